From an optimization exercise on the open Yosys and OpenROAD flow, aimed at small area and few clock cycles per item; shortcuts taken in it are not production practice. Function was checked by simulation only, so behaviour that the tests miss may differ from the original. The runs stand in the order in which they began. Some may have run side by side, so a run need not build on the results above it, and the first need not be the original design. Not every run is shown, and edits may drop behaviour that the tests do not exercise.

===== config.mk =====
export PLATFORM = sky130hd
export DESIGN_NAME = softspi_exp
export DESIGN_NICKNAME = softspi_exp
export VERILOG_FILES = /design/flow/design.v
export SDC_FILE = /design/flow/constraint.sdc
export NUM_CORES = 4
export LEC_CHECK = 0
export CAP_MARGIN = 20
export CORE_MARGIN = 2
export CORE_UTILIZATION = 40
export SLEW_MARGIN = 20

===== constraint.sdc =====
create_clock -name core_clock -period 10.0 [get_ports {clk}]
set_input_delay 2.0000 -clock core_clock [delete_from_list [all_inputs] [get_ports {clk}]]
set_output_delay 2.0000 -clock core_clock [all_outputs]
set_load 0.01 [all_outputs]

===== design.v =====
module softspi_exp (
    input  wire        clk,
    input  wire        rst,           
    input  wire        cmd_valid,
    output wire        cmd_ready,
    input  wire [31:0] cmd,
    input  wire [31:0] now,           
    output reg         rsp_valid,
    output reg  [15:0] rsp_data,
    output reg         rsp_refused,
    output reg         pins_oe,       
    output reg         out_data,
    output reg         out_clk,       
    output reg         out_latch,
    output reg         in_latch,      
    output reg         in_clk,        
    input  wire        in_data,
    output reg         dac_cs,
    output reg         dac_data,
    output reg         adc_convst,
    input  wire        adc_data
);
    localparam [2:0] T_OUT_SETUP  = 3'd2;
    localparam [2:0] T_IN_SETTLE  = 3'd3;
    localparam [2:0] T_ADC_SETTLE = 3'd2;
    localparam [2:0] T_CONVST_LOW = 3'd2;
    localparam [31:0] INTERVAL    = 32'd30;
    localparam [7:0] DAC_HI_A     = 8'h18;
    localparam [7:0] DAC_HI_B     = 8'h19;
    function [23:0] dac_init_word(input [2:0] idx);
        case (idx)
            3'd0:    dac_init_word = 24'h200003;   
            3'd1:    dac_init_word = 24'h300003;   
            3'd2:    dac_init_word = 24'h1F8000;   
            3'd3:    dac_init_word = 24'h380001;   
            default: dac_init_word = 24'h020000;   
        endcase
    endfunction
    localparam [2:0] DAC_INIT_LAST = 3'd4;
    localparam [7:0] OP_START = 8'h01, OP_STOP  = 8'h02,
                     OP_WPIN  = 8'h10, OP_WPORT = 8'h11,
                     OP_SCAN  = 8'h20, OP_RPIN  = 8'h21,
                     OP_SETCH = 8'h30,
                     OP_CONV  = 8'h40, OP_RSMP  = 8'h41, OP_RCH = 8'h42,
                     OP_TASK  = 8'h50;
    localparam [4:0] S_IDLE     = 5'd0,
                     S_ST_CFG   = 5'd1,    
                     S_ST_DRV   = 5'd2,    
                     S_LO_DATA  = 5'd3,    
                     S_LO_WAIT  = 5'd4,
                     S_LO_CLK0  = 5'd5,
                     S_LO_CLK1  = 5'd6,
                     S_LO_LAT1  = 5'd7,
                     S_LO_LAT0  = 5'd8,
                     S_DT_CS0   = 5'd9,    
                     S_DT_DATA  = 5'd10,
                     S_DT_CLK1  = 5'd11,
                     S_DT_CLK0  = 5'd12,
                     S_DT_CS1   = 5'd13,
                     S_SI_LAT0  = 5'd14,   
                     S_SI_LAT1  = 5'd15,
                     S_SI_CLK0  = 5'd16,
                     S_SI_W1    = 5'd17,
                     S_SI_SMP   = 5'd18,
                     S_SI_W2    = 5'd19,
                     S_SI_CLK1  = 5'd20,
                     S_RS_CS0   = 5'd21,   
                     S_RS_CLK0  = 5'd22,
                     S_RS_W1    = 5'd23,
                     S_RS_SMP   = 5'd24,
                     S_RS_CLK1  = 5'd25,
                     S_RS_W2    = 5'd26,
                     S_RS_CS1   = 5'd27,
                     S_CV_LO    = 5'd28,   
                     S_CV_WAIT  = 5'd29,
                     S_CV_HI    = 5'd30;
    reg [4:0]  state;
    reg [7:0]  op;           
    reg [23:0] out_state;
    reg [7:0]  in_cache0, in_cache1;
    reg [15:0] adc_buf [0:7];
    reg [31:0] last;
    reg        primed;
    reg        enabled;
    reg [23:0] out_w;        
    reg [23:0] dac_w;        
    reg [2:0]  dac_idx;      
    reg [15:0] in_sr;        
    reg [127:0] smp_sr;      
    reg [6:0]  bitcnt;
    reg [2:0]  waitcnt;
    integer i;
    wire [7:0]  c_op  = cmd[31:24];
    wire [7:0]  c_idx = cmd[15:8];
    wire [7:0]  c_ch  = cmd[23:16];
    reg c_legal;
    always @(*) begin
        case (c_op)
            OP_START, OP_STOP, OP_SCAN, OP_CONV, OP_RSMP, OP_TASK:
                c_legal = (cmd[23:0] == 24'd0);
            OP_WPIN:
                c_legal = (cmd[23:16] == 8'd0) && (cmd[7:1] == 7'd0);
            OP_RPIN, OP_RCH:
                c_legal = (cmd[23:16] == 8'd0) && (cmd[7:0] == 8'd0);
            OP_WPORT, OP_SETCH:
                c_legal = 1'b1;
            default:
                c_legal = 1'b0;
        endcase
    end
    wire [15:0] in16    = {in_cache1, in_cache0};
    wire [31:0] elapsed = now - last;
    wire        due     = primed || (elapsed >= INTERVAL);
    assign cmd_ready = (state == S_IDLE);
    wire   accept    = cmd_valid && cmd_ready;
    always @(posedge clk) begin
        if (rst) begin
            state       <= S_IDLE;
            op          <= 8'd0;
            out_state   <= 24'd0;
            in_cache0   <= 8'd0;
            in_cache1   <= 8'd0;
            for (i = 0; i < 8; i = i + 1)
                adc_buf[i] <= 16'd0;
            last        <= 32'd0;
            primed      <= 1'b0;
            enabled     <= 1'b0;
            out_w       <= 24'd0;
            dac_w       <= 24'd0;
            dac_idx     <= 3'd0;
            in_sr       <= 16'd0;
            smp_sr      <= 128'd0;
            bitcnt      <= 7'd0;
            waitcnt     <= 3'd0;
            rsp_valid   <= 1'b0;
            rsp_data    <= 16'd0;
            rsp_refused <= 1'b0;
            pins_oe     <= 1'b0;
            out_data    <= 1'b0;
            out_clk     <= 1'b0;
            out_latch   <= 1'b0;
            in_latch    <= 1'b1;
            in_clk      <= 1'b1;
            dac_cs      <= 1'b1;
            dac_data    <= 1'b0;
            adc_convst  <= 1'b1;
        end else begin
            rsp_valid <= 1'b0;
            case (state)
            S_IDLE: begin
                if (accept) begin
                    op          <= c_op;
                    rsp_data    <= 16'd0;
                    rsp_refused <= 1'b0;
                    if (!c_legal) begin
                        rsp_refused <= 1'b1;
                        rsp_valid   <= 1'b1;
                    end else begin
                        case (c_op)
                        OP_START: state <= S_ST_CFG;
                        OP_STOP: begin
                            pins_oe   <= 1'b0;
                            in_cache0 <= 8'd0;
                            in_cache1 <= 8'd0;
                            out_state <= 24'd0;
                            enabled   <= 1'b0;
                            rsp_valid <= 1'b1;
                        end
                        OP_WPIN: begin
                            if (c_idx < 8'd24) begin
                                out_state[c_idx[4:0]] <= cmd[0];
                                out_w                 <= out_state;
                                out_w[c_idx[4:0]]     <= cmd[0];
                                bitcnt                <= 7'd0;
                                state                 <= S_LO_DATA;
                            end else begin
                                rsp_valid <= 1'b1;
                            end
                        end
                        OP_WPORT: begin
                            out_state <= cmd[23:0];
                            out_w     <= cmd[23:0];
                            bitcnt    <= 7'd0;
                            state     <= S_LO_DATA;
                        end
                        OP_SCAN:  state <= S_SI_LAT0;
                        OP_RPIN: begin
                            rsp_data  <= (c_idx < 8'd16) ? {15'd0, in16[c_idx[3:0]]} : 16'd0;
                            rsp_valid <= 1'b1;
                        end
                        OP_SETCH: begin
                            if (c_ch < 8'd2) begin
                                dac_w <= {(c_ch[0] ? DAC_HI_B : DAC_HI_A), cmd[15:0]};
                                state <= S_DT_CS0;
                            end else begin
                                rsp_valid <= 1'b1;
                            end
                        end
                        OP_CONV:  state <= S_CV_LO;
                        OP_RSMP:  state <= S_RS_CS0;
                        OP_RCH: begin
                            rsp_data  <= (c_idx < 8'd8) ? adc_buf[c_idx[2:0]] : 16'd0;
                            rsp_valid <= 1'b1;
                        end
                        OP_TASK: begin
                            if (enabled && due) begin
                                last   <= now;
                                primed <= 1'b0;
                                state  <= S_SI_LAT0;
                            end else begin
                                rsp_valid <= 1'b1;
                            end
                        end
                        default: rsp_valid <= 1'b1;
                        endcase
                    end
                end
            end
            S_ST_CFG: begin
                pins_oe <= 1'b1;
                state   <= S_ST_DRV;
            end
            S_ST_DRV: begin
                out_data   <= 1'b0;
                out_clk    <= 1'b0;
                out_latch  <= 1'b0;
                in_latch   <= 1'b1;
                in_clk     <= 1'b1;
                dac_cs     <= 1'b1;
                dac_data   <= 1'b0;
                adc_convst <= 1'b1;
                out_state  <= 24'd0;
                out_w      <= 24'd0;
                in_cache0  <= 8'd0;
                in_cache1  <= 8'd0;
                for (i = 0; i < 8; i = i + 1)
                    adc_buf[i] <= 16'd0;
                bitcnt     <= 7'd0;
                state      <= S_LO_DATA;
            end
            S_LO_DATA: begin
                out_data <= out_w[23];
                waitcnt  <= T_OUT_SETUP - 3'd1;
                state    <= S_LO_WAIT;
            end
            S_LO_WAIT: begin
                if (waitcnt == 3'd0)
                    state <= S_LO_CLK0;
                else
                    waitcnt <= waitcnt - 3'd1;
            end
            S_LO_CLK0: begin
                out_clk <= 1'b0;
                state   <= S_LO_CLK1;
            end
            S_LO_CLK1: begin
                out_clk <= 1'b1;
                out_w   <= {out_w[22:0], 1'b0};
                if (bitcnt == 7'd23) begin
                    state <= S_LO_LAT1;
                end else begin
                    bitcnt <= bitcnt + 7'd1;
                    state  <= S_LO_DATA;
                end
            end
            S_LO_LAT1: begin
                out_latch <= 1'b1;
                state     <= S_LO_LAT0;
            end
            S_LO_LAT0: begin
                out_latch <= 1'b0;
                if (op == OP_START) begin
                    dac_idx <= 3'd0;
                    dac_w   <= dac_init_word(3'd0);
                    state   <= S_DT_CS0;
                end else begin
                    rsp_valid <= 1'b1;
                    state     <= S_IDLE;
                end
            end
            S_DT_CS0: begin
                dac_cs <= 1'b0;
                bitcnt <= 7'd0;
                state  <= S_DT_DATA;
            end
            S_DT_DATA: begin
                dac_data <= dac_w[23];
                state    <= S_DT_CLK1;
            end
            S_DT_CLK1: begin
                out_clk <= 1'b1;
                state   <= S_DT_CLK0;
            end
            S_DT_CLK0: begin
                out_clk <= 1'b0;
                dac_w   <= {dac_w[22:0], 1'b0};
                if (bitcnt == 7'd23) begin
                    state <= S_DT_CS1;
                end else begin
                    bitcnt <= bitcnt + 7'd1;
                    state  <= S_DT_DATA;
                end
            end
            S_DT_CS1: begin
                dac_cs <= 1'b1;
                if (op == OP_START && dac_idx != DAC_INIT_LAST) begin
                    dac_idx <= dac_idx + 3'd1;
                    dac_w   <= dac_init_word(dac_idx + 3'd1);
                    state   <= S_DT_CS0;
                end else begin
                    if (op == OP_START) begin
                        primed  <= 1'b1;
                        enabled <= 1'b1;
                    end
                    rsp_valid <= 1'b1;
                    state     <= S_IDLE;
                end
            end
            S_SI_LAT0: begin
                in_latch <= 1'b0;
                state    <= S_SI_LAT1;
            end
            S_SI_LAT1: begin
                in_latch <= 1'b1;
                bitcnt   <= 7'd0;
                state    <= S_SI_CLK0;
            end
            S_SI_CLK0: begin
                in_clk  <= 1'b0;
                waitcnt <= T_IN_SETTLE - 3'd1;
                state   <= S_SI_W1;
            end
            S_SI_W1: begin
                if (waitcnt == 3'd0)
                    state <= S_SI_SMP;
                else
                    waitcnt <= waitcnt - 3'd1;
            end
            S_SI_SMP: begin
                in_sr   <= {in_sr[14:0], in_data};
                waitcnt <= T_IN_SETTLE - 3'd1;
                state   <= S_SI_W2;
            end
            S_SI_W2: begin
                if (waitcnt == 3'd0)
                    state <= S_SI_CLK1;
                else
                    waitcnt <= waitcnt - 3'd1;
            end
            S_SI_CLK1: begin
                in_clk <= 1'b1;
                if (bitcnt == 7'd15) begin
                    in_cache0 <= in_sr[15:8];
                    in_cache1 <= in_sr[7:0];
                    if (op == OP_TASK) begin
                        state <= S_RS_CS0;
                    end else begin
                        rsp_valid <= 1'b1;
                        state     <= S_IDLE;
                    end
                end else begin
                    bitcnt <= bitcnt + 7'd1;
                    state  <= S_SI_CLK0;
                end
            end
            S_RS_CS0: begin
                in_latch <= 1'b0;
                bitcnt   <= 7'd0;
                state    <= S_RS_CLK0;
            end
            S_RS_CLK0: begin
                in_clk  <= 1'b0;
                waitcnt <= T_ADC_SETTLE - 3'd1;
                state   <= S_RS_W1;
            end
            S_RS_W1: begin
                if (waitcnt == 3'd0)
                    state <= S_RS_SMP;
                else
                    waitcnt <= waitcnt - 3'd1;
            end
            S_RS_SMP: begin
                smp_sr <= {smp_sr[126:0], adc_data};
                state  <= S_RS_CLK1;
            end
            S_RS_CLK1: begin
                in_clk  <= 1'b1;
                waitcnt <= T_ADC_SETTLE - 3'd1;
                state   <= S_RS_W2;
            end
            S_RS_W2: begin
                if (waitcnt != 3'd0) begin
                    waitcnt <= waitcnt - 3'd1;
                end else if (bitcnt == 7'd127) begin
                    state <= S_RS_CS1;
                end else begin
                    bitcnt <= bitcnt + 7'd1;
                    state  <= S_RS_CLK0;
                end
            end
            S_RS_CS1: begin
                in_latch <= 1'b1;
                for (i = 0; i < 8; i = i + 1)
                    adc_buf[i] <= smp_sr[127 - 16*i -: 16];
                if (op == OP_TASK) begin
                    state <= S_CV_LO;
                end else begin
                    rsp_valid <= 1'b1;
                    state     <= S_IDLE;
                end
            end
            S_CV_LO: begin
                adc_convst <= 1'b0;
                waitcnt    <= T_CONVST_LOW - 3'd1;
                state      <= S_CV_WAIT;
            end
            S_CV_WAIT: begin
                if (waitcnt == 3'd0)
                    state <= S_CV_HI;
                else
                    waitcnt <= waitcnt - 3'd1;
            end
            S_CV_HI: begin
                adc_convst <= 1'b1;
                rsp_valid  <= 1'b1;
                state      <= S_IDLE;
            end
            default: state <= S_IDLE;
            endcase
        end
    end
endmodule

===== run.sh =====
#!/bin/bash
# synth_recipe.tcl (not shown) runs the flow's synth.tcl, then flattens the netlist and writes it again
# the make line also repeats each setting of config.mk as NAME=value (left out here)
make -C /OpenROAD-flow-scripts/flow DESIGN_CONFIG=/design/flow/config.mk WORK_HOME=/design/flow/orfs CLKGATE_MAP_FILE= SYNTH_SCRIPT=/design/flow/synth_recipe.tcl finish

==> impl_metrics.csv, run 1 <==
group,metric,value,unit
outcome,status,"no timing/DRC/antenna violations",
placement,routabilityCongestion,0.935,
yosys,synthesis.area,21400,um^2
route,antenna_left,0,
route,vias_per_cell,5.84,
clock_network,cts-root-buf,"clkbuf_16",
timing,fmax,0.168,GHz
placement,dpl_cell_area,22800,um^2
floorplanning,core_area,52800,um^2
setup_path,crit_chain,"clkdlybuf4s50_1 -> inv_1 -> ha_1 -> fa_1 -> nand2b_1 -> a21oi_2 -> nor2_1 -> a2111o_1 -> a2111oi_0 -> nand4b_1 -> a2111oi_1 -> nand4_1 -> nor3_1 -> nand2b_1 -> o21ai_0 -> a211oi_1",
yosys,synthAdderAreaFrac,2.66,%
global_routing,grt_use_met2,36.8,%
cells_and_area,design_area,24400,um^2
global_routing,grt_pass1_wl,103000,um
floorplanning,start_util,40.6,%
clock_network,cts.sinks,447,
yosys,yosysTopAreaCell,"dfxtp_1",
setup_path,crit_slowest_cell,"clkdlybuf4s50_1",
placement,portBuffers,96,
cells_and_area,nFillCells,5209,
timing,maxSlewHeadroom,29.7,%
clock_network,cts_buffer_depth,3,
cells_and_area,layout_common_cells,"nand2_1 (464), dfxtp_1 (447), a21oi_1 (316)",
floorplanning,fp.dieArea,55500,um^2
cells_and_area,num_antenna_cells,0,
route,drc_errors,0,
cells_and_area,drive_gt1_share,6.62,%
clock_network,cts_tree,"done",
timing,rsz0062_at_grt,"no",
global_routing,gr-usage-all-layers,22.6,%
timing,tns,0,ps
timing,worst_pin_slew,1060,ps
setup_path,r2r_slack,5710,ps
floorplanning,die_y,236,um
setup_path,crit_path_end_kind,"register",
cells_and_area,layout_commonest_cell,"nand2_1",
clock_network,hold_buffers,0,
global_routing,grt_max_degree,117,
yosys,yosysTopAreaCellShare,41.7,%
clock_network,htree_num_levels,2,
setup_path,crit_family,"compound AO/OA/AOI/OAI gates",
yosys,synthCells,2687,
clock_network,postCtsSetupBuffers,0,
setup_path,cpMostUsedCell,"nand2b_1",
yosys,syn-num-nets,2801,
flow_run,maxCapViolCount,0,
global_routing,grt_overflow,0,
yosys,synthXorXnorAreaFrac,0.654,%
setup_path,critPathLaunchType,"input port",
yosys,synth_compound_area_share,26.0,%
clock_network,cts-buffers-inserted,50,
yosys,synth_cell_type_count,89,
cells_and_area,nets,2779,
yosys,synth.area.top_cells,"dfxtp_1 (42%), nand2_1 (8.2%), a21oi_1 (7.4%)",
setup_path,worstPathArrival,6400,ps
clock_network,cts_resized,0,
floorplanning,num_rows,84,
yosys,synth_edf_count,0,
yosys,async_flop_share,0,%
yosys,ys_seq_area_share,41.7,%
global_routing,antenna_found_initial,0,
setup_path,path_buf_inv,2,
global_routing,grt_pass1_vias,19100,
route,wl_per_cell,19.1,um
clock_network,clock_latency,610,ps
placement,dp_hpwl,41500,um
timing,finalHoldViolations,0,
yosys,synthSimpleGateAreaFrac,20.5,%
yosys,synth_flop_cell,"dfxtp_1",
yosys,ys_ff_latch,447,
timing,clock_skew,40.1,ps
setup_path,critPathKind,"input port to register",
route,vias,19800,
yosys,synth.mux.area_fraction,3.48,%
floorplanning,die_w,236,um
route,drt-initial-drc-count,1846,
setup_path,critPathMaxFanout,5,
hold_path,hp-class,"register to register",
route,wl,64600,um
timing,min_period,5940,ps
clock_network,clkTransAtPathRegs,60,ps
global_routing,grt.met1_usage,30.4,%
global_routing,top_usage_layer,"met2",
yosys,syn_area_per_cell,7.98,um^2
timing,setup_violations,0,
global_routing,use_met3,3.38,%
setup_path,required,10460,ps
setup_path,cp_slowest_stage_delay,480,ps
floorplanning,pin_count,97,
timing,drv_slew,0,
timing,final.period_utilization,59.4,%
yosys,synth_comb_area_leader,"compound AO/OA/AOI/OAI gates",
yosys,ys_warn_count,2,
route,dr.pass1.iters,6,
cells_and_area,area_delta_synth_final,14.0,%
==> layout make-up <==
cell class	count	area [um^2]	area share, %
sequential	447	8950	36.6
clock buffer	75	1470	6.00
timing repair buffer	131	1220	4.99
clock inverter	16	196	0.804
tap	688	861	3.52
multi-input combinational	1966	11500	47.0
inverter	69	259	1.06
==> cells by family after synthesis <==
kind of cell	count (synthesis)
buffers and inverters	274
AO/OA/AOI/OAI	828
flip-flops	447
adder cells (fa/ha/maj)	45
multiplexers	70
XOR/XNOR	16
AND/OR/NAND/NOR	1007
==> worst paths after layout <==
check / startpoint / endpoint / cells past startpoint
worst max-delay path: now[0] / rsp_valid / 16
worst min-delay path: in_cache0[3] / in_cache0[3] / 2
worst max register to register: last[0] / rsp_valid / 14
worst min register to register: in_cache0[3] / in_cache0[3] / 2
==> stage by stage <==
| stage | instances | util [%] | hold slack (ps) | setup WS, ps |
|---|---|---|---|---|
| detailed placement | 3300 | 43.1 | 444 | 3490 |
| finish | 3392 | 46.3 | 452 | 4060 |
| global route | 3392 | 46.3 | 475 | 3860 |
| floorplan | 2687 | - | 428 | 4800 |
| CTS | 3391 | 46.3 | 451 | 4100 |
| global placement | 3300 | 43.1 | 436 | 3510 |
==> layer usage <==
metal	vias to the layer above	share of wire, %
met5	-	0
met1	9553	46
met4	0	2.9
li1	9581	-
met2	578	46
met3	114	5.4
==> tightest hold or removal path, cell delays in order (launching register included) <==
cell and delay, ps:
dfxtp_1 310, nand2_1 50, a21oi_1 50
==> cell usage after synthesis (10+ instances only) <==
library cell and count:
nor3_1 48, o21ai_0 70, a211oi_1 73, a21oi_1 316, nor2b_1 21, mux2_2 17, clkbuf_1 172, buf_1 16
o22a_1 22, nand4_1 17, nand2_1 466, nor2_1 300, inv_1 69, dfxtp_1 447, nand2b_1 21, a222oi_1 27
a22oi_1 96, a22o_1 77, a31oi_1 10, nand3_1 42, ha_1 44, nor4_1 15, a221oi_1 19, buf_2 11
mux2i_1 51
==> flip-flops by register name, summed over array words and instances (netlist names), 5 cells and up <==
| signal | cells |
|---|---|
| state | 5 |
| bitcnt | 7 |
| smp_sr | 128 |
| out_w | 24 |
| last | 32 |
| in_cache0 | 8 |
| op | 8 |
| adc_buf | 128 |
| in_sr | 16 |
| out_state | 24 |
| rsp_data | 16 |
| dac_w | 24 |
| in_cache1 | 8 |
Testbench counts, summed over its fixed seeds: cycles 595,990, items 2,406.
Power of run 1 is not shown: the default activity estimate is doubtful for this run.
==> run 2, diff against run 1 <==
==> design.v (replaced) <==
module softspi_exp (
    input  wire        clk,
    input  wire        rst,           
    input  wire        cmd_valid,
    output wire        cmd_ready,
    input  wire [31:0] cmd,
    input  wire [31:0] now,           
    output reg         rsp_valid,
    output wire [15:0] rsp_data,
    output reg         rsp_refused,
    output reg         pins_oe,
    output reg         out_data,
    output reg         out_clk,
    output reg         out_latch,
    output reg         in_latch,
    output reg         in_clk,
    input  wire        in_data,
    output reg         dac_cs,
    output reg         dac_data,
    output reg         adc_convst,
    input  wire        adc_data
);
    localparam [3:0] S_IDLE  = 4'd0,
                     S_LAT   = 4'd1,    
                     S_LATCH = 4'd2,    
                     S_DAC   = 4'd3,    
                     S_SCAN  = 4'd4,    
                     S_READ  = 4'd5,    
                     S_CONV  = 4'd6,    
                     S_RPIN  = 4'd7,    
                     S_RCH   = 4'd8;    
    reg [3:0]  state;
    reg [23:0] out_state;
    reg        out_zero;       
    reg        in_zero;        
    reg        adc_zero;       
    reg [31:0] last;
    reg        primed;
    reg        enabled;
    reg [130:0] aring;
    reg [15:0]  iring;
    reg [16:0]  dring;
    reg [7:0]   ph_a;          
    reg [3:0]   ph_i;          
    reg [6:0]  bc;             
    reg [2:0]  sub;            
    reg [1:0]  st;             
    reg [4:0]  ridx;           
    reg        wv;             
    reg        is_wpin;
    reg        is_task;
    reg [2:0]  widx;           
    reg        k_rch, k_rpin;  
    reg        lp;             
    wire [7:0] c_op  = cmd[31:24];
    wire [7:0] c_idx = cmd[15:8];
    wire [7:0] c_ch  = cmd[23:16];
    wire z23 = (cmd[23:0] == 24'd0);
    wire z_hi = (cmd[23:16] == 8'd0);
    wire z_lo = (cmd[7:0] == 8'd0);
    wire d_start = (c_op == 8'h01) && z23;
    wire d_stop  = (c_op == 8'h02) && z23;
    wire d_wpin  = (c_op == 8'h10) && z_hi && (cmd[7:1] == 7'd0);
    wire d_wport = (c_op == 8'h11);
    wire d_scan  = (c_op == 8'h20) && z23;
    wire d_rpin  = (c_op == 8'h21) && z_hi && z_lo;
    wire d_setch = (c_op == 8'h30);
    wire d_conv  = (c_op == 8'h40) && z23;
    wire d_rsmp  = (c_op == 8'h41) && z23;
    wire d_rch   = (c_op == 8'h42) && z_hi && z_lo;
    wire d_task  = (c_op == 8'h50) && z23;
    wire c_legal = d_start | d_stop | d_wpin | d_wport | d_scan | d_rpin |
                   d_setch | d_conv | d_rsmp | d_rch | d_task;
    wire [32:0] bw;
    wire [31:0] elapsed;
    assign bw[0] = 1'b0;
    genvar gi;
    generate
        for (gi = 0; gi < 32; gi = gi + 1) begin : g_sub
            assign elapsed[gi] = now[gi] ^ last[gi] ^ bw[gi];
            assign bw[gi + 1]  = (~now[gi] & last[gi]) | (~(now[gi] ^ last[gi]) & bw[gi]);
        end
    endgenerate
    wire        due     = primed || (|elapsed[31:5]) || (&elapsed[4:1]);
    assign cmd_ready = (state == S_IDLE);
    wire   accept    = cmd_valid && cmd_ready;
    wire [15:0] a_tap;
    genvar gj;
    generate
        for (gj = 0; gj < 16; gj = gj + 1) begin : g_tap
            assign a_tap[15 - gj] = aring[90 - 6 * gj];
        end
    endgenerate
    assign rsp_data = k_rch ? a_tap : {15'd0, k_rpin & iring[15]};
    reg [7:0] rch_pre;
    always @(*) begin
        case (ridx[2:0])
            3'd0: rch_pre = 8'd89;
            3'd1: rch_pre = 8'd54;
            3'd2: rch_pre = 8'd19;
            3'd3: rch_pre = 8'd115;
            3'd4: rch_pre = 8'd80;
            3'd5: rch_pre = 8'd45;
            3'd6: rch_pre = 8'd10;
            default: rch_pre = 8'd106;
        endcase
    end
    wire rch_hit = (ph_a == rch_pre);
    wire [3:0] rp_k   = {ridx[3], ~ridx[2:0]};
    wire [3:0] rp_pre = {rp_k[3] ^ rp_k[0], rp_k[2:0]} + 4'd14;
    wire rpin_hit = (ph_i == rp_pre);
    reg [23:0] dword;
    always @(*) begin
        case (widx)
            3'd0: dword = 24'h200003;
            3'd1: dword = 24'h300003;
            3'd2: dword = 24'h1F8000;
            3'd3: dword = 24'h380001;
            3'd4: dword = 24'h020000;
            default: dword = 24'h180000;
        endcase
    end
    wire [4:0] dbit_m = bc[5:1];
    wire dac_bit = (widx == 3'd5 && dbit_m >= 5'd7) ? dring[16]
                                                    : dword[5'd23 - dbit_m];
    wire out_top = out_zero ? 1'b0 : out_state[23];
    wire out_b   = (is_wpin && bc[4:0] == ridx) ? wv : out_top;
    wire a_wr = (state == S_READ) && !in_clk && (sub == 3'd2);
    wire i_wr = (state == S_SCAN) && !in_clk && (sub == 3'd7);
    always @(posedge clk) begin
        aring <= {aring[129:0], a_wr ? adc_data : aring[130]};
        iring <= {iring[14:0], i_wr ? in_data : iring[15]};
        ph_a  <= a_wr && bc == 7'd0 ? 8'd0 : (ph_a == 8'd130 ? 8'd0 : ph_a + 8'd1);
        ph_i  <= i_wr && bc == 7'd0 ? 4'd0 : ph_i + 4'd1;
    end
    integer m;
    always @(posedge clk) begin
        if (accept) begin
            for (m = 7; m < 24; m = m + 1)
                dring[(16 - 2 * m + 34) % 17] <= cmd[23 - m];
        end else begin
            dring <= {dring[15:0], dring[16]};
        end
    end
    wire fire = d_task && enabled && due;
    always @(posedge clk) begin
        if (accept && fire)
            last <= now;
        if (accept) begin
            ridx <= cmd[12:8];
            wv   <= cmd[0];
        end
    end
    wire out_rot = (state == S_LAT) && !out_clk && (out_b == out_data) && (st == 2'd3);
    always @(posedge clk) begin
        if (accept && d_wport)
            out_state <= cmd[23:0];
        else if (out_rot)
            out_state <= {out_state[22:0], out_b};
    end
    always @(posedge clk) begin
        if (rst) begin
            state       <= S_IDLE;
            out_zero    <= 1'b1;
            in_zero     <= 1'b1;
            adc_zero    <= 1'b1;
            primed      <= 1'b0;
            enabled     <= 1'b0;
            rsp_valid   <= 1'b0;
            rsp_refused <= 1'b0;
            k_rch       <= 1'b0;
            k_rpin      <= 1'b0;
            pins_oe     <= 1'b0;
            out_data    <= 1'b0;
            out_clk     <= 1'b0;
            out_latch   <= 1'b0;
            in_latch    <= 1'b1;
            in_clk      <= 1'b1;
            dac_cs      <= 1'b1;
            dac_data    <= 1'b0;
            adc_convst  <= 1'b1;
            st          <= 2'd0;
        end else begin
            rsp_valid <= 1'b0;
            st <= (st == 2'd3) ? 2'd3 : st + 2'd1;
            case (state)
            S_IDLE: begin
                if (accept) begin
                    rsp_refused <= !c_legal;
                    k_rch   <= 1'b0;
                    k_rpin  <= 1'b0;
                    is_wpin <= d_wpin;
                    is_task <= d_task;
                    widx    <= 3'd7;
                    bc      <= 7'd23;
                    sub     <= 3'd0;
                    lp      <= 1'b0;
                    if (d_start) begin
                        pins_oe  <= 1'b1;
                        out_zero <= 1'b1;
                        in_zero  <= 1'b1;
                        adc_zero <= 1'b1;
                        primed   <= 1'b1;
                        enabled  <= 1'b1;
                        widx     <= 3'd0;
                        state    <= S_LAT;
                    end else if (d_stop) begin
                        pins_oe   <= 1'b0;
                        in_zero   <= 1'b1;
                        out_zero  <= 1'b1;
                        enabled   <= 1'b0;
                        rsp_valid <= 1'b1;
                    end else if (d_wpin && c_idx < 8'd24) begin
                        state <= S_LAT;
                    end else if (d_wport) begin
                        out_zero <= 1'b0;
                        state    <= S_LAT;
                    end else if (d_scan) begin
                        state <= S_SCAN;
                    end else if (d_rpin && c_idx < 8'd16 && !in_zero) begin
                        k_rpin <= 1'b1;
                        state  <= S_RPIN;
                    end else if (d_setch && c_ch < 8'd2) begin
                        widx  <= 3'd5;
                        bc    <= 7'd0;
                        state <= S_DAC;
                    end else if (d_conv) begin
                        state <= S_CONV;
                    end else if (d_rsmp) begin
                        state <= S_READ;
                    end else if (d_rch && c_idx < 8'd8 && !adc_zero) begin
                        k_rch <= 1'b1;
                        state <= S_RCH;
                    end else if (fire) begin
                        primed <= 1'b0;
                        state  <= S_SCAN;
                    end else begin
                        rsp_valid <= 1'b1;
                    end
                end
            end
            S_LAT: begin
                if (out_clk) begin
                    out_clk <= 1'b0;
                    if (out_b != out_data) begin
                        out_data <= out_b;
                        st       <= 2'd0;
                    end
                end else if (out_b != out_data) begin
                    out_data <= out_b;
                    st       <= 2'd0;
                end else if (st == 2'd3) begin
                    out_clk <= 1'b1;
                    bc      <= bc - 7'd1;
                    if (bc[4:0] == 5'd0)
                        state <= S_LATCH;
                end
            end
            S_LATCH: begin
                if (!out_latch) begin
                    out_latch <= 1'b1;
                end else begin
                    out_latch <= 1'b0;
                    out_clk   <= 1'b0;
                    out_zero  <= 1'b0;
                    bc        <= 7'd0;
                    if (widx == 3'd0) begin
                        state <= S_DAC;
                    end else begin
                        rsp_valid <= 1'b1;
                        state     <= S_IDLE;
                    end
                end
            end
            S_DAC: begin
                if (bc == 7'd48) begin
                    dac_cs <= 1'b1;
                    bc     <= 7'd0;
                    if (widx < 3'd4) begin
                        widx <= widx + 3'd1;
                    end else begin
                        rsp_valid <= 1'b1;
                        state     <= S_IDLE;
                    end
                end else begin
                    bc <= bc + 7'd1;
                    if (!bc[0]) begin
                        dac_cs   <= 1'b0;
                        out_clk  <= 1'b1;
                        dac_data <= dac_bit;
                    end else begin
                        out_clk  <= 1'b0;
                    end
                end
            end
            S_SCAN: begin
                if (!lp) begin
                    if (in_latch) begin
                        in_latch <= 1'b0;
                    end else begin
                        in_latch <= 1'b1;
                        lp       <= 1'b1;
                        bc       <= 7'd0;
                    end
                end else if (in_clk) begin
                    in_clk <= 1'b0;
                    sub    <= 3'd0;
                end else if (sub != 3'd7) begin
                    sub <= sub + 3'd1;
                end else begin
                    in_clk <= 1'b1;
                    bc     <= bc + 7'd1;
                    if (bc[3:0] == 4'd15) begin
                        in_zero <= 1'b0;
                        if (is_task) begin
                            state <= S_READ;
                        end else begin
                            rsp_valid <= 1'b1;
                            state     <= S_IDLE;
                        end
                    end
                end
            end
            S_READ: begin
                if (in_latch) begin
                    in_latch <= 1'b0;
                    sub      <= 3'd2;
                    bc       <= 7'd0;
                end else if (in_clk) begin
                    if (sub == 3'd3) begin
                        in_latch <= 1'b1;
                        adc_zero <= 1'b0;
                        if (is_task) begin
                            adc_convst <= 1'b0;
                            sub        <= 3'd0;
                            state      <= S_CONV;
                        end else begin
                            rsp_valid <= 1'b1;
                            state     <= S_IDLE;
                        end
                    end else if (sub == 3'd2) begin
                        in_clk <= 1'b0;
                        sub    <= 3'd0;
                    end else begin
                        sub <= sub + 3'd1;
                    end
                end else if (sub != 3'd2) begin
                    sub <= sub + 3'd1;
                end else begin
                    in_clk <= 1'b1;
                    bc     <= bc + 7'd1;
                    sub    <= (bc == 7'd127) ? 3'd3 : 3'd0;
                end
            end
            S_CONV: begin
                if (adc_convst) begin
                    adc_convst <= 1'b0;
                    sub        <= 3'd0;
                end else if (sub != 3'd2) begin
                    sub <= sub + 3'd1;
                end else begin
                    adc_convst <= 1'b1;
                    rsp_valid  <= 1'b1;
                    state      <= S_IDLE;
                end
            end
            S_RPIN: begin
                if (rpin_hit) begin
                    rsp_valid <= 1'b1;
                    state     <= S_IDLE;
                end
            end
            S_RCH: begin
                if (rch_hit) begin
                    rsp_valid <= 1'b1;
                    state     <= S_IDLE;
                end
            end
            default: state <= S_IDLE;
            endcase
        end
    end
endmodule
==> impl_metrics.csv, run 2 <==
group,metric,value,unit
setup_path,r2r_slack,-1960,ps
floorplanning,die_y,168,um
setup_path,crit_slowest_cell,"fa_1",
timing,fmax,0.0770,GHz
global_routing,gr-usage-all-layers,16.3,%
clock_network,cts-root-buf,"clkbuf_16",
route,wl_per_cell,16.3,um
cells_and_area,layout_commonest_cell,"dfxtp_1",
yosys,ys_seq_area_share,59.1,%
clock_network,cts_buffer_depth,3,
cells_and_area,design_area,13200,um^2
clock_network,cts.sinks,277,
global_routing,antenna_found_initial,0,
yosys,synth_commonest_cells,"dfxtp_1 (199), nand2_1 (105), edfxtp_1 (78), nor2_1 (58), inv_1 (56)",
floorplanning,num_rows,59,
cells_and_area,largest_register,"aring",
outcome,failed_checks,"negative setup slack",
cells_and_area,nets,1144,
cells_and_area,num_antenna_cells,0,
yosys,async_flop_share,0,%
route,drt-initial-drc-count,439,
setup_path,cpMostUsedCell,"fa_2",
yosys,syn_area_per_cell,11.6,um^2
global_routing,grt_pass1_wl,37100,um
clock_network,cts_tree,"done",
cells_and_area,layout_common_cells,"dfxtp_1 (199), nand2_1 (105), clkdlybuf4s50_1 (93)",
floorplanning,fp.dieArea,28100,um^2
route,drc_errors,0,
yosys,synth_edf_count,78,
timing,rsz0062_at_grt,"yes",
route,dr.pass1.iters,4,
global_routing,grt_pass1_vias,6910,
yosys,synth.area.top_cells,"dfxtp_1 (37%), edfxtp_1 (22%), fa_1 (5.6%)",
setup_path,cp_slowest_stage_delay,500,ps
cells_and_area,drive_gt1_share,14.6,%
floorplanning,core_area,26200,um^2
cells_and_area,largest_reg_flops,131,
cells_and_area,top_regs,"aring (131), last (32), out_state (24)",
floorplanning,die_w,168,um
placement,dp_hpwl,15900,um
timing,worst_pin_slew,935,ps
route,vias,7025,
clock_network,htree_num_levels,1,
floorplanning,start_util,40.9,%
route,antenna_left,0,
yosys,ys_ff_latch,277,
timing,drv_slew,0,
timing,finalHoldViolations,0,
cells_and_area,area_delta_synth_final,23.1,%
setup_path,critPathLaunchType,"input port",
yosys,synth_flop_cell,"dfxtp_1",
clock_network,clock_latency,550,ps
global_routing,grt_max_degree,29,
outcome,status,"complete, but fails checks",
setup_path,critPathMaxFanout,4,
placement,dpl_cell_area,12100,um^2
global_routing,grt_overflow,0,
cells_and_area,seqCellArea,6330,um^2
yosys,ys_warn_count,1,
yosys,synthCells,925,
setup_path,crit_path_end_kind,"register",
hold_path,hp-class,"register to register",
cells_and_area,utilization,50.3,%
timing,maxSlewHeadroom,37.5,%
yosys,yosys.cell_count.top_type,"dfxtp_1",
flow_run,maxCapViolCount,0,
timing,clock_skew,14.9,ps
clock_network,clkTransAtPathRegs,60,ps
yosys,syn-num-nets,1042,
placement,portBuffers,96,
placement,routabilityCongestion,0.823,
timing,setup_violations,37,
timing,min_period,12990,ps
setup_path,critPathKind,"input port to register",
cells_and_area,multi_input_area,4130,um^2
clock_network,cts-buffers-inserted,29,
floorplanning,pin_count,97,
yosys,yosysTopAreaCell,"dfxtp_1",
yosys,yosysTopAreaCellShare,37.2,%
yosys,synth_cell_type_count,88,
yosys,synthesis.area,10700,um^2
route,wl,22600,um
setup_path,worstPathArrival,13450,ps
timing,fin_ws,-2990,ps
route,vias_per_cell,5.08,
setup_path,required,10460,ps
timing,final.period_utilization,130,%
cells_and_area,nFillCells,2296,
==> run 2: changes by cell type after synthesis, sizes merged, moves of 78 or more <==
cell,change
nand2,-361
edfxtp,+78
clkbuf,-151
a21oi,-288
a22oi,-92
dfxtp,-248
nor2,-242
==> run 2: what timing repair did <==
item                                    in CTS  in global routing
resized for setup                           19                  3
setup buffers                                4                  3
endpoints found under the setup margin      37                 37
pin swaps                                   11                  3
cloned                                       1                  0
endpoints found under the hold margin        0                  0
hold buffers                                 0                  0
==> run 2: cells by family after synthesis <==
group	after synthesis	synth area share (%)
AOI/OAI and AO/OA	127	8.07
xor gates and xnor gates	26	2.13
adders and majority gates	48	7.71
buffers and inverters	94	3.71
DFF	277	59.1
muxes	28	2.98
and+or+nand+nor	325	16.3
==> run 2: metrics by stage <==
step | hold WS (ps) | setup slack (ps) | setup TNS, ps | cells
2_1_floorplan | 310 | -3210 | -117460 | 925
3_3_place_gp | 310 | -4190 | -153420 | 1324
3_5_place_dp | 312 | -4400 | -160690 | 1324
4_1_cts | 323 | -3040 | -111880 | 1381
5_1_grt | 325 | -3340 | -121770 | 1383
6_report | 324 | -2990 | -110020 | 1383
==> run 2: critical path: cells and delay by family <==
family	cells	cell delay (ps)
and+or+nand+nor	6	680
AOI/OAI and AO/OA	1	170
buffers and inverters	4	360
adders and majority gates	30	10220
==> run 2: cell type report <==
class                      instances  area share, %
multi-input combinational        555           31.3
sequential                       277           48.0
tap                              335           3.18
inverter                          57           1.68
timing repair buffer             107           8.16
clock buffer                      45           7.12
clock inverter                     7          0.579
==> run 2: layer usage <==
layer	vias up	part of all wire, %	global-route usage [%]
li1	3462	-	-
met1	3312	48	23.9
met2	201	44	24.3
met3	50	5.3	3.17
met4	0	2.7	5.37
met5	-	0	0
==> run 2: path summary, 6_finish.rpt <==
check	start	end	cells past startpoint
max	now[0]	state[1]	41
min	aring[75]	aring[76]	0
max reg2reg	last[0]	state[1]	40
min reg2reg	aring[75]	aring[76]	0
Testbench counts for the RTL of run 2, summed over its fixed seeds: cycles 523,658, items 2,406.
Power of run 2 is not shown: the default activity estimate is doubtful for this run.
==> run 3, diff against run 2 <==
--- a/design.v
+++ b/design.v
@@ -73,13 +73,9 @@
                    d_setch | d_conv | d_rsmp | d_rch | d_task;
-    wire [32:0] bw;
-    wire [31:0] elapsed;
-    assign bw[0] = 1'b0;
-    genvar gi;
-    generate
-        for (gi = 0; gi < 32; gi = gi + 1) begin : g_sub
-            assign elapsed[gi] = now[gi] ^ last[gi] ^ bw[gi];
-            assign bw[gi + 1]  = (~now[gi] & last[gi]) | (~(now[gi] ^ last[gi]) & bw[gi]);
-        end
-    endgenerate
-    wire        due     = primed || (|elapsed[31:5]) || (&elapsed[4:1]);
+    wire [5:0]  el_lo  = {1'b0, now[4:0]} - {1'b0, last[4:0]};
+    wire [26:0] el_t   = now[31:5] ^ last[31:5];
+    wire [26:0] el_a   = ~now[31:5] & last[31:5];
+    wire        el_eq  = ~|el_t;
+    wire        el_p1  = el_t[0] & (&(el_t[26:1] ~^ el_a[25:0]));
+    wire        el_hz  = el_lo[5] ? el_p1 : el_eq;
+    wire        due    = primed || !el_hz || (&el_lo[4:1]);
     assign cmd_ready = (state == S_IDLE);
--- a/config.mk
+++ b/config.mk
@@ -9,3 +9,4 @@
 export CORE_MARGIN = 2
-export CORE_UTILIZATION = 40
+export CORE_UTILIZATION = 65
+export CTS_BUF_LIST = sky130_fd_sc_hd__clkbuf_8 sky130_fd_sc_hd__clkbuf_4
 export SLEW_MARGIN = 20
==> impl_metrics.csv, run 3 <==
group,metric,value,unit
setup_path,required,8000,ps
hold_path,hp-class,"register to register",
clock_network,hold_buffers,0,
cells_and_area,layout_commonest_cell,"dfxtp_1",
global_routing,grt_use_met2,40.1,%
yosys,synthCells,949,
global_routing,top_usage_layer,"met2",
timing,finalHoldViolations,0,
floorplanning,pin_count,97,
yosys,synth_commonest_cells,"dfxtp_1 (199), nand2_1 (99), edfxtp_1 (78), nor2_1 (61), ha_1 (47)",
yosys,yosys.cell_count.top_type,"dfxtp_1",
clock_network,cts-root-buf,"clkbuf_8",
timing,tns,0,ps
global_routing,grt.met1_usage,38.0,%
yosys,synth_cell_type_count,85,
cells_and_area,area_delta_synth_final,19.0,%
yosys,yosysTopAreaCellShare,36.7,%
global_routing,grt_pass1_wl,37200,um
setup_path,crit_path_end_kind,"output port",
yosys,yosysTopAreaCell,"dfxtp_1",
clock_network,cts_resized,0,
clock_network,clkTransAtPathRegs,70,ps
floorplanning,fp.dieArea,17800,um^2
route,wl_per_cell,17.7,um
clock_network,postCtsSetupBuffers,0,
yosys,syn-num-nets,1066,
floorplanning,num_rows,47,
global_routing,gr-usage-all-layers,26.4,%
clock_network,cts_buffer_depth,3,
global_routing,antenna_found_initial,0,
setup_path,critPathKind,"register to output port",
floorplanning,start_util,65.9,%
cells_and_area,largest_register,"aring",
timing,drv_slew,0,
floorplanning,die_y,133,um
setup_path,critPathMaxFanout,25,
clock_network,cts_tree,"done",
timing,fmax,0.224,GHz
cells_and_area,nets,1174,
route,vias_per_cell,5.70,
timing,rsz0062_at_grt,"no",
yosys,synth.area.top_cells,"dfxtp_1 (37%), edfxtp_1 (22%), ha_1 (5.4%)",
cells_and_area,num_antenna_cells,0,
yosys,ys_seq_area_share,58.3,%
route,antenna_left,0,
clock_network,htree_num_levels,2,
route,drc_errors,0,
route,drt-initial-drc-count,708,
timing,clock_skew,16.2,ps
placement,dp_hpwl,15500,um
clock_network,clock_latency,550,ps
yosys,synthesis.area,10900,um^2
cells_and_area,drive_gt1_share,11.8,%
yosys,syn_area_per_cell,11.4,um^2
route,vias,7462,
yosys,ys_ff_latch,277,
timing,setup_violations,0,
yosys,synth_edf_count,78,
yosys,synth_flop_cell,"dfxtp_1",
clock_network,cts.sinks,277,
floorplanning,die_w,133,um
global_routing,use_met3,5.14,%
setup_path,worstPathArrival,2470,ps
timing,final.period_utilization,44.7,%
global_routing,grt_max_degree,33,
timing,worst_pin_slew,891,ps
yosys,async_flop_share,0,%
timing,maxSlewHeadroom,39.7,%
global_routing,grt_overflow,0,
timing,min_period,4470,ps
placement,routabilityCongestion,0.907,
placement,portBuffers,96,
cells_and_area,layout_common_cells,"dfxtp_1 (199), nand2_1 (99), clkdlybuf4s50_1 (96)",
route,wl,23100,um
yosys,ys_warn_count,1,
floorplanning,core_area,16500,um^2
cells_and_area,largest_reg_flops,131,
clock_network,cts-buffers-inserted,42,
global_routing,grt_pass1_vias,7098,
route,dr.pass1.iters,6,
outcome,status,"no timing/DRC/antenna violations",
setup_path,critPathLaunchType,"register",
flow_run,maxCapViolCount,0,
cells_and_area,top_regs,"aring (131), last (32), out_state (24)",
[run 3: path summary, 6_finish.rpt]
check / start / end / slack [ps] / cells past startpoint
worst min register to register: aring[67] / aring[68] / 320 / 0
worst max-delay path: state[1] / cmd_ready / 5530 / 3
worst max register to register: state[1] / out_state[4] / 6580 / 6
worst min-delay path: aring[67] / aring[68] / 320 / 0
[run 3: stage by stage]
stage,worst slack (ps),hold slack (ps),instances,instance area (um^2),utilization (%)
after floorplan,4190,310,949,10900,-
after global placement,5260,311,1233,12000,72.7
after detailed placement,5260,312,1233,12000,72.8
after CTS,5550,322,1309,12900,78.5
after global routing,5470,325,1309,12900,78.5
final,5530,322,1309,12900,78.5
[run 3: area by class of cell]
class | instances | area (um^2)
clock buffers | 67 | 828
clock inverters | 9 | 103
fillers | 1051 | 3550
repair buffers | 98 | 976
multi-input cells | 591 | 4230
well taps | 220 | 275
flip-flops and latches | 277 | 6330
inverters | 47 | 176
[run 3: cells by family after synthesis]
kind of cell	share of synthesized area [%]
AO/OA/AOI/OAI	8.25
adder cells (fa/ha/maj)	5.60
XOR/XNOR	4.36
flip-flops	58.3
multiplexers	3.57
buffers and inverters	3.00
AND/OR/NAND/NOR	17.0
[run 3: critical path, stage by stage (launching register included)]
cell             delay, ps
dfxtp_1                570
or4_4                  620
inv_2                  170
clkdlybuf4s50_1        560
[run 3: layer usage]
layer / vias up / wire, um / part of all wire, %
met5: - / 0 / 0
met4: 0 / 661 / 2.9
met3: 51 / 1540 / 6.6
met2: 297 / 10400 / 45
met1: 3496 / 10500 / 45
li1: 3618 / - / -
Testbench counts for the RTL of run 3, summed over its fixed seeds: cycles 523,658, items 2,406.
Power of run 3 is not shown: the default activity estimate is doubtful for this run.
==> run 4, diff against run 3 <==
--- a/config.mk
+++ b/config.mk
@@ -9,4 +9,3 @@
 export CORE_MARGIN = 2
-export CORE_UTILIZATION = 65
-export CTS_BUF_LIST = sky130_fd_sc_hd__clkbuf_8 sky130_fd_sc_hd__clkbuf_4
+export CORE_UTILIZATION = 40
 export SLEW_MARGIN = 20
==> impl_metrics.csv, run 4 <==
group,metric,value,unit
timing,worst_pin_slew,915,ps
cells_and_area,layout_commonest_cell,"dfxtp_1",
yosys,ys_warn_count,1,
setup_path,path_buf_inv,2,
cells_and_area,largest_register,"aring",
yosys,syn-num-nets,1066,
clock_network,clock_latency,550,ps
outcome,status,"no timing/DRC/antenna violations",
placement,portBuffers,96,
cells_and_area,num_antenna_cells,0,
cells_and_area,layout_common_cells,"dfxtp_1 (199), nand2_1 (99), clkdlybuf4s50_1 (96)",
route,dr.pass1.iters,5,
clock_network,cts_tree,"done",
hold_path,hp-class,"register to register",
yosys,async_flop_share,0,%
floorplanning,start_util,40.5,%
route,drc_errors,0,
setup_path,crit_slowest_cell,"or4_4",
cells_and_area,area_delta_synth_final,20.4,%
timing,finalHoldViolations,0,
clock_network,cts.sinks,277,
clock_network,postCtsSetupBuffers,0,
timing,clock_skew,12.4,ps
timing,setup_violations,0,
yosys,synth_cell_type_count,85,
clock_network,cts_resized,0,
route,vias_per_cell,5.10,
setup_path,required,8000,ps
global_routing,grt_max_degree,31,
global_routing,grt_pass1_wl,37000,um
route,wl_per_cell,15.9,um
placement,dp.cells,1356,
setup_path,crit_chain,"or4_4 -> inv_2 -> clkdlybuf4s50_1",
yosys,yosysTopAreaCell,"dfxtp_1",
floorplanning,die_y,169,um
timing,min_period,4470,ps
timing,maxSlewHeadroom,38.2,%
flow_run,maxCapViolCount,0,
global_routing,grt_overflow,0,
floorplanning,core_area,26800,um^2
cells_and_area,utilization,48.8,%
global_routing,antenna_found_initial,0,
setup_path,critPathLaunchType,"register",
yosys,synthesis.area,10900,um^2
yosys,syn_area_per_cell,11.4,um^2
floorplanning,num_rows,60,
floorplanning,die_w,169,um
route,drt-initial-drc-count,408,
clock_network,cts_buffer_depth,3,
setup_path,worstPathArrival,2470,ps
cells_and_area,largest_reg_flops,131,
floorplanning,fp.dieArea,28500,um^2
clock_network,cts-buffers-inserted,27,
setup_path,crit_family,"buffers and inverters",
clock_network,clkTransAtPathRegs,60,ps
clock_network,cts-root-buf,"clkbuf_16",
timing,fmax,0.224,GHz
yosys,yosysTopAreaCellShare,36.7,%
setup_path,crit_path_end_kind,"output port",
placement,dp_hpwl,16000,um
route,antenna_left,0,
setup_path,cp_slowest_stage_delay,630,ps
clock_network,hold_buffers,0,
yosys,synth.area.top_cells,"dfxtp_1 (37%), edfxtp_1 (22%), ha_1 (5.4%)",
clock_network,htree_num_levels,1,
cells_and_area,layout.cells.non_filler,1406,
yosys,synth_edf_count,78,
global_routing,gr-usage-all-layers,16.1,%
global_routing,grt_pass1_vias,6834,
route,wl,22400,um
yosys,synth_commonest_cells,"dfxtp_1 (199), nand2_1 (99), edfxtp_1 (78), nor2_1 (61), ha_1 (47)",
yosys,ys_ff_latch,277,
yosys,yosys.cell_count.top_type,"dfxtp_1",
yosys,synthCells,949,
placement,place_ws,4930,ps
yosys,ys_seq_area_share,58.3,%
timing,fin_ws,5530,ps
cells_and_area,top_regs,"aring (131), last (32), out_state (24)",
cells_and_area,drive_gt1_share,9.39,%
floorplanning,pin_count,97,
yosys,synth_flop_cell,"dfxtp_1",
timing,rsz0062_at_grt,"no",
route,vias,7164,
timing,final.period_utilization,44.7,%
placement,routabilityCongestion,0.831,
setup_path,critPathKind,"register to output port",
cells_and_area,nets,1161,
setup_path,critPathMaxFanout,25,
timing,tns,0,ps
timing,drv_slew,0,
run 4: cell count changes in the layout (fill, tap and decap cells not counted), moves of 2 or more:
| cell | delta |
|---|---|
| buf_4 | +2 |
| clkbuf_1 | +5 |
| clkbuf_16 | +29 |
| clkbuf_4 | -15 |
| clkbuf_8 | -45 |
| clkinv_2 | +2 |
run 4: cell type report:
type,count,area (um^2)
Clock buffer,41,841
Fill cell,2389,13700
Multi-Input combinational cell,591,4220
Inverter,47,176
Tap cell,341,427
Clock inverter,9,87.6
Timing Repair Buffer,100,991
Sequential cell,277,6330
run 4: path summary, 6_finish.rpt:
kind / startpoint / to / slack [ps] / depth (start not counted)
min reg2reg: aring[91] / aring[92] / 320 / 0
max: state[1] / cmd_ready / 5530 / 3
min: aring[91] / aring[92] / 320 / 0
max reg2reg: state[1] / out_state[7] / 6460 / 6
run 4: kinds of logic after synthesis:
group	synth area share (%)
simple gates	17.0
fa+ha+maj	5.60
compound gates	8.25
xor+xnor	4.36
buf+inv	3.00
mux	3.57
flops	58.3
run 4: stage by stage:
stage / area [um^2] / hold slack (ps)
final: 13100 / 324
after global routing: 13100 / 329
after CTS: 13100 / 325
after detailed placement: 12100 / 312
after global placement: 12100 / 310
after floorplan: 10900 / 310
run 4: layer usage:
metal / track usage (%) / vias up / wire (um)
met2: 23.9 / 164 / 9690
li1: - / 3589 / -
met5: 0 / - / 0
met4: 4.05 / 0 / 345
met1: 24.2 / 3388 / 11300
met3: 2.83 / 23 / 1070
Power of run 4 is not shown: the default activity estimate is doubtful for this run.
==> run 5, diff against run 4 <==
--- a/design.v
+++ b/design.v
@@ -50,6 +50,4 @@
     reg        is_wpin;
-    reg        is_task;
-    reg [2:0]  widx;           
+    reg        chain;          
     reg        k_rch, k_rpin;  
-    reg        lp;             
     wire [7:0] c_op  = cmd[31:24];
@@ -109,3 +107,3 @@
     always @(*) begin
-        case (widx)
+        case (sub)
             3'd0: dword = 24'h200003;
@@ -119,8 +117,9 @@
     wire [4:0] dbit_m = bc[5:1];
-    wire dac_bit = (widx == 3'd5 && dbit_m >= 5'd7) ? dring[16]
+    wire dac_bit = (sub[2] && sub[0] && dbit_m >= 5'd7) ? dring[16]
                                                     : dword[5'd23 - dbit_m];
     wire out_top = out_zero ? 1'b0 : out_state[23];
-    wire out_b   = (is_wpin && bc[4:0] == ridx) ? wv : out_top;
+    wire out_b   = (is_wpin && bc[4:0] == ~ridx) ? wv : out_top;
     wire a_wr = (state == S_READ) && !in_clk && (sub == 3'd2);
     wire i_wr = (state == S_SCAN) && !in_clk && (sub == 3'd7);
+    wire i_first = (bc[3:0] == 4'd0);
     always @(posedge clk) begin
@@ -129,3 +128,3 @@
         ph_a  <= a_wr && bc == 7'd0 ? 8'd0 : (ph_a == 8'd130 ? 8'd0 : ph_a + 8'd1);
-        ph_i  <= i_wr && bc == 7'd0 ? 4'd0 : ph_i + 4'd1;
+        ph_i  <= i_wr && i_first ? 4'd0 : ph_i + 4'd1;
     end
@@ -188,7 +187,5 @@
                     is_wpin <= d_wpin;
-                    is_task <= d_task;
-                    widx    <= 3'd7;
-                    bc      <= 7'd23;
+                    chain   <= d_start | d_task;
+                    bc      <= 7'd8;
                     sub     <= 3'd0;
-                    lp      <= 1'b0;
                     if (d_start) begin
@@ -200,3 +197,2 @@
                         enabled  <= 1'b1;
-                        widx     <= 3'd0;
                         state    <= S_LAT;
@@ -219,3 +215,3 @@
                     end else if (d_setch && c_ch < 8'd2) begin
-                        widx  <= 3'd5;
+                        sub   <= 3'd5;
                         bc    <= 7'd0;
@@ -249,4 +245,4 @@
                     out_clk <= 1'b1;
-                    bc      <= bc - 7'd1;
-                    if (bc[4:0] == 5'd0)
+                    bc      <= bc + 7'd1;
+                    if (bc[4:0] == 5'd31)
                         state <= S_LATCH;
@@ -262,3 +258,4 @@
                     bc        <= 7'd0;
-                    if (widx == 3'd0) begin
+                    sub       <= 3'd0;
+                    if (chain) begin
                         state <= S_DAC;
@@ -274,4 +271,4 @@
                     bc     <= 7'd0;
-                    if (widx < 3'd4) begin
-                        widx <= widx + 3'd1;
+                    if (chain && sub != 3'd4) begin
+                        sub <= sub + 3'd1;
                     end else begin
@@ -292,3 +289,3 @@
             S_SCAN: begin
-                if (!lp) begin
+                if (!bc[4]) begin
                     if (in_latch) begin
@@ -297,4 +294,3 @@
                         in_latch <= 1'b1;
-                        lp       <= 1'b1;
-                        bc       <= 7'd0;
+                        bc       <= 7'd16;
                     end
@@ -310,3 +306,3 @@
                         in_zero <= 1'b0;
-                        if (is_task) begin
+                        if (chain) begin
                             state <= S_READ;
@@ -328,3 +324,3 @@
                         adc_zero <= 1'b0;
-                        if (is_task) begin
+                        if (chain) begin
                             adc_convst <= 1'b0;
==> flow/run.sh (new file) <==
#!/bin/bash
# The standard ORFS layout (standard.sh, unchanged synthesis, floorplan, power grid,
# placement, routing), with two settings changed:
#  - port buffers: one buf_1 per input and output port (buffer_ports -buffer_cell),
#    instead of the larger cell buffer_ports picks by default;
#  - clock tree: clkbuf_8 buffers, sink clusters of up to 16 flip-flops within 60 um,
#    no dummy loads.
# The make output goes to standard_flow.log; ORFS keeps each step's log under orfs/logs/.
set -euo pipefail
bash standard.sh \
  "BUFFER_PORTS_ARGS=-buffer_cell sky130_fd_sc_hd__buf_1" \
  "CTS_ARGS=-sink_clustering_enable -repair_clock_nets -dont_use_dummy_load -buf_list sky130_fd_sc_hd__clkbuf_8 -sink_clustering_size 16 -sink_clustering_max_diameter 60" \
  finish > standard_flow.log 2>&1
==> standard.sh (new file) <==
#!/bin/bash
# synth_recipe.tcl (not shown) runs the flow's synth.tcl, then flattens the netlist and writes it again
# the make line also repeats each setting of config.mk as NAME=value (left out here)
make -C /OpenROAD-flow-scripts/flow DESIGN_CONFIG=/design/flow/config.mk WORK_HOME=/design/flow/orfs CLKGATE_MAP_FILE= SYNTH_SCRIPT=/design/flow/synth_recipe.tcl "${@:-finish}"
--- a/config.mk
+++ b/config.mk
@@ -9,3 +9,3 @@
 export CORE_MARGIN = 2
-export CORE_UTILIZATION = 40
+export CORE_UTILIZATION = 65
 export SLEW_MARGIN = 20
removed: run.sh
==> impl_metrics.csv, run 5 <==
group,metric,value,unit
yosys,synthesis.area,10500,um^2
setup_path,reg2reg_from,"state[0]",
cells_and_area,top_regs,"aring (131), last (32), out_state (24)",
route,dr.pass1.iters,5,
floorplanning,fp.dieArea,17100,um^2
placement,dp_hpwl,16000,um
global_routing,grt_pass1_wl,35100,um
clock_network,postCtsSetupBuffers,0,
cells_and_area,design_area,11300,um^2
setup_path,r2r_slack,6280,ps
yosys,synth_cell_type_count,77,
timing,setup_violations,0,
floorplanning,die_w,131,um
cells_and_area,layout_common_cells,"dfxtp_1 (199), nand2_1 (104), buf_1 (96)",
cells_and_area,largest_reg_flops,131,
cells_and_area,largest_register,"aring",
yosys,ys_seq_area_share,59.2,%
placement,portBuffers,96,
clock_network,hold_buffers,0,
hold_path,whs_endpoint,"iring[4]",
clock_network,cts_buffer_depth,3,
yosys,synth_edf_count,74,
timing,drv_slew,0,
setup_path,worstPathArrival,4430,ps
placement,routabilityCongestion,0.948,
outcome,status,"no timing/DRC/antenna violations",
timing,final.period_utilization,42.4,%
route,drc_errors,0,
floorplanning,start_util,66.2,%
global_routing,grt_pass1_vias,6999,
cells_and_area,nFillCells,1196,
setup_path,cp_slowest_stage_delay,790,ps
global_routing,antenna_found_initial,0,
route,vias,7113,
yosys,syn-num-nets,1046,
yosys,synthCells,930,
route,maxUsedRoutingLayer,"met4",
cells_and_area,nets,1135,
setup_path,reg2reg_to,"out_state[0]",
cells_and_area,num_antenna_cells,0,
yosys,synth_flop_cell,"dfxtp_1",
hold_path,hp-class,"register to register",
global_routing,gr-usage-all-layers,26.0,%
setup_path,worstRegToRegCells,4,
clock_network,cts.sinks,273,
hold_path,hp-start,"iring[3]",
route,dr_wl_met3,1260,um
flow_run,maxCapViolCount,0,
yosys,syn_area_per_cell,11.3,um^2
clock_network,htree_num_levels,1,
floorplanning,pin_count,97,
setup_path,required,10190,ps
yosys,yosysTopAreaCell,"dfxtp_1",
yosys,ys_warn_count,1,
floorplanning,die_y,131,um
yosys,yosys.cell_count.top_type,"dfxtp_1",
route,wl_per_cell,17.9,um
route,antenna_left,0,
route,wl,22100,um
yosys,async_flop_share,0,%
setup_path,crit_slowest_cell,"a21o_1",
route,wl_met1,10000,um
timing,maxSlewHeadroom,33.5,%
hold_path,holdPathStages,0,
route,drt-initial-drc-count,557,
clock_network,clkTransAtPathRegs,90,ps
clock_network,cts-root-buf,"clkbuf_8",
clock_network,cts_tree,"done",
clock_network,cts-buffers-inserted,22,
clock_network,clock_latency,560,ps
setup_path,critPathKind,"input port to register",
timing,clock_skew,85.1,ps
timing,finalHoldViolations,0,
yosys,ys_ff_latch,273,
setup_path,critPathMaxFanout,25,
global_routing,grt_overflow,0,
route,wl_met2,10300,um
clock_network,cts_resized,0,
yosys,synth_commonest_cells,"dfxtp_1 (199), nand2_1 (104), edfxtp_1 (74), nor2_1 (64), inv_1 (49)",
cells_and_area,area_delta_synth_final,7.79,%
setup_path,crit_path_end_kind,"register",
floorplanning,core_area,15800,um^2
floorplanning,num_rows,46,
setup_path,critPathLaunchType,"input port",
placement,dpl_cell_area,11000,um^2
global_routing,grt_max_degree,33,
timing,rsz0062_at_grt,"no",
setup_path,crit_family,"simple AND/OR/NAND/NOR gates",
yosys,synth.area.top_cells,"dfxtp_1 (38%), edfxtp_1 (21%), ha_1 (5.5%)",
timing,worst_pin_slew,995,ps
cells_and_area,drive_gt1_share,7.37,%
cells_and_area,layout_commonest_cell,"dfxtp_1",
yosys,yosysTopAreaCellShare,38.0,%
timing,fmax,0.236,GHz
setup_path,crit_chain,"buf_1 -> nor4b_2 -> nand3_2 -> nor2_4 -> a21o_1",
timing,min_period,4240,ps
route,vias_per_cell,5.77,
timing,tns,0,ps
setup_path,path_buf_inv,1,
[run 5: kinds of logic after synthesis]
kind of cell               Yosys count  share of synthesized area (%)
muxes                               34                           3.56
DFF                                273                           59.2
buffers and inverters               83                           3.21
adders and majority gates           47                           5.68
xor gates and xnor gates            56                           4.68
and+or+nand+nor                    331                           16.4
AOI/OAI and AO/OA                  106                           7.20
[run 5: area by class of cell]
type	instances	area, um^2	area share (%)
Multi-Input combinational cell	574	3950	34.9
Inverter	49	184	1.63
Timing Repair Buffer	99	383	3.39
Clock buffer	22	303	2.68
Tap cell	216	270	2.39
Sequential cell	273	6210	55.0
[run 5: how the worst max path moves through the flow]
| stage | cells after the start | from | slack, ps | to |
|---|---|---|---|---|
| floorplan | 7 | now[2] | 4160 | last[0] |
| global placement | 4 | cmd_valid | 5030 | out_state[2] |
| detailed placement | 5 | cmd[24] | 4850 | out_state[3] |
| CTS | 5 | cmd[24] | 5460 | out_state[17] |
| global route | 5 | cmd[24] | 5510 | out_state[15] |
| finish | 5 | cmd[24] | 5760 | out_state[0] |
[run 5: per-stage QoR]
step / util [%] / setup WS, ps / instances / hold slack, ps
final: 71.3 / 5760 / 1233 / 287
after global routing: 71.3 / 5510 / 1233 / 300
after CTS: 71.3 / 5460 / 1233 / 292
after detailed placement: 69.4 / 4850 / 1211 / 312
after global placement: 69.4 / 5030 / 1211 / 311
after floorplan: - / 4160 / 930 / 310
[run 5: metal layers]
layer	track usage, %	up-vias
met4	5.63	0
met2	42.6	239
met5	0	-
li1	-	3413
met1	36.8	3416
met3	4.23	45
Testbench counts for the RTL of run 5, summed over its fixed seeds: cycles 523,658, items 2,406.
Power of run 5 is not shown: the default activity estimate is doubtful for this run.
==> run 6, diff against run 5 <==
--- a/design.v
+++ b/design.v
@@ -38,3 +38,3 @@
     reg        primed;
-    reg        enabled;
+    wire       enabled = pins_oe;    
     reg [130:0] aring;
@@ -46,3 +46,2 @@
     reg [2:0]  sub;            
-    reg [1:0]  st;             
     reg [4:0]  ridx;           
@@ -148,3 +147,4 @@
     end
-    wire out_rot = (state == S_LAT) && !out_clk && (out_b == out_data) && (st == 2'd3);
+    wire sub_ok  = sub[2] | (sub[1] & sub[0]);
+    wire out_rot = (state == S_LAT) && !out_clk && (out_b == out_data) && sub_ok;
     always @(posedge clk) begin
@@ -162,3 +162,2 @@
             primed      <= 1'b0;
-            enabled     <= 1'b0;
             rsp_valid   <= 1'b0;
@@ -176,8 +175,9 @@
             adc_convst  <= 1'b1;
-            st          <= 2'd0;
+            sub         <= 3'd0;
         end else begin
             rsp_valid <= 1'b0;
-            st <= (st == 2'd3) ? 2'd3 : st + 2'd1;
             case (state)
             S_IDLE: begin
+                if (sub != 3'd7)
+                    sub <= sub + 3'd1;
                 if (accept) begin
@@ -189,3 +189,2 @@
                     bc      <= 7'd8;
-                    sub     <= 3'd0;
                     if (d_start) begin
@@ -196,3 +195,2 @@
                         primed   <= 1'b1;
-                        enabled  <= 1'b1;
                         state    <= S_LAT;
@@ -202,3 +200,2 @@
                         out_zero  <= 1'b1;
-                        enabled   <= 1'b0;
                         rsp_valid <= 1'b1;
@@ -234,2 +231,4 @@
             S_LAT: begin
+                if (sub != 3'd7)
+                    sub <= sub + 3'd1;
                 if (out_clk) begin
@@ -238,3 +237,3 @@
                         out_data <= out_b;
-                        st       <= 2'd0;
+                        sub      <= 3'd0;
                     end
@@ -242,4 +241,4 @@
                     out_data <= out_b;
-                    st       <= 2'd0;
-                end else if (st == 2'd3) begin
+                    sub      <= 3'd0;
+                end else if (sub_ok) begin
                     out_clk <= 1'b1;
@@ -258,4 +257,4 @@
                     bc        <= 7'd0;
-                    sub       <= 3'd0;
                     if (chain) begin
+                        sub   <= 3'd0;
                         state <= S_DAC;
--- a/flow/run.sh
+++ b/flow/run.sh
@@ -5,3 +5,3 @@
 #    instead of the larger cell buffer_ports picks by default;
-#  - clock tree: clkbuf_8 buffers, sink clusters of up to 16 flip-flops within 60 um,
+#  - clock tree: clkbuf_8 buffers, sink clusters of up to 20 flip-flops within 60 um,
 #    no dummy loads.
@@ -11,3 +11,3 @@
   "BUFFER_PORTS_ARGS=-buffer_cell sky130_fd_sc_hd__buf_1" \
-  "CTS_ARGS=-sink_clustering_enable -repair_clock_nets -dont_use_dummy_load -buf_list sky130_fd_sc_hd__clkbuf_8 -sink_clustering_size 16 -sink_clustering_max_diameter 60" \
+  "CTS_ARGS=-sink_clustering_enable -repair_clock_nets -dont_use_dummy_load -buf_list sky130_fd_sc_hd__clkbuf_8 -sink_clustering_size 20 -sink_clustering_max_diameter 60" \
   finish > standard_flow.log 2>&1
==> impl_metrics.csv, run 6 <==
group,metric,value,unit
setup_path,critPathLaunchType,"input port",
cells_and_area,largest_register,"aring",
cells_and_area,top_regs,"aring (131), last (32), out_state (24)",
clock_network,cts-buffers-inserted,20,
cells_and_area,design_area,11300,um^2
floorplanning,die_y,131,um
route,vias_per_cell,5.87,
yosys,ys_ff_latch,271,
timing,min_period,5000,ps
clock_network,cts.sinks,271,
yosys,yosysTopAreaCell,"dfxtp_1",
placement,dp_hpwl,16700,um
global_routing,grt_max_degree,33,
floorplanning,num_rows,46,
clock_network,postCtsSetupBuffers,0,
cells_and_area,layout.cells.non_filler,1230,
yosys,syn-num-nets,1048,
timing,finalHoldViolations,0,
floorplanning,pin_count,97,
floorplanning,core_area,15800,um^2
yosys,ys_seq_area_share,58.3,%
cells_and_area,num_antenna_cells,0,
clock_network,clock_latency,560,ps
floorplanning,fp.dieArea,17200,um^2
floorplanning,start_util,66.5,%
setup_path,critPathMaxFanout,29,
timing,setup_violations,0,
timing,fmax,0.200,GHz
timing,tns,0,ps
clock_network,htree_num_levels,1,
setup_path,required,10140,ps
timing,maxSlewHeadroom,30.1,%
route,vias,7219,
hold_path,hp-class,"register to register",
setup_path,worstRegToRegCells,8,
placement,routabilityCongestion,0.927,
clock_network,clkTransAtPathRegs,110,ps
yosys,async_flop_share,0,%
timing,clock_skew,98.7,ps
global_routing,grt_pass1_wl,37100,um
cells_and_area,largest_reg_flops,131,
global_routing,antenna_found_initial,0,
placement,portBuffers,96,
global_routing,grt_pass1_vias,7302,
cells_and_area,layout_commonest_cell,"dfxtp_1",
cells_and_area,layout_common_cells,"dfxtp_1 (200), buf_1 (96), nand2_1 (90)",
cells_and_area,area_delta_synth_final,7.62,%
yosys,synthCells,931,
yosys,synth_cell_type_count,81,
timing,final.period_utilization,50.0,%
yosys,syn_area_per_cell,11.3,um^2
timing,drv_slew,0,
timing,rsz0062_at_grt,"no",
yosys,synth.area.top_cells,"dfxtp_1 (38%), edfxtp_1 (20%), ha_1 (5.6%)",
route,drc_errors,0,
cells_and_area,drive_gt1_share,7.30,%
yosys,synthesis.area,10500,um^2
placement,dp.cells,1210,
placement,dpl_cell_area,11000,um^2
cells_and_area,nets,1133,
timing,worst_pin_slew,1050,ps
yosys,synth_flop_cell,"dfxtp_1",
floorplanning,die_w,131,um
global_routing,grt_overflow,0,
setup_path,worstPathArrival,5140,ps
route,antenna_left,0,
clock_network,cts_resized,0,
yosys,yosys.cell_count.top_type,"dfxtp_1",
cells_and_area,multi_input_area,4070,um^2
yosys,ys_warn_count,1,
yosys,yosysTopAreaCellShare,38.1,%
clock_network,cts_tree,"done",
cells_and_area,seqCellArea,6140,um^2
setup_path,crit_path_end_kind,"register",
hold_path,holdPathStages,0,
clock_network,hold_buffers,0,
route,dr.pass1.iters,5,
clock_network,cts_buffer_depth,3,
route,wl,22900,um
route,wl_per_cell,18.6,um
flow_run,maxCapViolCount,0,
setup_path,critPathKind,"input port to register",
clock_network,cts-root-buf,"clkbuf_8",
yosys,synth_edf_count,71,
yosys,synth_commonest_cells,"dfxtp_1 (200), nand2_1 (90), edfxtp_1 (71), nor2_1 (54), inv_1 (48)",
cells_and_area,nFillCells,1197,
global_routing,gr-usage-all-layers,26.5,%
route,drt-initial-drc-count,563,
outcome,status,"no timing/DRC/antenna violations",
## run 6: final cells by class
cell class	instances	area share, %
inverters	49	1.62
flip-flops and latches	271	54.2
repair buffers	99	3.38
multi-input cells	575	36.0
well taps	216	2.39
clock buffers	20	2.43
## run 6: cells by family after synthesis
logic type	share of synthesized area [%]
multiplexers	3.77
AO/OA/AOI/OAI	8.33
XOR/XNOR	5.08
adder cells (fa/ha/maj)	5.78
flip-flops	58.3
AND/OR/NAND/NOR	15.6
buffers and inverters	3.14
## run 6: worst paths after layout
path                            startpoint            end  slack, ps
worst min-delay path             iring[10]      iring[11]        330
worst min register to register   iring[10]      iring[11]        330
worst max-delay path             cmd_valid  out_state[23]       5000
worst max register to register    state[1]  out_state[23]       5530
## run 6: routing by layer
| metal | vias up | part of all wire, % | track usage, % | wire, um |
|---|---|---|---|---|
| li1 | 3441 | - | - | - |
| met1 | 3482 | 44 | 35.5 | 10000 |
| met2 | 233 | 47 | 43.9 | 10800 |
| met3 | 63 | 5.2 | 3.94 | 1180 |
| met4 | 0 | 3.9 | 10.3 | 883 |
| met5 | - | 0 | 0 | 0 |
## run 6: per-stage QoR
step	util, %	hold slack (ps)	setup WS (ps)
after floorplan	-	310	3780
after global placement	69.8	313	4700
after detailed placement	69.8	312	4490
after CTS	71.5	332	4990
after global routing	71.5	331	4620
final	71.5	326	5000
## run 6: critical path: stages
cell and delay [ps]:
buf_1 200, nand2_1 540, inv_1 930, nand2_1 890, o41ai_2 210, buf_4 360
Testbench counts for the RTL of run 6, summed over its fixed seeds: cycles 523,658, items 2,406.
Power of run 6 is not shown: the default activity estimate is doubtful for this run.
==> run 7, diff against run 6 <==
--- a/design.v
+++ b/design.v
@@ -38,3 +38,3 @@
     reg        primed;
-    wire       enabled = pins_oe;    
+    reg        enabled;
     reg [130:0] aring;
@@ -46,2 +46,3 @@
     reg [2:0]  sub;            
+    reg [1:0]  st;             
     reg [4:0]  ridx;           
@@ -116,3 +117,3 @@
     wire [4:0] dbit_m = bc[5:1];
-    wire dac_bit = (sub[2] && sub[0] && dbit_m >= 5'd7) ? dring[16]
+    wire dac_bit = (sub[2] && sub[0] && dbit_m >= 5'd7) ? dring[1]
                                                     : dword[5'd23 - dbit_m];
@@ -147,4 +148,3 @@
     end
-    wire sub_ok  = sub[2] | (sub[1] & sub[0]);
-    wire out_rot = (state == S_LAT) && !out_clk && (out_b == out_data) && sub_ok;
+    wire out_rot = (state == S_LAT) && !out_clk && (out_b == out_data) && (st == 2'd3);
     always @(posedge clk) begin
@@ -162,2 +162,3 @@
             primed      <= 1'b0;
+            enabled     <= 1'b0;
             rsp_valid   <= 1'b0;
@@ -175,9 +176,8 @@
             adc_convst  <= 1'b1;
-            sub         <= 3'd0;
+            st          <= 2'd0;
         end else begin
             rsp_valid <= 1'b0;
+            st <= (st == 2'd3) ? 2'd3 : st + 2'd1;
             case (state)
             S_IDLE: begin
-                if (sub != 3'd7)
-                    sub <= sub + 3'd1;
                 if (accept) begin
@@ -189,2 +189,3 @@
                     bc      <= 7'd8;
+                    sub     <= 3'd0;
                     if (d_start) begin
@@ -195,2 +196,3 @@
                         primed   <= 1'b1;
+                        enabled  <= 1'b1;
                         state    <= S_LAT;
@@ -200,2 +202,3 @@
                         out_zero  <= 1'b1;
+                        enabled   <= 1'b0;
                         rsp_valid <= 1'b1;
@@ -213,3 +216,3 @@
                         sub   <= 3'd5;
-                        bc    <= 7'd0;
+                        bc    <= 7'd126;
                         state <= S_DAC;
@@ -231,4 +234,2 @@
             S_LAT: begin
-                if (sub != 3'd7)
-                    sub <= sub + 3'd1;
                 if (out_clk) begin
@@ -237,3 +238,3 @@
                         out_data <= out_b;
-                        sub      <= 3'd0;
+                        st       <= 2'd0;
                     end
@@ -241,4 +242,4 @@
                     out_data <= out_b;
-                    sub      <= 3'd0;
-                end else if (sub_ok) begin
+                    st       <= 2'd0;
+                end else if (st == 2'd3) begin
                     out_clk <= 1'b1;
@@ -257,4 +258,4 @@
                     bc        <= 7'd0;
+                    sub       <= 3'd0;
                     if (chain) begin
-                        sub   <= 3'd0;
                         state <= S_DAC;
@@ -267,3 +268,5 @@
             S_DAC: begin
-                if (bc == 7'd48) begin
+                if (bc[6]) begin
+                    bc <= bc + 7'd1;
+                end else if (bc == 7'd48) begin
                     dac_cs <= 1'b1;
--- a/flow/run.sh
+++ b/flow/run.sh
@@ -5,3 +5,3 @@
 #    instead of the larger cell buffer_ports picks by default;
-#  - clock tree: clkbuf_8 buffers, sink clusters of up to 20 flip-flops within 60 um,
+#  - clock tree: clkbuf_8 buffers, sink clusters of up to 16 flip-flops within 60 um,
 #    no dummy loads.
@@ -11,3 +11,3 @@
   "BUFFER_PORTS_ARGS=-buffer_cell sky130_fd_sc_hd__buf_1" \
-  "CTS_ARGS=-sink_clustering_enable -repair_clock_nets -dont_use_dummy_load -buf_list sky130_fd_sc_hd__clkbuf_8 -sink_clustering_size 20 -sink_clustering_max_diameter 60" \
+  "CTS_ARGS=-sink_clustering_enable -repair_clock_nets -dont_use_dummy_load -buf_list sky130_fd_sc_hd__clkbuf_8 -sink_clustering_size 16 -sink_clustering_max_diameter 60" \
   finish > standard_flow.log 2>&1
==> impl_metrics.csv, run 7 <==
group,metric,value,unit
timing,clock_skew,30.4,ps
yosys,yosysTopAreaCellShare,37.9,%
cells_and_area,nets,1102,
timing,rsz0062_at_grt,"no",
placement,dp_hpwl,15500,um
setup_path,cpMostUsedCell,"nand2_1",
clock_network,cts_buffer_depth,3,
cells_and_area,area_delta_synth_final,7.92,%
yosys,synthCells,881,
floorplanning,start_util,66.4,%
route,antenna_left,0,
yosys,synth_edf_count,74,
setup_path,crit_slowest_cell,"nand2_1",
cells_and_area,num_antenna_cells,0,
route,drc_errors,0,
yosys,synth_cell_type_count,79,
global_routing,top_usage_layer,"met2",
placement,routabilityCongestion,0.952,
timing,worst_pin_slew,1050,ps
yosys,ys_seq_area_share,59.0,%
yosys,synth.area.top_cells,"dfxtp_1 (38%), edfxtp_1 (21%), ha_1 (6.0%)",
setup_path,crit_chain,"buf_1 -> nand2_1 -> inv_1 -> nand2_1 -> o31ai_4 -> buf_8",
clock_network,hold_buffers,0,
setup_path,required,10210,ps
route,dr.pass1.iters,6,
timing,maxSlewHeadroom,29.2,%
setup_path,crit_path_end_kind,"register",
yosys,ys_warn_count,1,
clock_network,postCtsSetupBuffers,0,
timing,finalHoldViolations,0,
clock_network,cts_resized,0,
yosys,syn_area_per_cell,11.9,um^2
setup_path,critPathLaunchType,"input port",
cells_and_area,top_regs,"aring (131), last (32), out_state (24)",
placement,portBuffers,96,
floorplanning,num_rows,46,
yosys,synthesis.area,10500,um^2
clock_network,htree_num_levels,1,
yosys,async_flop_share,0,%
global_routing,use_met3,3.13,%
setup_path,cp_slowest_stage_delay,910,ps
cells_and_area,largest_reg_flops,131,
timing,final.period_utilization,46.5,%
setup_path,crit_cells,6,
global_routing,grt_pass1_vias,7043,
clock_network,cts_tree,"done",
yosys,synth_commonest_cells,"dfxtp_1 (199), edfxtp_1 (74), nor2_1 (57), inv_1 (56), ha_1 (50)",
cells_and_area,nFillCells,1158,
floorplanning,pin_count,97,
global_routing,grt_use_met2,42.7,%
setup_path,critPathMaxFanout,27,
yosys,yosysTopAreaCell,"dfxtp_1",
setup_path,crit_family,"buffers and inverters",
floorplanning,fp.dieArea,17200,um^2
setup_path,reg2reg_to,"out_state[2]",
setup_path,r2r_slack,5500,ps
timing,min_period,4650,ps
cells_and_area,drive_gt1_share,9.69,%
global_routing,grt_pass1_wl,35600,um
global_routing,antenna_found_initial,0,
timing,drv_slew,0,
yosys,ys_ff_latch,273,
route,vias_per_cell,5.80,
yosys,yosys.cell_count.top_type,"dfxtp_1",
global_routing,gr-usage-all-layers,25.2,%
cells_and_area,layout_commonest_cell,"dfxtp_1",
clock_network,clock_latency,530,ps
outcome,status,"no timing/DRC/antenna violations",
setup_path,critPathKind,"input port to register",
floorplanning,die_y,131,um
timing,setup_violations,0,
global_routing,grt.met1_usage,33.7,%
yosys,syn-num-nets,1001,
cells_and_area,largest_register,"aring",
hold_path,holdPathStages,0,
setup_path,path_buf_inv,3,
setup_path,worstRegToRegCells,7,
hold_path,hp-start,"iring[5]",
floorplanning,core_area,15800,um^2
cells_and_area,layout_common_cells,"dfxtp_1 (199), buf_1 (96), edfxtp_1 (74)",
floorplanning,die_w,131,um
clock_network,cts-buffers-inserted,21,
hold_path,hp-class,"register to register",
flow_run,maxCapViolCount,0,
global_routing,grt_overflow,0,
route,wl,21500,um
route,drt-initial-drc-count,383,
setup_path,worstPathArrival,4850,ps
hold_path,whs_endpoint,"iring[6]",
timing,fmax,0.215,GHz
yosys,synth_flop_cell,"dfxtp_1",
clock_network,cts-root-buf,"clkbuf_8",
clock_network,cts.sinks,273,
setup_path,reg2reg_from,"state[1]",
global_routing,grt_max_degree,33,
clock_network,clkTransAtPathRegs,90,ps
timing,tns,0,ps
route,vias,6936,
route,wl_per_cell,18.0,um
## run 7: per-stage QoR
stage	cell area (um^2)	hold WS, ps	instances	worst slack (ps)	util (%)
2_1_floorplan	10500	310	881	3050	-
4_1_cts	11300	334	1195	5290	71.6
5_1_grt	11300	340	1196	5130	71.7
3_3_place_gp	11000	311	1174	5020	69.7
3_5_place_dp	11000	312	1174	4750	69.7
6_report	11300	331	1196	5350	71.7
## run 7: final cells by class
| class | count | area, um^2 | area share, % |
|---|---|---|---|
| clock buffer | 21 | 289 | 2.55 |
| inverter | 56 | 210 | 1.85 |
| multi-input combinational | 531 | 3980 | 35.1 |
| sequential | 273 | 6210 | 54.7 |
| tap | 216 | 270 | 2.38 |
| timing repair buffer | 99 | 390 | 3.44 |
## run 7: cell families (layout without fill, tap and decap cells)
| logic type | Yosys count | after routing | synth area share, % |
|---|---|---|---|
| and+or+nand+nor | 258 | 258 | 13.7 |
| DFF | 273 | 273 | 59.0 |
| buffers and inverters | 77 | 176 | 3.31 |
| adders and majority gates | 51 | 51 | 6.14 |
| AOI/OAI and AO/OA | 115 | 115 | 7.71 |
| xor gates and xnor gates | 60 | 60 | 5.00 |
| muxes | 47 | 47 | 5.07 |
## run 7: how the worst max path moves through the flow
stage	slack [ps]	to	start
CTS	5290	out_state[2]	cmd_valid
floorplan	3050	last[0]	cmd[1]
global placement	5020	out_state[12]	cmd_valid
global route	5130	out_state[2]	cmd_valid
finish	5350	out_state[2]	cmd_valid
detailed placement	4750	out_state[13]	cmd_valid
## run 7: metal layers
layer	wire [um]	part of all wire, %
met4	715	3.3
met3	1270	5.9
met5	0	0
met1	9300	43
met2	10200	48
Testbench counts for the RTL of run 7, summed over its fixed seeds: cycles 523,954, items 2,406.
Power of run 7 is not shown: the default activity estimate is doubtful for this run.
==> run 8, diff against run 7 <==
--- a/design.v
+++ b/design.v
@@ -39,6 +39,6 @@
     reg        enabled;
-    reg [130:0] aring;
+    reg [127:0] aring;
     reg [15:0]  iring;
     reg [16:0]  dring;
-    reg [7:0]   ph_a;          
+    reg [6:0]   ph_a;          
     reg [3:0]   ph_i;          
@@ -88,13 +88,13 @@
     assign rsp_data = k_rch ? a_tap : {15'd0, k_rpin & iring[15]};
-    reg [7:0] rch_pre;
+    reg [6:0] rch_pre;
     always @(*) begin
         case (ridx[2:0])
-            3'd0: rch_pre = 8'd89;
-            3'd1: rch_pre = 8'd54;
-            3'd2: rch_pre = 8'd19;
-            3'd3: rch_pre = 8'd115;
-            3'd4: rch_pre = 8'd80;
-            3'd5: rch_pre = 8'd45;
-            3'd6: rch_pre = 8'd10;
-            default: rch_pre = 8'd106;
+            3'd0: rch_pre = 7'd89;
+            3'd1: rch_pre = 7'd57;
+            3'd2: rch_pre = 7'd25;
+            3'd3: rch_pre = 7'd121;
+            3'd4: rch_pre = 7'd90;
+            3'd5: rch_pre = 7'd58;
+            3'd6: rch_pre = 7'd26;
+            default: rch_pre = 7'd122;
         endcase
@@ -125,5 +125,5 @@
     always @(posedge clk) begin
-        aring <= {aring[129:0], a_wr ? adc_data : aring[130]};
+        aring <= {aring[126:0], a_wr ? adc_data : aring[127]};
         iring <= {iring[14:0], i_wr ? in_data : iring[15]};
-        ph_a  <= a_wr && bc == 7'd0 ? 8'd0 : (ph_a == 8'd130 ? 8'd0 : ph_a + 8'd1);
+        ph_a  <= a_wr && bc == 7'd0 ? 7'd0 : ph_a + 7'd1;
         ph_i  <= i_wr && i_first ? 4'd0 : ph_i + 4'd1;
@@ -323,3 +323,3 @@
                 end else if (in_clk) begin
-                    if (sub == 3'd3) begin
+                    if (sub == 3'd7) begin
                         in_latch <= 1'b1;
@@ -334,3 +334,3 @@
                         end
-                    end else if (sub == 3'd2) begin
+                    end else if (sub == 3'd3 || (sub == 3'd2 && bc != 7'd64)) begin
                         in_clk <= 1'b0;
@@ -345,3 +345,3 @@
                     bc     <= bc + 7'd1;
-                    sub    <= (bc == 7'd127) ? 3'd3 : 3'd0;
+                    sub    <= (bc == 7'd127) ? 3'd7 : 3'd0;
                 end
==> impl_metrics.csv, run 8 <==
group,metric,value,unit
outcome,status,"no timing/DRC/antenna violations",
cells_and_area,num_antenna_cells,0,
timing,rsz0062_at_grt,"no",
setup_path,path_buf_inv,3,
placement,dpl_cell_area,10700,um^2
route,antenna_left,0,
cells_and_area,design_area,11000,um^2
yosys,ys_warn_count,1,
route,vias,6926,
cells_and_area,area_delta_synth_final,8.37,%
yosys,ys_seq_area_share,60.1,%
cells_and_area,nFillCells,1091,
cells_and_area,seqCellArea,6130,um^2
cells_and_area,top_regs,"aring (128), last (32), out_state (24)",
route,wl_per_cell,18.1,um
setup_path,worstPathArrival,5220,ps
timing,drv_slew,0,
setup_path,crit_start,"cmd_valid",
setup_path,cp_slowest_stage_delay,910,ps
clock_network,hold_buffers,0,
floorplanning,start_util,66.8,%
placement,dp_hpwl,16100,um
timing,holdWs,294,ps
setup_path,r2r_slack,5590,ps
timing,finalHoldViolations,0,
setup_path,worstRegToRegCells,8,
yosys,syn_area_per_cell,11.2,um^2
global_routing,grt_pass1_vias,7021,
flow_run,maxCapViolCount,0,
global_routing,grt_overflow,0,
floorplanning,pin_count,97,
timing,setup_violations,0,
setup_path,crit_cells,6,
placement,portBuffers,96,
timing,clock_skew,81.4,ps
yosys,yosysTopAreaCell,"dfxtp_1",
setup_path,crit_chain,"buf_1 -> nand2_1 -> inv_1 -> nand2_1 -> o31ai_4 -> buf_6",
setup_path,critPathLaunchType,"input port",
yosys,syn-num-nets,1030,
placement,routabilityCongestion,0.909,
yosys,synth.area.top_cells,"dfxtp_1 (38%), edfxtp_1 (22%), ha_1 (5.6%)",
timing,min_period,5000,ps
cells_and_area,nets,1127,
clock_network,cts_resized,0,
setup_path,critPathKind,"input port to register",
setup_path,cpMostUsedCell,"nand2_1",
yosys,synth_commonest_cells,"dfxtp_1 (195), nand2_1 (104), edfxtp_1 (74), nor2_1 (58), inv_1 (53)",
route,wl,22000,um
setup_path,crit_slowest_cell,"inv_1",
timing,maxSlewHeadroom,31.4,%
route,dr.pass1.iters,7,
yosys,async_flop_share,0,%
yosys,synth_flop_cell,"dfxtp_1",
floorplanning,fp.dieArea,16700,um^2
clock_network,cts-buffers-inserted,22,
floorplanning,die_y,129,um
global_routing,grt_pass1_wl,35400,um
clock_network,postCtsSetupBuffers,0,
setup_path,crit_family,"simple AND/OR/NAND/NOR gates",
cells_and_area,largest_register,"aring",
floorplanning,die_w,129,um
setup_path,crit_path_end_kind,"register",
cells_and_area,drive_gt1_share,6.24,%
route,drt-initial-drc-count,457,
cells_and_area,layout_commonest_cell,"dfxtp_1",
setup_path,critPathMaxFanout,28,
global_routing,grt_max_degree,33,
timing,worst_pin_slew,1030,ps
timing,tns,0,ps
yosys,synthesis.area,10200,um^2
route,drc_errors,0,
yosys,synthCells,914,
clock_network,cts-root-buf,"clkbuf_8",
placement,dp.cells,1197,
yosys,yosysTopAreaCellShare,38.3,%
yosys,synth_edf_count,74,
cells_and_area,multi_input_area,3770,um^2
setup_path,required,10220,ps
yosys,ys_ff_latch,269,
setup_path,reg2reg_from,"state[0]",
clock_network,clock_latency,550,ps
clock_network,cts.sinks,269,
timing,final.period_utilization,50.0,%
clock_network,clkTransAtPathRegs,100,ps
clock_network,cts_tree,"done",
cells_and_area,layout.cells.non_filler,1220,
hold_path,hp-class,"register to register",
setup_path,setup.worst_path.end,"out_state[7]",
setup_path,reg2reg_to,"out_state[7]",
timing,fmax,0.200,GHz
cells_and_area,largest_reg_flops,128,
clock_network,htree_num_levels,1,
floorplanning,num_rows,45,
route,vias_per_cell,5.68,
yosys,yosys.cell_count.top_type,"dfxtp_1",
global_routing,gr-usage-all-layers,27.0,%
floorplanning,core_area,15300,um^2
global_routing,antenna_found_initial,0,
clock_network,cts_buffer_depth,3,
yosys,synth_cell_type_count,69,
cells_and_area,layout_common_cells,"dfxtp_1 (195), nand2_1 (104), buf_1 (96)",
[run 8: changes by cell type in the layout (fill, tap and decap cells not counted), moves of 5 or more]
cell	previous run	this run
nand2_1	39	104
o21ai_0	22	40
mux2_2	42	25
nor3_1	25	16
and3_1	5	13
a21oi_1	29	35
a31oi_1	3	8
o21a_1	6	1
xnor2_1	32	27
[run 8: cells by family after synthesis]
group	share of synthesized area [%]
adder cells (fa/ha/maj)	5.94
AND/OR/NAND/NOR	15.0
multiplexers	2.86
buffers and inverters	3.06
AO/OA/AOI/OAI	8.26
XOR/XNOR	4.79
flip-flops	60.1
[run 8: final cells by class]
type	count	area share, %
clock buffers	22	2.74
flip-flops and latches	269	55.4
inverters	54	1.83
well taps	211	2.39
repair buffers	98	3.43
multi-input cells	566	34.2
[run 8: routing by layer]
| metal | wire length, um | part of all wire (%) | vias up | track usage, % |
|---|---|---|---|---|
| li1 | - | - | 3375 | - |
| met1 | 9470 | 43 | 3256 | 35.1 |
| met2 | 10800 | 49 | 249 | 46.3 |
| met3 | 1160 | 5.3 | 46 | 4.17 |
| met4 | 590 | 2.7 | 0 | 9.40 |
| met5 | 0 | 0 | - | 0 |
[run 8: metrics by stage]
stage | utilization (%) | setup WS, ps
floorplan | - | 5010
global placement | 70.4 | 4660
detailed placement | 70.4 | 4450
CTS | 72.3 | 4990
global route | 72.4 | 4660
finish | 72.4 | 5000
[run 8: worst min path at each step]
stage               startpoint          to  depth (start not counted)
detailed placement  aring[118]  aring[119]                          0
floorplan            aring[99]  aring[100]                          0
finish                aring[1]    aring[2]                          0
global placement     aring[25]   aring[26]                          0
CTS                   aring[1]    aring[2]                          0
global route          aring[1]    aring[2]                          0
Testbench counts for the RTL of run 8, summed over its fixed seeds: cycles 525,393, items 2,406.
Power of run 8 is not shown: the default activity estimate is doubtful for this run.
==> run 9, diff against run 8 <==
--- a/design.v
+++ b/design.v
@@ -22,12 +22,10 @@
 );
-    localparam [3:0] S_IDLE  = 4'd0,
-                     S_LAT   = 4'd1,    
-                     S_LATCH = 4'd2,    
-                     S_DAC   = 4'd3,    
-                     S_SCAN  = 4'd4,    
-                     S_READ  = 4'd5,    
-                     S_CONV  = 4'd6,    
-                     S_RPIN  = 4'd7,    
-                     S_RCH   = 4'd8;    
-    reg [3:0]  state;
+    localparam [2:0] S_IDLE  = 3'd0,
+                     S_LAT   = 3'd1,    
+                     S_DAC   = 3'd2,    
+                     S_SCAN  = 3'd3,    
+                     S_READ  = 3'd4,    
+                     S_CONV  = 3'd5,    
+                     S_RSP   = 3'd6;    
+    reg [2:0]  state;
     reg [23:0] out_state;
@@ -38,3 +36,3 @@
     reg        primed;
-    reg        enabled;
+    wire       enabled = pins_oe;    
     reg [127:0] aring;
@@ -79,2 +77,11 @@
     assign cmd_ready = (state == S_IDLE);
+    wire fire    = d_task && enabled && due;
+    wire go_lat  = d_start | (d_wpin && c_idx < 8'd24) | d_wport;
+    wire go_dac  = d_setch && c_ch < 8'd2;
+    wire go_scan = d_scan | fire;
+    wire go_read = d_rsmp;
+    wire go_conv = d_conv;
+    wire go_rpin = d_rpin && c_idx < 8'd16 && !in_zero;
+    wire go_rch  = d_rch && c_idx < 8'd8 && !adc_zero;
+    wire go_rsp  = go_rpin | go_rch;
     wire   accept    = cmd_valid && cmd_ready;
@@ -139,3 +146,2 @@
     end
-    wire fire = d_task && enabled && due;
     always @(posedge clk) begin
@@ -148,3 +154,3 @@
     end
-    wire out_rot = (state == S_LAT) && !out_clk && (out_b == out_data) && (st == 2'd3);
+    wire out_rot = (state == S_LAT) && !bc[5] && !out_clk && (out_b == out_data) && (st == 2'd3);
     always @(posedge clk) begin
@@ -162,3 +168,2 @@
             primed      <= 1'b0;
-            enabled     <= 1'b0;
             rsp_valid   <= 1'b0;
@@ -184,49 +189,25 @@
                     rsp_refused <= !c_legal;
-                    k_rch   <= 1'b0;
-                    k_rpin  <= 1'b0;
+                    k_rch   <= go_rch;
+                    k_rpin  <= go_rpin;
                     is_wpin <= d_wpin;
                     chain   <= d_start | d_task;
-                    bc      <= 7'd8;
-                    sub     <= 3'd0;
-                    if (d_start) begin
-                        pins_oe  <= 1'b1;
+                    bc      <= go_dac ? 7'd126 : 7'd8;
+                    sub     <= go_dac ? 3'd5 : 3'd0;
+                    state   <= {go_read | go_conv | go_rsp,
+                                go_dac | go_scan | go_rsp,
+                                go_lat | go_scan | go_conv};
+                    rsp_valid <= !(go_lat | go_dac | go_scan | go_read | go_conv | go_rsp);
+                    if (d_start | d_stop) begin
+                        pins_oe  <= d_start;
                         out_zero <= 1'b1;
                         in_zero  <= 1'b1;
+                    end
+                    if (d_start) begin
                         adc_zero <= 1'b1;
                         primed   <= 1'b1;
-                        enabled  <= 1'b1;
-                        state    <= S_LAT;
-                    end else if (d_stop) begin
-                        pins_oe   <= 1'b0;
-                        in_zero   <= 1'b1;
-                        out_zero  <= 1'b1;
-                        enabled   <= 1'b0;
-                        rsp_valid <= 1'b1;
-                    end else if (d_wpin && c_idx < 8'd24) begin
-                        state <= S_LAT;
-                    end else if (d_wport) begin
+                    end
+                    if (d_wport)
                         out_zero <= 1'b0;
-                        state    <= S_LAT;
-                    end else if (d_scan) begin
-                        state <= S_SCAN;
-                    end else if (d_rpin && c_idx < 8'd16 && !in_zero) begin
-                        k_rpin <= 1'b1;
-                        state  <= S_RPIN;
-                    end else if (d_setch && c_ch < 8'd2) begin
-                        sub   <= 3'd5;
-                        bc    <= 7'd126;
-                        state <= S_DAC;
-                    end else if (d_conv) begin
-                        state <= S_CONV;
-                    end else if (d_rsmp) begin
-                        state <= S_READ;
-                    end else if (d_rch && c_idx < 8'd8 && !adc_zero) begin
-                        k_rch <= 1'b1;
-                        state <= S_RCH;
-                    end else if (fire) begin
+                    if (fire)
                         primed <= 1'b0;
-                        state  <= S_SCAN;
-                    end else begin
-                        rsp_valid <= 1'b1;
-                    end
                 end
@@ -234,3 +215,19 @@
             S_LAT: begin
-                if (out_clk) begin
+                if (bc[5]) begin
+                    if (!out_latch) begin
+                        out_latch <= 1'b1;
+                    end else begin
+                        out_latch <= 1'b0;
+                        out_clk   <= 1'b0;
+                        out_zero  <= 1'b0;
+                        bc        <= 7'd0;
+                        sub       <= 3'd0;
+                        if (chain) begin
+                            state <= S_DAC;
+                        end else begin
+                            rsp_valid <= 1'b1;
+                            state     <= S_IDLE;
+                        end
+                    end
+                end else if (out_clk) begin
                     out_clk <= 1'b0;
@@ -246,21 +243,2 @@
                     bc      <= bc + 7'd1;
-                    if (bc[4:0] == 5'd31)
-                        state <= S_LATCH;
-                end
-            end
-            S_LATCH: begin
-                if (!out_latch) begin
-                    out_latch <= 1'b1;
-                end else begin
-                    out_latch <= 1'b0;
-                    out_clk   <= 1'b0;
-                    out_zero  <= 1'b0;
-                    bc        <= 7'd0;
-                    sub       <= 3'd0;
-                    if (chain) begin
-                        state <= S_DAC;
-                    end else begin
-                        rsp_valid <= 1'b1;
-                        state     <= S_IDLE;
-                    end
                 end
@@ -360,10 +338,4 @@
             end
-            S_RPIN: begin
-                if (rpin_hit) begin
-                    rsp_valid <= 1'b1;
-                    state     <= S_IDLE;
-                end
-            end
-            S_RCH: begin
-                if (rch_hit) begin
+            S_RSP: begin
+                if (k_rch ? rch_hit : rpin_hit) begin
                     rsp_valid <= 1'b1;
==> impl_metrics.csv, run 9 <==
group,metric,value,unit
setup_path,reg2reg_from,"state[2]",
cells_and_area,top_regs,"aring (128), last (32), out_state (24)",
cells_and_area,area_delta_synth_final,8.10,%
floorplanning,die_w,129,um
route,antenna_left,0,
timing,setup_violations,0,
timing,rsz0062_at_grt,"no",
clock_network,htree_num_levels,1,
setup_path,critPathLaunchType,"input port",
timing,drv_slew,0,
hold_path,hp-start,"aring[64]",
route,wl,21700,um
placement,portBuffers,96,
cells_and_area,nFillCells,1137,
clock_network,cts-root-buf,"clkbuf_8",
timing,worst_pin_slew,986,ps
timing,finalHoldViolations,0,
setup_path,crit_path_end_kind,"register",
route,vias,7097,
floorplanning,pin_count,97,
yosys,yosys.cell_count.top_type,"dfxtp_1",
cells_and_area,layout_commonest_cell,"dfxtp_1",
timing,clock_skew,33.6,ps
timing,min_period,4730,ps
setup_path,worstPathArrival,4880,ps
yosys,synth.area.top_cells,"dfxtp_1 (38%), edfxtp_1 (22%), ha_1 (5.4%)",
floorplanning,die_y,129,um
setup_path,cp_slowest_stage_delay,920,ps
clock_network,hold_buffers,0,
setup_path,cpMostUsedCell,"nand2_2",
yosys,synthCells,908,
setup_path,critPathKind,"input port to register",
route,drt-initial-drc-count,591,
global_routing,grt_max_degree,33,
floorplanning,num_rows,45,
yosys,synth_commonest_cells,"dfxtp_1 (194), nand2_1 (95), edfxtp_1 (74), nor2_1 (56)",
yosys,synth_cell_type_count,71,
clock_network,cts.sinks,268,
global_routing,gr-usage-all-layers,26.7,%
route,wl_per_cell,18.0,um
yosys,yosysTopAreaCell,"dfxtp_1",
timing,maxSlewHeadroom,34.1,%
timing,final.period_utilization,47.3,%
yosys,async_flop_share,0,%
floorplanning,core_area,15300,um^2
yosys,syn-num-nets,1022,
clock_network,postCtsSetupBuffers,0,
cells_and_area,num_antenna_cells,0,
placement,dp_hpwl,15700,um
clock_network,cts_buffer_depth,3,
setup_path,crit_chain,"buf_1 -> nand2_2 -> inv_1 -> nand2_2 -> nand2_1",
route,vias_per_cell,5.87,
global_routing,grt_pass1_wl,35200,um
floorplanning,fp.dieArea,16700,um^2
cells_and_area,drive_gt1_share,6.31,%
yosys,ys_ff_latch,268,
yosys,ys_warn_count,1,
cells_and_area,layout_common_cells,"dfxtp_1 (194), buf_1 (96), nand2_1 (95)",
setup_path,crit_slowest_cell,"nand2_1",
global_routing,grt_pass1_vias,7032,
timing,tns,0,ps
floorplanning,start_util,66.7,%
outcome,status,"no timing/DRC/antenna violations",
clock_network,cts_resized,0,
route,dr.pass1.iters,6,
cells_and_area,largest_register,"aring",
cells_and_area,nets,1115,
clock_network,cts-buffers-inserted,21,
yosys,ys_seq_area_share,60.0,%
yosys,syn_area_per_cell,11.2,um^2
cells_and_area,largest_reg_flops,128,
setup_path,critPathMaxFanout,29,
setup_path,required,10150,ps
flow_run,maxCapViolCount,0,
yosys,synthesis.area,10200,um^2
setup_path,crit_start,"cmd_valid",
clock_network,cts_tree,"done",
yosys,synth_flop_cell,"dfxtp_1",
clock_network,clock_latency,540,ps
route,drc_errors,0,
global_routing,antenna_found_initial,0,
clock_network,clkTransAtPathRegs,90,ps
yosys,synth_edf_count,74,
placement,routabilityCongestion,0.922,
hold_path,hp-class,"register to register",
yosys,yosysTopAreaCellShare,38.2,%
global_routing,grt_overflow,0,
timing,fmax,0.212,GHz
## run 9: per-layer routing
layer / GRT usage (%) / part of all wire (%)
met1: 36.1 / 44
met2: 44.4 / 47
met3: 5.04 / 6.9
met4: 7.48 / 2.5
met5: 0 / 0
## run 9: through the flow
| step | instances | hold WS, ps | setup slack, ps | area, um^2 | util (%) |
|---|---|---|---|---|---|
| 6_report | 1210 | 308 | 5270 | 11000 | 72.0 |
| 5_1_grt | 1210 | 323 | 5010 | 11000 | 72.0 |
| 4_1_cts | 1210 | 311 | 5350 | 11000 | 72.0 |
| 3_5_place_dp | 1189 | 312 | 4750 | 10700 | 70.2 |
| 3_3_place_gp | 1189 | 310 | 4950 | 10700 | 70.2 |
| 2_1_floorplan | 908 | 310 | 4160 | 10200 | - |
## run 9: area by class of cell
type                            count  area [um^2]  area share (%)
Clock buffer                       21          289            2.63
Multi-Input combinational cell    563         3770            34.3
Sequential cell                   268         6110            55.5
Timing Repair Buffer              100          390            3.55
Inverter                           47          176            1.60
Tap cell                          211          264            2.40
## run 9: worst paths after layout
kind / end / slack [ps] / cells after the start
worst max-delay path: out_state[4] / 5270 / 5
worst min-delay path: aring[65] / 310 / 0
worst max register to register: out_state[4] / 5960 / 6
worst min register to register: aring[65] / 310 / 0
## run 9: cell families (layout without fill, tap and decap cells)
logic type / count (synthesis) / count (layout) / share of synthesized area (%)
simple gates: 313 / 313 / 15.7
flops: 268 / 268 / 60.0
compound gates: 128 / 128 / 8.28
buf+inv: 77 / 168 / 2.97
xor+xnor: 49 / 49 / 4.36
fa+ha+maj: 45 / 45 / 5.61
mux: 28 / 28 / 3.06
## run 9: worst max-delay path, delay by kind of cell
family,cells,cell delay [ps]
buffers and inverters,2,990
and+or+nand+nor,3,1850
Testbench counts for the RTL of run 9, summed over its fixed seeds: cycles 525,393, items 2,406.
Power of run 9 is not shown: the default activity estimate is doubtful for this run.
==> run 10, diff against run 9 <==
--- a/design.v
+++ b/design.v
@@ -44,3 +44,2 @@
     reg [2:0]  sub;            
-    reg [1:0]  st;             
     reg [4:0]  ridx;           
@@ -154,3 +153,3 @@
     end
-    wire out_rot = (state == S_LAT) && !bc[5] && !out_clk && (out_b == out_data) && (st == 2'd3);
+    wire out_rot = (state == S_LAT) && !bc[5] && !out_clk && (out_b == out_data) && (sub == 3'd3);
     always @(posedge clk) begin
@@ -181,6 +180,4 @@
             adc_convst  <= 1'b1;
-            st          <= 2'd0;
         end else begin
             rsp_valid <= 1'b0;
-            st <= (st == 2'd3) ? 2'd3 : st + 2'd1;
             case (state)
@@ -231,14 +228,18 @@
                     end
-                end else if (out_clk) begin
-                    out_clk <= 1'b0;
-                    if (out_b != out_data) begin
+                end else begin
+                    if (sub != 3'd3)
+                        sub <= sub + 3'd1;
+                    if (out_clk) begin
+                        out_clk <= 1'b0;
+                        if (out_b != out_data) begin
+                            out_data <= out_b;
+                            sub      <= 3'd0;
+                        end
+                    end else if (out_b != out_data) begin
                         out_data <= out_b;
-                        st       <= 2'd0;
+                        sub      <= 3'd0;
+                    end else if (sub == 3'd3) begin
+                        out_clk <= 1'b1;
+                        bc      <= bc + 7'd1;
                     end
-                end else if (out_b != out_data) begin
-                    out_data <= out_b;
-                    st       <= 2'd0;
-                end else if (st == 2'd3) begin
-                    out_clk <= 1'b1;
-                    bc      <= bc + 7'd1;
                 end
==> impl_metrics.csv, run 10 <==
group,metric,value,unit
clock_network,cts-root-buf,"clkbuf_8",
clock_network,htree_num_levels,1,
yosys,yosys.cell_count.top_type,"dfxtp_1",
hold_path,holdPathStages,0,
global_routing,grt_max_degree,33,
global_routing,gr-usage-all-layers,26.5,%
route,wl,21500,um
cells_and_area,layout_common_cells,"dfxtp_1 (192), buf_1 (96), nand2_1 (94)",
cells_and_area,design_area,10900,um^2
yosys,synth_commonest_cells,"dfxtp_1 (192), nand2_1 (94), edfxtp_1 (74), nor2_1 (63), inv_1 (48)",
setup_path,worstPathArrival,4790,ps
yosys,syn-num-nets,1016,
yosys,ys_ff_latch,266,
setup_path,worstRegToRegCells,6,
cells_and_area,nets,1109,
cells_and_area,num_antenna_cells,0,
hold_path,hp-class,"register to register",
floorplanning,num_rows,45,
yosys,yosysTopAreaCellShare,38.0,%
yosys,ys_warn_count,1,
placement,routabilityCongestion,0.973,
clock_network,cts-buffers-inserted,21,
cells_and_area,area_delta_synth_final,7.97,%
route,antenna_left,0,
global_routing,antenna_found_initial,0,
setup_path,critPathKind,"input port to register",
yosys,synth_edf_count,74,
yosys,synthesis.area,10100,um^2
cells_and_area,seqCellArea,6070,um^2
setup_path,reg2reg_to,"out_state[13]",
timing,min_period,4550,ps
timing,maxSlewHeadroom,41.5,%
setup_path,crit_path_end_kind,"register",
setup_path,r2r_slack,6120,ps
floorplanning,die_y,129,um
floorplanning,core_area,15200,um^2
setup_path,reg2reg_from,"state[0]",
timing,tns,0,ps
route,vias,6936,
timing,fmax,0.220,GHz
setup_path,critPathMaxFanout,28,
clock_network,postCtsSetupBuffers,0,
clock_network,cts.sinks,266,
floorplanning,pin_count,97,
yosys,ys_seq_area_share,59.9,%
yosys,synth.area.top_cells,"dfxtp_1 (38%), edfxtp_1 (22%), ha_1 (5.4%)",
timing,setup_violations,0,
global_routing,grt_overflow,0,
route,drt-initial-drc-count,620,
hold_path,whs_endpoint,"aring[33]",
yosys,async_flop_share,0,%
cells_and_area,multi_input_area,3770,um^2
global_routing,grt_pass1_wl,34800,um
placement,dpl_cell_area,10600,um^2
timing,final.period_utilization,45.5,%
cells_and_area,layout_commonest_cell,"dfxtp_1",
yosys,syn_area_per_cell,11.2,um^2
clock_network,cts_tree,"done",
setup_path,crit_family,"buffers and inverters",
clock_network,cts_resized,0,
clock_network,hold_buffers,0,
floorplanning,fp.dieArea,16600,um^2
yosys,synth_flop_cell,"dfxtp_1",
timing,holdWs,324,ps
timing,finalHoldViolations,0,
placement,portBuffers,96,
route,vias_per_cell,5.87,
cells_and_area,largest_register,"aring",
setup_path,path_buf_inv,3,
yosys,yosysTopAreaCell,"dfxtp_1",
timing,rsz0062_at_grt,"no",
cells_and_area,drive_gt1_share,7.05,%
floorplanning,start_util,66.6,%
global_routing,grt_pass1_vias,6815,
clock_network,clkTransAtPathRegs,90,ps
route,dr.pass1.iters,5,
clock_network,cts_buffer_depth,3,
cells_and_area,largest_reg_flops,128,
setup_path,crit_chain,"buf_1 -> nand2_2 -> inv_1 -> nand3_2 -> o31ai_4 -> buf_8",
clock_network,clock_latency,540,ps
cells_and_area,nFillCells,1103,
yosys,synth_cell_type_count,75,
outcome,status,"no timing/DRC/antenna violations",
cells_and_area,top_regs,"aring (128), last (32), out_state (24)",
setup_path,required,10240,ps
setup_path,crit_slowest_cell,"inv_1",
yosys,synthCells,902,
route,wl_per_cell,18.2,um
flow_run,maxCapViolCount,0,
placement,dp_hpwl,15300,um
timing,clock_skew,24.7,ps
setup_path,critPathLaunchType,"input port",
timing,drv_slew,0,
route,drc_errors,0,
floorplanning,die_w,129,um
timing,worst_pin_slew,877,ps
hold_path,hp-start,"aring[32]",
setup_path,cp_slowest_stage_delay,790,ps
run 10: cell type report:
class / instances / area share (%)
flip-flops and latches: 266 / 55.5
multi-input cells: 559 / 34.5
repair buffers: 99 / 3.57
clock buffers: 21 / 2.64
well taps: 188 / 2.15
inverters: 48 / 1.65
run 10: worst max path at each step:
stage,start,end,slack (ps),cells past startpoint
after floorplan,cmd[15],last[0],4760,7
after global placement,cmd_valid,out_state[13],4710,5
after detailed placement,cmd_valid,out_state[1],4520,5
after CTS,cmd_valid,out_state[13],5040,5
after global routing,cmd_valid,out_state[14],5240,6
final,cmd_valid,out_state[13],5450,6
run 10: logic make-up after synthesis:
| family | synth area share (%) |
|---|---|
| buffers and inverters | 3.05 |
| xor gates and xnor gates | 4.61 |
| and+or+nand+nor | 15.6 |
| adders and majority gates | 5.64 |
| DFF | 59.9 |
| AOI/OAI and AO/OA | 8.28 |
| muxes | 2.88 |
run 10: worst reg2reg max path, delay by kind of cell (launching register included):
kind,cells,cell delay (ps)
AOI/OAI and AO/OA,1,410
buffers and inverters,2,1040
DFF,1,530
and+or+nand+nor,3,1620
run 10: metrics by stage:
stage	instances	util [%]	setup WS, ps
6_report	1181	71.9	5450
5_1_grt	1181	71.9	5240
4_1_cts	1180	71.8	5040
3_5_place_dp	1159	69.9	4520
3_3_place_gp	1159	69.9	4710
2_1_floorplan	902	-	4760
run 10: routing by layer:
layer	track usage (%)	vias to the layer above	part of all wire, %
li1	-	3333	-
met4	6.01	0	2.3
met3	4.82	57	7.0
met2	45.0	280	47
met5	0	-	0
met1	35.9	3266	43
Testbench counts for the RTL of run 10, summed over its fixed seeds: cycles 525,949, items 2,406.
Power of run 10 is not shown: the default activity estimate is doubtful for this run.
==> run 11, diff against run 10 <==
--- a/flow/run.sh
+++ b/flow/run.sh
@@ -2,5 +2,8 @@
 # The standard ORFS layout (standard.sh, unchanged synthesis, floorplan, power grid,
-# placement, routing), with two settings changed:
+# placement, routing), with these changes:
 #  - port buffers: one buf_1 per input and output port (buffer_ports -buffer_cell),
 #    instead of the larger cell buffer_ports picks by default;
+#  - before placement's repair_design, flow/downsize.tcl puts combinational cells at
+#    their smallest drive strength (repair_design and the timing repair after clock
+#    tree synthesis size them up again where needed; flip-flops are not touched);
 #  - clock tree: clkbuf_8 buffers, sink clusters of up to 16 flip-flops within 60 um,
@@ -9,4 +12,6 @@
 set -euo pipefail
+here=$(pwd)
 bash standard.sh \
   "BUFFER_PORTS_ARGS=-buffer_cell sky130_fd_sc_hd__buf_1" \
+  "PRE_RESIZE_TCL=$here/flow/downsize.tcl" \
   "CTS_ARGS=-sink_clustering_enable -repair_clock_nets -dont_use_dummy_load -buf_list sky130_fd_sc_hd__clkbuf_8 -sink_clustering_size 16 -sink_clustering_max_diameter 60" \
==> flow/downsize.tcl (new file) <==
# Before repair_design: put each combinational cell at the smallest drive
# strength of its function; repair_design (and the later timing repair)
# upsizes or buffers again wherever slew, capacitance or timing need it.
# Flip-flops, buffers, inverters of the clock and fill/tap cells are left alone.
set dont_use $::env(DONT_USE_CELLS)
set n 0
foreach inst [get_cells *] {
  set cell [get_property $inst ref_name]
  if {![regexp {^(sky130_fd_sc_hd__[a-z0-9]+)_([0-9]+)$} $cell -> base drv]} { continue }
  if {[regexp {__(df|ed|sdf|dl|clk|buf|tap|fill|decap|conb|diode)} $cell]} { continue }
  set best ""
  set best_area [get_property [get_lib_cells */$cell] area]
  foreach d {0 1 2} {
    set cand ${base}_$d
    if {$cand eq $cell || [lsearch -exact $dont_use $cand] >= 0} { continue }
    set lc [get_lib_cells -quiet */$cand]
    if {[llength $lc] == 0} { continue }
    set a [get_property $lc area]
    if {$a < $best_area} { set best $cand; set best_area $a }
  }
  if {$best ne ""} {
    replace_cell $inst $best
    incr n
  }
}
puts "downsize.tcl: resized $n cells to a smaller drive strength"
==> impl_metrics.csv, run 11 <==
group,metric,value,unit
outcome,status,"no timing/DRC/antenna violations",
cells_and_area,area_delta_synth_final,7.11,%
cells_and_area,largest_reg_flops,128,
cells_and_area,num_antenna_cells,0,
cells_and_area,utilization,71.3,%
timing,rsz0062_at_grt,"no",
clock_network,cts_buffer_depth,3,
route,vias,6899,
global_routing,antenna_found_initial,0,
hold_path,whs_endpoint,"aring[97]",
timing,holdWs,316,ps
global_routing,grt_pass1_wl,33800,um
yosys,synthCells,902,
setup_path,critPathLaunchType,"input port",
timing,maxSlewHeadroom,41.7,%
floorplanning,start_util,66.6,%
cells_and_area,largest_register,"aring",
clock_network,clock_latency,550,ps
route,dr.pass1.iters,5,
route,vias_per_cell,5.84,
clock_network,cts-root-buf,"clkbuf_8",
floorplanning,fp.dieArea,16600,um^2
setup_path,r2r_slack,5790,ps
yosys,ys_warn_count,1,
setup_path,path_buf_inv,3,
placement,dp.cells,1160,
timing,setup_violations,0,
yosys,synth_edf_count,74,
hold_path,hp-start,"aring[96]",
route,antenna_left,0,
yosys,synth.area.top_cells,"dfxtp_1 (38%), edfxtp_1 (22%), ha_1 (5.4%)",
timing,clock_skew,24.3,ps
floorplanning,die_w,129,um
setup_path,critPathKind,"input port to register",
timing,worst_pin_slew,867,ps
setup_path,crit_family,"buffers and inverters",
setup_path,critPathMaxFanout,28,
route,wl_per_cell,17.8,um
hold_path,hp-class,"register to register",
clock_network,hold_buffers,0,
clock_network,cts.sinks,266,
yosys,synth_commonest_cells,"dfxtp_1 (192), nand2_1 (94), edfxtp_1 (74), nor2_1 (63), inv_1 (48)",
floorplanning,pin_count,97,
placement,portBuffers,96,
setup_path,reg2reg_from,"state[0]",
setup_path,worstRegToRegCells,6,
setup_path,crit_path_end_kind,"register",
yosys,synth_cell_type_count,75,
timing,tns,0,ps
yosys,syn-num-nets,1016,
cells_and_area,layout.cells.non_filler,1181,
global_routing,gr-usage-all-layers,25.7,%
cells_and_area,layout_common_cells,"dfxtp_1 (192), buf_1 (96), nand2_1 (95)",
setup_path,crit_slowest_cell,"inv_1",
setup_path,reg2reg_to,"out_state[16]",
setup_path,required,10240,ps
cells_and_area,top_regs,"aring (128), last (32), out_state (24)",
hold_path,holdPathStages,0,
timing,fmax,0.209,GHz
route,wl,21000,um
yosys,syn_area_per_cell,11.2,um^2
floorplanning,die_y,129,um
global_routing,grt_overflow,0,
global_routing,grt_max_degree,33,
setup_path,worstPathArrival,5040,ps
cells_and_area,drive_gt1_share,5.44,%
clock_network,clkTransAtPathRegs,90,ps
yosys,yosysTopAreaCell,"dfxtp_1",
placement,dp_hpwl,15200,um
global_routing,grt_pass1_vias,6793,
setup_path,crit_chain,"buf_1 -> nand2_1 -> inv_1 -> nand3_2 -> o31ai_4 -> buf_8",
yosys,yosysTopAreaCellShare,38.0,%
setup_path,cp_slowest_stage_delay,870,ps
timing,drv_slew,0,
timing,finalHoldViolations,0,
placement,routabilityCongestion,0.973,
floorplanning,core_area,15200,um^2
clock_network,cts_tree,"done",
cells_and_area,nets,1109,
yosys,yosys.cell_count.top_type,"dfxtp_1",
yosys,ys_seq_area_share,59.9,%
yosys,ys_ff_latch,266,
clock_network,postCtsSetupBuffers,0,
floorplanning,num_rows,45,
route,drc_errors,0,
yosys,async_flop_share,0,%
setup_path,crit_cells,6,
flow_run,maxCapViolCount,0,
timing,min_period,4790,ps
clock_network,cts_resized,0,
yosys,synth_flop_cell,"dfxtp_1",
cells_and_area,layout_commonest_cell,"dfxtp_1",
clock_network,htree_num_levels,1,
timing,final.period_utilization,47.9,%
yosys,synthesis.area,10100,um^2
route,drt-initial-drc-count,728,
clock_network,cts-buffers-inserted,21,
-- run 11: cell counts after synthesis --
Identical to the previous run, type by type.
-- run 11: worst max path at each step --
stage | start | endpoint | slack [ps]
floorplan | cmd[15] | last[0] | 4760
global placement | cmd_valid | out_state[13] | 4710
detailed placement | cmd_valid | out_state[14] | 4170
CTS | cmd_valid | out_state[14] | 4760
global route | cmd_valid | out_state[1] | 4890
finish | cmd_valid | out_state[16] | 5210
-- run 11: through the flow --
step	worst slack, ps	instance area, um^2
2_1_floorplan	4760	10100
3_3_place_gp	4710	10600
3_5_place_dp	4170	10500
4_1_cts	4760	10800
5_1_grt	4890	10800
6_report	5210	10800
-- run 11: final cells by class --
type	instances	area, um^2
clock buffer	21	289
timing repair buffer	99	390
inverter	48	180
sequential	266	6070
multi-input combinational	559	3680
tap	188	235
fill	1103	4360
-- run 11: kinds of logic after synthesis --
kind of cell             after synthesis  share of synthesized area, %
adder cells (fa/ha/maj)               45                          5.64
AND/OR/NAND/NOR                      313                          15.6
buffers and inverters                 77                          3.05
flip-flops                           266                          59.9
multiplexers                          26                          2.88
AO/OA/AOI/OAI                        125                          8.28
XOR/XNOR                              50                          4.61
-- run 11: per-layer routing --
metal | routed length [um] | GRT usage, %
met3 | 1430 | 5.16
met4 | 584 | 7.80
met5 | 0 | 0
met1 | 9300 | 35.0
met2 | 9690 | 42.1
-- run 11: worst register-to-register path: stages, from the launching register on --
cell	delay, ps
dfxtp_1	540
nor3_1	480
nand2_1	610
inv_1	880
nand3_2	730
o31ai_4	440
buf_8	240
Power of run 11 is not shown: the default activity estimate is doubtful for this run.
==> run 12, diff against run 11 <==
--- a/design.v
+++ b/design.v
@@ -86,2 +86,18 @@
     wire   accept    = cmd_valid && cmd_ready;
+    reg [6:0] rch_tgt;
+    always @(*) begin
+        case (ridx[2:0])
+            3'd0: rch_tgt = 7'd90;
+            3'd1: rch_tgt = 7'd58;
+            3'd2: rch_tgt = 7'd26;
+            3'd3: rch_tgt = 7'd122;
+            3'd4: rch_tgt = 7'd91;
+            3'd5: rch_tgt = 7'd59;
+            3'd6: rch_tgt = 7'd27;
+            default: rch_tgt = 7'd123;
+        endcase
+    end
+    wire [5:0] rch_pre   = rch_tgt[5:0] - 6'd1;
+    wire       rch_hit   = (ph_a[5:0] == rch_pre);
+    wire       rch_first = (ph_a[6] == rch_tgt[6]);
     wire [15:0] a_tap;
@@ -90,20 +106,9 @@
         for (gj = 0; gj < 16; gj = gj + 1) begin : g_tap
-            assign a_tap[15 - gj] = aring[90 - 6 * gj];
+            assign a_tap[15 - gj] = (k_first & aring[90 - 6 * gj]) |
+                                    (k_second & aring[(154 - 6 * gj) % 128]);
         end
     endgenerate
-    assign rsp_data = k_rch ? a_tap : {15'd0, k_rpin & iring[15]};
-    reg [6:0] rch_pre;
-    always @(*) begin
-        case (ridx[2:0])
-            3'd0: rch_pre = 7'd89;
-            3'd1: rch_pre = 7'd57;
-            3'd2: rch_pre = 7'd25;
-            3'd3: rch_pre = 7'd121;
-            3'd4: rch_pre = 7'd90;
-            3'd5: rch_pre = 7'd58;
-            3'd6: rch_pre = 7'd26;
-            default: rch_pre = 7'd122;
-        endcase
-    end
-    wire rch_hit = (ph_a == rch_pre);
+    wire k_first  = k_rch & rch_first;
+    wire k_second = k_rch & ~rch_first;
+    assign rsp_data = {a_tap[15:1], a_tap[0] | (k_rpin & iring[15])};
     wire [3:0] rp_k   = {ridx[3], ~ridx[2:0]};
==> impl_metrics.csv, run 12 <==
group,metric,value,unit
timing,setup_violations,0,
cells_and_area,drive_gt1_share,4.11,%
yosys,synth_cell_type_count,78,
route,wl_met2,9880,um
route,vias,7045,
setup_path,critPathKind,"input port to register",
yosys,synthesis.area,10400,um^2
setup_path,cp_slowest_stage_delay,640,ps
yosys,synthCells,911,
timing,maxSlewHeadroom,36.3,%
floorplanning,pin_count,97,
clock_network,cts-root-buf,"clkbuf_8",
yosys,synth.mux.area_fraction,2.92,%
global_routing,grt_pass1_wl,33100,um
setup_path,crit_path_end_kind,"register",
yosys,synthXorXnorAreaFrac,5.07,%
floorplanning,num_rows,46,
global_routing,grt_overflow,0,
route,maxUsedRoutingLayer,"met4",
yosys,synthSimpleGateAreaFrac,15.9,%
yosys,synth_commonest_cells,"dfxtp_1 (192), nand2_1 (90), edfxtp_1 (74), nor2_1 (53), ha_1 (44)",
global_routing,grt_pass1_vias,6792,
floorplanning,fp.dieArea,17000,um^2
timing,finalHoldViolations,0,
clock_network,clock_latency,550,ps
timing,fmax,0.213,GHz
route,wl_met1,9360,um
timing,final.period_utilization,47.0,%
setup_path,worstPathArrival,4880,ps
route,dr_wl_met3,1270,um
floorplanning,die_w,130,um
global_routing,grt_max_degree,31,
route,wl_per_cell,17.3,um
timing,min_period,4700,ps
yosys,yosysTopAreaCellShare,37.1,%
yosys,async_flop_share,0,%
yosys,yosys.cell_count.top_type,"dfxtp_1",
cells_and_area,multi_input_area,3870,um^2
clock_network,cts_tree,"done",
cells_and_area,seqCellArea,6070,um^2
cells_and_area,nFillCells,1196,
route,antenna_left,0,
yosys,ys_seq_area_share,58.5,%
clock_network,clkTransAtPathRegs,100,ps
outcome,status,"no timing/DRC/antenna violations",
setup_path,path_buf_inv,2,
yosys,ys_ff_latch,266,
timing,drv_slew,0,
global_routing,gr-usage-all-layers,24.6,%
cells_and_area,layout_commonest_cell,"dfxtp_1",
timing,tns,0,ps
setup_path,crit_chain,"buf_1 -> or4_1 -> nand4b_1 -> nor4_1 -> nand2_1 -> nor3_1 -> buf_4",
route,wl,21100,um
hold_path,hp-class,"register to register",
placement,portBuffers,96,
timing,worst_pin_slew,953,ps
yosys,synthAdderAreaFrac,5.50,%
setup_path,critPathMaxFanout,27,
placement,dp_hpwl,15400,um
route,dr.pass1.iters,6,
route,drt-initial-drc-count,400,
setup_path,required,10170,ps
route,vias_per_cell,5.80,
floorplanning,die_y,130,um
yosys,ys_warn_count,1,
cells_and_area,top_regs,"aring (128), last (32), out_state (24)",
timing,clock_skew,50.6,ps
timing,rsz0062_at_grt,"no",
yosys,synth_compound_area_share,9.19,%
clock_network,cts_resized,0,
cells_and_area,largest_reg_flops,128,
yosys,synth_flop_cell,"dfxtp_1",
cells_and_area,area_delta_synth_final,6.56,%
yosys,synth_edf_count,74,
setup_path,crit_slowest_cell,"nor3_1",
clock_network,htree_num_levels,1,
clock_network,hold_buffers,0,
floorplanning,core_area,15700,um^2
route,drc_errors,0,
cells_and_area,largest_register,"aring",
setup_path,critPathLaunchType,"input port",
cells_and_area,nets,1113,
yosys,syn_area_per_cell,11.4,um^2
setup_path,crit_family,"simple AND/OR/NAND/NOR gates",
yosys,yosysTopAreaCell,"dfxtp_1",
clock_network,cts_buffer_depth,3,
cells_and_area,layout_common_cells,"dfxtp_1 (192), buf_1 (96), nand2_1 (92)",
clock_network,cts-buffers-inserted,21,
yosys,synth.area.top_cells,"dfxtp_1 (37%), edfxtp_1 (21%), ha_1 (5.3%)",
floorplanning,start_util,66.0,%
placement,routabilityCongestion,0.961,
flow_run,maxCapViolCount,0,
global_routing,antenna_found_initial,1,
clock_network,postCtsSetupBuffers,0,
clock_network,cts.sinks,266,
yosys,synth_comb_area_leader,"simple AND/OR/NAND/NOR gates",
yosys,syn-num-nets,1025,
-- run 12: cell types whose count changed in the layout (fill, tap and decap cells not counted), moves of 5 or more --
| cell | before | now |
|---|---|---|
| and2_1 | 23 | 6 |
| mux2_1 | 0 | 17 |
| nor4_1 | 18 | 35 |
| mux2_2 | 25 | 9 |
| a22o_1 | 2 | 16 |
| o21ai_0 | 30 | 17 |
| nor2_1 | 64 | 53 |
| xnor2_1 | 36 | 43 |
| a211oi_1 | 8 | 14 |
| inv_1 | 48 | 42 |
| nor3_1 | 16 | 21 |
-- run 12: path summary, 6_finish.rpt --
path,startpoint,end,slack [ps],cells past startpoint
min reg2reg,aring[33],aring[34],300,0
max,cmd[20],last[26],5300,7
max reg2reg,state[0],out_state[18],6080,6
min,aring[33],aring[34],300,0
-- run 12: final cells by class --
type | count | area share (%)
multi-input cells | 567 | 35.0
diodes | 1 | 0.0226
well taps | 216 | 2.45
clock buffers | 21 | 2.61
repair buffers | 100 | 3.53
inverters | 43 | 1.46
flip-flops and latches | 266 | 54.9
-- run 12: worst reg2reg max path, delay by kind of cell, from the launching register on --
| kind | cells | cell delay, ps |
|---|---|---|
| buffers and inverters | 2 | 940 |
| DFF | 1 | 530 |
| and+or+nand+nor | 4 | 2020 |
-- run 12: stage by stage --
stage          cell area (um^2)  util (%)  worst slack [ps]  hold WS [ps]  instances
6_report                  11100      70.3              5300           303       1214
3_5_place_dp              10800      68.5              4750           312       1192
2_1_floorplan             10400         -              4100           310        911
4_1_cts                   11000      70.3              5280           309       1213
3_3_place_gp              10900      69.3              5240           311       1192
5_1_grt                   11100      70.3              5050           318       1213
-- run 12: logic make-up (layout without fill, tap and decap cells) --
logic type	after synthesis	count (layout)
flip-flops	266	266
buffers and inverters	78	164
other	0	1
multiplexers	27	27
AND/OR/NAND/NOR	300	300
XOR/XNOR	60	60
AO/OA/AOI/OAI	135	135
adder cells (fa/ha/maj)	45	45
-- run 12: metal layers --
layer  vias up  GRT usage [%]
li1       3429              -
met1      3334           32.5
met2       231           42.1
met3        51           3.90
met4         0           7.40
met5         -              0
Testbench counts for the RTL of run 12, summed over its fixed seeds: cycles 519,869, items 2,406.
Power of run 12 is not shown: the default activity estimate is doubtful for this run.

## what the ideal ports hide
The results above use ideal ports. As a check the final layouts listed here were re-extracted and re-timed, cells and wires unchanged.
Step 1 sets driving cells, clkbuf_16 on the clock port and buf_2 on the other inputs (assumed; they add their load-dependent delay and slew).
Step 2 moves the port delays by t, midway between the first and last clock arrival at a register: inputs arrive t later, outputs are due t later. That takes back most of the time a late clock gives input paths.
a / b / c = ideal ports / drivers / drivers and shift; a / b = the first two.
run	t (ns)	setup WS [ns]	worst hold slack (ns)	worst setup path at the end	worst register clock-pin slew, ns
run 1	0.651	4.059 / 4.091 / 3.440	0.452 / 0.452 / 0.452	input to register	0.06 / 0.06
run 2	0.591	-2.993 / -3.001 / -3.592	0.324 / 0.324 / 0.324	input to register	0.06 / 0.06
run 3	0.578	5.530 / 5.492 / 5.154	0.322 / 0.322 / 0.322	input to register	0.07 / 0.07
run 4	0.589	5.527 / 5.481 / 5.021	0.324 / 0.324 / 0.324	input to register	0.07 / 0.07
run 5	0.560	5.759 / 5.774 / 5.214	0.287 / 0.287 / 0.287	input to register	0.10 / 0.10
run 6	0.550	5.003 / 4.983 / 4.433	0.326 / 0.326 / 0.326	input to register	0.12 / 0.12
run 7	0.550	5.355 / 5.355 / 4.805	0.331 / 0.331 / 0.331	input to register	0.10 / 0.10
run 8	0.551	4.999 / 4.976 / 4.425	0.294 / 0.294 / 0.294	input to register	0.10 / 0.10
run 9	0.564	5.273 / 5.249 / 4.685	0.308 / 0.308 / 0.308	input to register	0.11 / 0.11
run 10	0.562	5.447 / 5.459 / 4.897	0.324 / 0.324 / 0.324	input to register	0.10 / 0.10
run 11	0.573	5.207 / 5.221 / 4.648	0.316 / 0.316 / 0.316	input to register	0.10 / 0.10
run 12	0.561	5.297 / 5.316 / 4.754	0.303 / 0.303 / 0.303	input to register	0.10 / 0.10
The setup slack of run 1, which loses most, moves by +0.032 ns with the drivers and by -0.619 ns with both steps.
